Background: an optimization exercise with open tools, aiming at small area, a short achievable clock period and few clock cycles per item. Do not read the settings as production practice.
Where RTL was checked, it was by simulation tests only, not by an equivalence proof against the original.
The runs stand in the order in which they began. Some may have run side by side, so a run need not build on the results above it, and the first need not be the original design.
Some runs may be left out. An edit can pass the tests and still lose a function that they never use.
Function not checked in run 1: the RTL went through the layout flow alone.

==> design.v <==
module pck_hadamard16 #(
    parameter IW = 9,    
    parameter OW = 13    
) (
    input  wire [16*IW-1:0] x,
    input  wire [1:0]       sz,
    output wire [16*OW-1:0] y
);
    localparam SW = 16*OW;
    wire [5*SW-1:0] st;
    genvar i, s;
    generate
        for (i = 0; i < 16; i = i + 1) begin : g_in
            assign st[OW*i +: OW] = {{(OW-IW){x[IW*i+IW-1]}}, x[IW*i +: IW]};
        end
        for (s = 0; s < 4; s = s + 1) begin : g_stage
            wire en = (s < 2) ? 1'b1 : (s == 2) ? (sz != 2'd0) : (sz == 2'd2);
            for (i = 0; i < 16; i = i + 1) begin : g_el
                if ((i & (1 << s)) == 0) begin : g_sum
                    assign st[SW*(s+1) + OW*i +: OW] = en ?
                        st[SW*s + OW*i +: OW] + st[SW*s + OW*(i+(1<<s)) +: OW] :
                        st[SW*s + OW*i +: OW];
                end else begin : g_dif
                    assign st[SW*(s+1) + OW*i +: OW] = en ?
                        st[SW*s + OW*(i-(1<<s)) +: OW] - st[SW*s + OW*i +: OW] :
                        st[SW*s + OW*i +: OW];
                end
            end
        end
    endgenerate
    assign y = st[SW*4 +: SW];
endmodule
module pck_cost (
    input  wire         clk,
    input  wire         rst,         
    input  wire         in_valid,
    output wire         in_ready,
    input  wire [2:0]   in_op,       
    input  wire [127:0] in_src,      
    input  wire [127:0] in_ref,
    output wire         out_valid,
    input  wire         out_ready,
    output wire [16:0]  out_cost
);
    localparam [1:0] S_ROWS = 2'd0, S_COLS = 2'd1, S_OUT = 2'd2;
    reg  [1:0]  state;
    reg  [3:0]  row_cnt;
    reg  [3:0]  col_cnt;
    reg  [1:0]  sz_q;        
    reg         satd_q;
    reg  [19:0] acc;         
    reg  [1:0] op_sz;
    reg        op_satd;
    always @(*) begin
        case (in_op)
            3'd1:    begin op_sz = 2'd0; op_satd = 1'b0; end
            3'd2:    begin op_sz = 2'd1; op_satd = 1'b0; end
            3'd3:    begin op_sz = 2'd2; op_satd = 1'b0; end
            3'd4:    begin op_sz = 2'd0; op_satd = 1'b1; end
            3'd5:    begin op_sz = 2'd1; op_satd = 1'b1; end
            default: begin op_sz = 2'd2; op_satd = 1'b1; end
        endcase
    end
    wire       first   = (row_cnt == 4'd0);
    wire [1:0] sz      = first ? op_sz   : sz_q;
    wire       satd    = first ? op_satd : satd_q;
    wire [3:0] last_rc = (sz == 2'd0) ? 4'd3 : (sz == 2'd1) ? 4'd7 : 4'd15;
    wire [3:0] last_cc = (sz_q == 2'd0) ? 4'd3 : (sz_q == 2'd1) ? 4'd7 : 4'd15;
    assign in_ready  = (state == S_ROWS);
    wire   in_fire   = in_valid && in_ready;
    wire [16*9-1:0] d_row;
    wire [16*8-1:0] d_abs;       
    reg  [11:0]     row_sad;
    integer k;
    genvar g;
    generate
        for (g = 0; g < 16; g = g + 1) begin : g_diff
            assign d_row[9*g +: 9] = {1'b0, in_src[8*g +: 8]} - {1'b0, in_ref[8*g +: 8]};
            assign d_abs[8*g +: 8] = d_row[9*g+8] ? 8'd0 - d_row[9*g +: 8] : d_row[9*g +: 8];
        end
    endgenerate
    always @(*) begin
        row_sad = 12'd0;
        for (k = 0; k < 16; k = k + 1) begin
            if (k <= last_rc)
                row_sad = row_sad + {4'd0, d_abs[8*k +: 8]};
        end
    end
    wire [16*13-1:0] r_row;
    pck_hadamard16 #(.IW(9), .OW(13)) u_row_tf (
        .x  (d_row),
        .sz (sz),
        .y  (r_row)
    );
    reg [16*13-1:0] rbuf [0:15];
    always @(posedge clk) begin
        if (in_fire)
            rbuf[row_cnt] <= r_row;
    end
    wire [16*13-1:0] col;
    generate
        for (g = 0; g < 16; g = g + 1) begin : g_col
            assign col[13*g +: 13] = rbuf[g][13*col_cnt +: 13];
        end
    endgenerate
    wire [16*18-1:0] t_col;
    pck_hadamard16 #(.IW(13), .OW(18)) u_col_tf (
        .x  (col),
        .sz (sz_q),
        .y  (t_col)
    );
    wire [16*17-1:0] t_abs;      
    generate
        for (g = 0; g < 16; g = g + 1) begin : g_tabs
            assign t_abs[17*g +: 17] = t_col[18*g+17] ? 17'd0 - t_col[18*g +: 17] : t_col[18*g +: 17];
        end
    endgenerate
    reg [20:0] col_sum;
    always @(*) begin
        col_sum = 21'd0;
        for (k = 0; k < 16; k = k + 1) begin
            if (k <= last_cc)
                col_sum = col_sum + {4'd0, t_abs[17*k +: 17]};
        end
    end
    always @(posedge clk) begin
        if (rst) begin
            state   <= S_ROWS;
            row_cnt <= 4'd0;
            col_cnt <= 4'd0;
            sz_q    <= 2'd0;
            satd_q  <= 1'b0;
            acc     <= 20'd0;
        end else begin
            case (state)
                S_ROWS: begin
                    if (in_fire) begin
                        sz_q   <= sz;
                        satd_q <= satd;
                        acc    <= (first ? 20'd0 : acc) + (satd ? 20'd0 : {8'd0, row_sad});
                        if (row_cnt == last_rc) begin
                            row_cnt <= 4'd0;
                            col_cnt <= 4'd0;
                            state   <= satd ? S_COLS : S_OUT;
                        end else begin
                            row_cnt <= row_cnt + 4'd1;
                        end
                    end
                end
                S_COLS: begin
                    acc <= acc + col_sum[19:0];
                    if (col_cnt == last_cc)
                        state <= S_OUT;
                    else
                        col_cnt <= col_cnt + 4'd1;
                end
                default: begin
                    if (out_ready)
                        state <= S_ROWS;
                end
            endcase
        end
    end
    reg [19:0] cost;
    always @(*) begin
        if (!satd_q)
            cost = acc;
        else case (sz_q)
            2'd0:    cost = (acc + 20'd1) >> 1;
            2'd1:    cost = (acc + 20'd2) >> 2;
            default: cost = (acc + 20'd4) >> 3;
        endcase
    end
    assign out_valid = (state == S_OUT);
    assign out_cost  = cost[16:0];
endmodule
==> run.sh <==
#!/bin/bash
# synth_recipe.tcl (not shown) runs the flow's synth.tcl, then flattens the netlist and writes it again
# the make line also repeats each setting of config.mk as NAME=value (left out here)
make -C /OpenROAD-flow-scripts/flow DESIGN_CONFIG=/design/flow/config.mk WORK_HOME=/design/flow/orfs CLKGATE_MAP_FILE= SYNTH_SCRIPT=/design/flow/synth_recipe.tcl finish
==> config.mk <==
export PLATFORM = sky130hd
export DESIGN_NAME = pck_cost
export DESIGN_NICKNAME = pck_cost
export VERILOG_FILES = /design/flow/design.v
export SDC_FILE = /design/flow/constraint.sdc
export NUM_CORES = 4
export LEC_CHECK = 0
export CAP_MARGIN = 20
export CORE_MARGIN = 2
export CORE_UTILIZATION = 40
export SLEW_MARGIN = 20
==> constraint.sdc <==
create_clock -name core_clock -period 27.0 [get_ports {clk}]
set_input_delay 5.4000 -clock core_clock [delete_from_list [all_inputs] [get_ports {clk}]]
set_output_delay 5.4000 -clock core_clock [all_outputs]
set_load 0.01 [all_outputs]
==> summary.md, run 1 <==
| Metric | Value |
|---|---|
| Total Nets Final | 24190 |
| Cell types with the largest area share after synthesis | sky130_fd_sc_hd__edfxtp_1 (43%), sky130_fd_sc_hd__ha_1 (12%), sky130_fd_sc_hd__mux4_2 (9.7%) |
| Max stage delay cell, worst path | sky130_fd_sc_hd__a21oi_1 |
| Sequential-to-total area share from yosys stat | roughly 43% |
| Fin crit period | roughly 26000 ps |
| Post-synth EDFFs | around 3300 |
| Final wirelength | 796500 µm |
| Maximum number of pins on one net before global-route repair | around 150 |
| Hold Buf Count CTS | 0 |
| GRT Util Overall | about a quarter |
| Floorplan Core Area | slightly below 600000 µm² |
| Cell seen most often among critical-path stages | sky130_fd_sc_hd__ha_1 |
| Longest Clk Path Bufs | 4 |
| Non-Filler Instances | approximately 30000 |
| CTS H-tree lvls | 5 |
| HPWL after detailed placement | around 610000 µm |
| Number of buffers inserted by port buffering | about 280 |
| Cts bufs inserted | roughly 330 |
| Type of the worst min-delay path | register to register |
| FF+latch area | 100600 µm² |
| Max-cap violation count | 0 |
| Rows | 280 |
| Area enclosed by the die boundary | a little under 600000 µm² |
| Setup-failing EPs final | 0 |
| Async set-or-reset flop fraction in the synthesized netlist | 0% |
| Number of DRC violations after detailed routing | 0 |
| Detailed router's first-iteration violation count | 18750 |
| Initial Utilization | roughly two fifths |
| Boundary pin count | 282 |
| Normalized max-slew margin | under 10% |
| Post-synthesis register bit count | approximately 3400 |
| Number of filler instances in the final layout | 53020 |
| Skew final | between 70 and 80 ps |
| Cell area after technology mapping | 234100 µm² |
| Max-slew violation total from the final report | 0 |
| CTS tree | done |
| Worst-margin pin slew | around 1300 ps |
| Most frequently used cell type in the post-synthesis netlist | sky130_fd_sc_hd__edfxtp_1 |
| DR vias | ~170k |
| Largest area contributor in the synthesized netlist | sky130_fd_sc_hd__edfxtp_1 |
| Cell family contributing the most delay on the critical path | compound AO/OA/AOI/OAI gates |
| RD Place Congestion | about 1.0 |
| Synth Flop Type | sky130_fd_sc_hd__edfxtp_1 |
| Data arrival time of the critical path | 26460 ps |
| Clock-pin transition on the worst setup and hold timing paths | 70 ps |
| Sink count of the clock tree | between 3000 and 4000 |
| Total global routing overflow | 0 |
| DRT antenna net count | 0 |
| Max stage delay on crit path | 660 ps |
| Minimum setup slack among reg-to-reg paths | 1380 ps |
| Worst setup slack before clock tree synthesis | 387.6 ps |
| Number of detailed-routing iterations run before antenna repair | 6 |
| Antenna violations before repair | 33 |
| Die Span Y | approximately 770 µm |
| Multi-input combinational cell area | ~130000 µm² |
| Clock tree root driver cell | sky130_fd_sc_hd__clkbuf_16 |
| Element type at the critical path start | register |
| Post-route clock period utilization | 94.88% |
| Buffers & Inverters on Critical Path | 13 |
| Commonest cells post-synth | sky130_fd_sc_hd__edfxtp_1 (3328), sky130_fd_sc_hd__ha_1 (2236), sky130_fd_sc_hd__a21oi_1 (2089), sky130_fd_sc_hd__inv_1 (2009), sky130_fd_sc_hd__xnor2_1 (1838) |
| Count of unique library cells instantiated by Yosys | 110 |
| Nets in the synthesized netlist | roughly 23000 |
| Layout cell share with drive strength beyond 1 | between 10% and 20% |
| Worst Setup Slack, final | between 1000 and 1500 ps |
| Yosys top cell area share | ~43% |
| Growth of design area from synthesis to finish | 13.21% |
| Hold slack | ~510 ps |
| Average wire per standard cell | 26.95 µm |
| Peak fanout along the critical path | 10 |
| Critical path class | register to register |
| Placed Instances | roughly 29000 |
| Final hold violation count | 0 |
| Peak clock frequency supported by timing | approximately 0.039 GHz |
| First-pass GRT wire length | roughly 1100000 µm |
| Synthesis warning total | 1 |
| Run status | complete, no violations |
| Vias in the first global route | around 160k |
| Clock latency of the later-clocked register in the worst-skew pair | approximately 990 ps |
| Mapped Avg Cell Area | around 11 µm² |
| Required time of the critical path | 27840 ps |
| Critical path capture point type | register |
| Die Width | 769.0 µm |
| Drt via density | between 5 and 6 |
| Gate count of the mapped netlist | around 21000 |
==> state kept, by name (all words and copies together), names as in the netlist <==
| register | count |
|---|---|
| rbuf | 3328 |
| row_cnt | 4 |
| sz_q | 2 |
| satd_q | 1 |
| state | 2 |
| col_cnt | 4 |
| acc | 20 |
==> cells in the final DEF (no fill, tap or decap), drive strengths merged, types with 26 or more instances in the layout <==
cell           Yosys  layout
nand3b            34      34
inv             2010    2029
dfxtp             33      33
o21bai          1034    1034
a21o             445     445
a31oi             92      92
and2              72      72
nor2b            127     127
o211ai            48      48
nor2            1547    1547
diode              0      26
nand4             28      28
edfxtp          3328    3328
and3              91      91
nand2b           142     142
o21a             121     121
xnor2           1840    1840
or2               37      37
mux2              56      56
nor3             230     230
o31ai            112     112
xor2             414     414
clkinv             1     132
clkbuf           545     430
a211o             26      26
a21oi           2089    2089
a21boi            29      29
fa               176     176
clkdlybuf4s50      0     281
nand2            960     960
o21ai            792     792
a211oi            93      93
mux4            1011    1011
buf              156     982
or3               76      76
a2111oi           26      26
mux2i            101     101
ha              2236    2236
nand3            127     127
==> kinds of logic (layout without fill, tap and decap cells) <==
group                    count (synthesis)  after routing  synth area share, %
flip-flops                            3361           3361                42.97
multiplexers                          1168           1168                10.43
other                                    0             26                    0
AO/OA/AOI/OAI                         5120           5120                13.46
adder cells (fa/ha/maj)               2413           2413                13.46
buffers and inverters                 2712           3881                4.353
AND/OR/NAND/NOR                       3562           3562                6.742
XOR/XNOR                              2268           2268                8.586
==> cell type report <==
type / count / share of cell area, %
clock inverters: 177 / 0.6501
well taps: 7755 / 3.661
repair buffers: 1272 / 4.245
clock buffers: 421 / 3.327
multi-input cells: 14530 / 47.28
diodes: 26 / 0.02455
flip-flops and latches: 3361 / 37.96
inverters: 2011 / 2.849
==> tightest hold or removal path, stage by stage, from the launching register on <==
cell                      delay, ps
sky130_fd_sc_hd__dfxtp_1        330
sky130_fd_sc_hd__nand2_1         60
sky130_fd_sc_hd__a21oi_1         60
==> final timing paths <==
| check | cells past startpoint | start | endpoint |
|---|---|---|---|
| max | 120 | col_cnt[0] | acc[19] |
| min | 2 | satd_q | satd_q |
| max reg2reg | 120 | col_cnt[0] | acc[19] |
| min reg2reg | 2 | satd_q | satd_q |
==> metal layers <==
layer  GRT usage, %  up-vias  wire, µm
met5              0        -       103
met4          10.63       16     39290
met1          35.56    84200    332900
met3          3.490     1061     61690
met2          41.47     6603    362500
li1               -    76440         -
==> timing repair <==
action | 4_1_cts | 5_1_grt
gates resized for setup | 0 | 256
endpoints found under the hold margin | 0 | 0
endpoints found under the setup margin | 0 | 7
setup buffers | 0 | 31
==> stage by stage <==
step / instance area (µm²) / setup TNS, ps / utilization (%)
4_1_cts: 263200 / 0 / 45.20
2_1_floorplan: 234100 / 0 / -
3_5_place_dp: 252700 / 0 / 43.39
5_1_grt: 265000 / -199.6 / 45.51
6_report: 265000 / 0 / 45.52
3_3_place_gp: 252500 / 0 / 43.37
Power of run 1 is not shown: default switching activity piles up to over one toggle a cycle in this logic, so the estimate is an artifact.
==> run 2, diff against run 1 <==
==> design.v (replaced) <==
module pck_rca #(
    parameter W = 8
) (
    input  wire [W-1:0] a,
    input  wire [W-1:0] b,
    input  wire         ci,
    output wire [W-1:0] s,
    output wire         co
);
    wire [W:0] c;
    assign c[0] = ci;
    genvar i;
    generate
        for (i = 0; i < W; i = i + 1) begin : g_bit
            assign s[i]   = a[i] ^ b[i] ^ c[i];
            assign c[i+1] = (a[i] & b[i]) | (c[i] & (a[i] ^ b[i]));
        end
    endgenerate
    assign co = c[W];
endmodule
module pck_csa #(
    parameter W = 20
) (
    input  wire [W-1:0] a,
    input  wire [W-1:0] b,
    input  wire [W-1:0] c,
    input  wire         ci,
    output wire [W-1:0] s,
    output wire [W-1:0] y
);
    wire [W-1:0] m = (a & b) | (c & (a ^ b));
    assign s = a ^ b ^ c;
    assign y = {m[W-2:0], ci};
endmodule
module pck_hadamard16 #(
    parameter IW = 13,   
    parameter OW = 17,   
    parameter B  = 9     
) (
    input  wire             clk,
    input  wire [16*IW-1:0] x,
    output wire [16*OW-1:0] y
);
    localparam HW = OW - B;
    wire [16*B-1:0] lo [0:4];
    wire [63:0]     lc;              
    reg  [16*B-1:0]  lo_r;
    reg  [63:0]      lc_r;
    reg  [16*HW-1:0] xh_r;
    wire [16*HW-1:0] hi [0:4];
    genvar i, s;
    generate
        for (i = 0; i < 16; i = i + 1) begin : g_in
            wire [OW-1:0] xe = {{(OW-IW){x[IW*i+IW-1]}}, x[IW*i +: IW]};
            assign lo[0][B*i +: B] = xe[B-1:0];
            always @(posedge clk)
                xh_r[HW*i +: HW] <= xe[OW-1:B];
            assign hi[0][HW*i +: HW] = xh_r[HW*i +: HW];
        end
        for (s = 0; s < 4; s = s + 1) begin : g_stage
            for (i = 0; i < 16; i = i + 1) begin : g_el
                if ((i & (1 << s)) == 0) begin : g_sum
                    pck_rca #(.W(B)) u_lo (
                        .a  (lo[s][B*i +: B]),
                        .b  (lo[s][B*(i+(1<<s)) +: B]),
                        .ci (1'b0),
                        .s  (lo[s+1][B*i +: B]),
                        .co (lc[16*s+i]));
                    pck_rca #(.W(HW)) u_hi (
                        .a  (hi[s][HW*i +: HW]),
                        .b  (hi[s][HW*(i+(1<<s)) +: HW]),
                        .ci (lc_r[16*s+i]),
                        .s  (hi[s+1][HW*i +: HW]),
                        .co ());
                end else begin : g_dif
                    pck_rca #(.W(B)) u_lo (
                        .a  (lo[s][B*(i-(1<<s)) +: B]),
                        .b  (~lo[s][B*i +: B]),
                        .ci (1'b1),
                        .s  (lo[s+1][B*i +: B]),
                        .co (lc[16*s+i]));
                    pck_rca #(.W(HW)) u_hi (
                        .a  (hi[s][HW*(i-(1<<s)) +: HW]),
                        .b  (~hi[s][HW*i +: HW]),
                        .ci (lc_r[16*s+i]),
                        .s  (hi[s+1][HW*i +: HW]),
                        .co ());
                end
            end
        end
        for (i = 0; i < 16; i = i + 1) begin : g_out
            assign y[OW*i +: OW] = {hi[4][HW*i +: HW], lo_r[B*i +: B]};
        end
    endgenerate
    always @(posedge clk) begin
        lo_r <= lo[4];
        lc_r <= lc;
    end
endmodule
module pck_sdf_stage #(
    parameter L   = 8,
    parameter IW  = 9,
    parameter OW  = 10,
    parameter CUT = 1
) (
    input  wire             clk,
    input  wire             adv,
    input  wire             comb,
    input  wire [16*IW-1:0] x,
    output wire [16*OW-1:0] y
);
    localparam W = 16*OW;
    reg  [L*W-1:0]   sr;         
    wire [W-1:0]     head = sr[W*(L-1) +: W];
    wire [W-1:0]     push;
    wire [W-1:0]     yc;
    genvar i;
    generate
        for (i = 0; i < 16; i = i + 1) begin : g_ln
            wire [OW-1:0] xe = {{(OW-IW){x[IW*i+IW-1]}}, x[IW*i +: IW]};
            wire [OW-1:0] h  = head[OW*i +: OW];
            wire [OW-1:0] df;
            pck_rca #(.W(OW)) u_add (.a(h), .b(xe & {OW{comb}}), .ci(1'b0),
                                     .s(yc[OW*i +: OW]), .co());
            pck_rca #(.W(OW)) u_sub (.a(h), .b(~xe), .ci(1'b1), .s(df), .co());
            assign push[OW*i +: OW] = comb ? df : xe;
        end
        if (L == 1) begin : g_one
            always @(posedge clk)
                if (adv) sr <= push;
        end else begin : g_many
            always @(posedge clk)
                if (adv) sr <= {sr[0 +: (L-1)*W], push};
        end
        if (CUT) begin : g_cut
            reg [W-1:0] yr;
            always @(posedge clk)
                if (adv) yr <= yc;
            assign y = yr;
        end else begin : g_nocut
            assign y = yc;
        end
    endgenerate
endmodule
module pck_cost (
    input  wire         clk,
    input  wire         rst,         
    input  wire         in_valid,
    output wire         in_ready,
    input  wire [2:0]   in_op,       
    input  wire [127:0] in_src,      
    input  wire [127:0] in_ref,
    output wire         out_valid,
    input  wire         out_ready,
    output wire [16:0]  out_cost
);
    localparam QD = 8;       
    localparam BD = QD - 1;  
    localparam P4 = 9;       
    localparam P2 = 14;      
    localparam P1 = 17;      
    localparam PO = 18;      
    genvar g;
    integer k;
    reg         rdy_r;
    reg         r_v;
    reg [2:0]   r_op;
    reg [127:0] r_src, r_ref;
    assign in_ready = rdy_r;
    wire   in_fire  = in_valid && rdy_r;
    always @(posedge clk) begin
        r_src <= in_src;
        r_ref <= in_ref;
        r_op  <= in_op;
        r_v   <= !rst && in_fire;
    end
    reg  [3:0] row;
    reg  [1:0] m_sz;         
    reg        m_satd;
    reg  [1:0] op_sz;
    reg        op_satd;
    always @(*) begin
        case (r_op)
            3'd1:    begin op_sz = 2'd0; op_satd = 1'b0; end
            3'd2:    begin op_sz = 2'd1; op_satd = 1'b0; end
            3'd3:    begin op_sz = 2'd2; op_satd = 1'b0; end
            3'd4:    begin op_sz = 2'd0; op_satd = 1'b1; end
            3'd5:    begin op_sz = 2'd1; op_satd = 1'b1; end
            default: begin op_sz = 2'd2; op_satd = 1'b1; end
        endcase
    end
    wire       first   = (row == 4'd0);
    wire [1:0] sz      = first ? op_sz   : m_sz;
    wire       satd    = first ? op_satd : m_satd;
    wire [3:0] last_rc = (sz == 2'd0) ? 4'd3 : (sz == 2'd1) ? 4'd7 : 4'd15;
    wire       last    = (row == last_rc);
    always @(posedge clk) begin
        if (rst) begin
            row    <= 4'd0;
            m_sz   <= 2'd0;
            m_satd <= 1'b0;
        end else if (r_v) begin
            m_sz   <= sz;
            m_satd <= satd;
            row    <= last ? 4'd0 : row + 4'd1;
        end
    end
    wire [16*9-1:0] dv;
    generate
        for (g = 0; g < 16; g = g + 1) begin : g_diff
            wire [8:0] d1, d2;
            pck_rca #(.W(9)) u_d1 (.a({1'b0, r_src[8*g +: 8]}), .b(~{1'b0, r_ref[8*g +: 8]}),
                                   .ci(1'b1), .s(d1), .co());
            pck_rca #(.W(9)) u_d2 (.a({1'b0, r_ref[8*g +: 8]}), .b(~{1'b0, r_src[8*g +: 8]}),
                                   .ci(1'b1), .s(d2), .co());
            wire [8:0] a  = (!satd && d1[8]) ? d2 : d1;
            wire       on = (g < 4) ? 1'b1 : (g < 8) ? (sz != 2'd0) : (sz == 2'd2);
            assign dv[9*g +: 9] = on ? a : 9'd0;
        end
    endgenerate
    reg             w_v, w_last, w_satd, c8, c4, c2, c1;
    reg [16*9-1:0]  d_r;
    always @(posedge clk) begin
        d_r    <= dv;
        w_v    <= !rst && r_v;
        w_last <= last;
        w_satd <= satd;
        c8     <= r_v && satd && (sz == 2'd2) && row[3];
        c4     <= r_v && satd && (sz != 2'd0) && row[2];
        c2     <= r_v && satd && row[1];
        c1     <= r_v && satd && row[0];
    end
    reg  sdf_mid;            
    wire adv = w_v || !sdf_mid;
    always @(posedge clk) begin
        if (rst)
            sdf_mid <= 1'b0;
        else if (w_v)
            sdf_mid <= !w_last;
    end
    reg [PO:1] tv, tl, ts;
    reg [P1:1] tc1;
    reg [P2:1] tc2;
    reg [P4:1] tc4;
    always @(posedge clk) begin
        if (rst)
            tv <= {PO{1'b0}};
        else if (adv)
            tv <= {tv[PO-1:1], w_v};
    end
    always @(posedge clk) begin
        if (adv) begin
            tl  <= {tl[PO-1:1], w_last};
            ts  <= {ts[PO-1:1], w_satd};
            tc4 <= {tc4[P4-1:1], c4};
            tc2 <= {tc2[P2-1:1], c2};
            tc1 <= {tc1[P1-1:1], c1};
        end
    end
    wire [16*10-1:0] s8_y;
    wire [16*11-1:0] s4_y;
    wire [16*12-1:0] s2_y;
    wire [16*13-1:0] s1_y;
    pck_sdf_stage #(.L(8), .IW(9),  .OW(10), .CUT(1)) u_s8 (
        .clk(clk), .adv(adv), .comb(c8),      .x(d_r),  .y(s8_y));
    pck_sdf_stage #(.L(4), .IW(10), .OW(11), .CUT(1)) u_s4 (
        .clk(clk), .adv(adv), .comb(tc4[P4]), .x(s8_y), .y(s4_y));
    pck_sdf_stage #(.L(2), .IW(11), .OW(12), .CUT(1)) u_s2 (
        .clk(clk), .adv(adv), .comb(tc2[P2]), .x(s4_y), .y(s2_y));
    pck_sdf_stage #(.L(1), .IW(12), .OW(13), .CUT(0)) u_s1 (
        .clk(clk), .adv(adv), .comb(tc1[P1]), .x(s2_y), .y(s1_y));
    reg [16*13-1:0] p1_x;
    reg             p1_v, p1_l, p1_s;
    always @(posedge clk) begin
        p1_x <= s1_y;
        p1_v <= !rst && adv && tv[PO];
        p1_l <= tl[PO];
        p1_s <= ts[PO];
    end
    wire [16*17-1:0] t_row;
    pck_hadamard16 #(.IW(13), .OW(17), .B(9)) u_row_tf (
        .clk (clk),
        .x   (p1_x),
        .y   (t_row)
    );
    reg pw_v, pw_l, pw_s;
    always @(posedge clk) begin
        pw_v <= !rst && p1_v;
        pw_l <= p1_l;
        pw_s <= p1_s;
    end
    reg [16*17-1:0] p2_t;
    reg             p2_v, p2_l, p2_s;
    always @(posedge clk) begin
        p2_t <= t_row;
        p2_v <= !rst && pw_v;
        p2_l <= pw_l;
        p2_s <= pw_s;
    end
    reg  [19:0] acc_s, acc_c;
    reg         acc_empty;
    wire [20*18-1:0] op;
    wire [15:0]      sg;
    generate
        for (g = 0; g < 16; g = g + 1) begin : g_abs
            wire [16:0] t  = p2_t[17*g +: 17];
            wire        on = (g == 0) || p2_s;
            assign sg[g] = on && t[16];
            assign op[20*g +: 20] = on ? {4'd0, t[15:0] ^ {16{t[16]}}} : 20'd0;
        end
    endgenerate
    assign op[20*16 +: 20] = acc_empty ? (p2_s ? 20'd4 : 20'd0) : acc_s;
    assign op[20*17 +: 20] = acc_empty ? 20'd0 : acc_c;
    wire [20*12-1:0] l1;
    wire [20*8-1:0]  l2;
    wire [20*6-1:0]  l3;
    wire [20*4-1:0]  l4;
    wire [20*3-1:0]  l5;
    wire [20*2-1:0]  l6;
    generate
        for (g = 0; g < 6; g = g + 1) begin : g_l1
            pck_csa #(.W(20)) u (.a(op[60*g +: 20]), .b(op[60*g+20 +: 20]), .c(op[60*g+40 +: 20]),
                                 .ci(sg[g]), .s(l1[40*g +: 20]), .y(l1[40*g+20 +: 20]));
        end
        for (g = 0; g < 4; g = g + 1) begin : g_l2
            pck_csa #(.W(20)) u (.a(l1[60*g +: 20]), .b(l1[60*g+20 +: 20]), .c(l1[60*g+40 +: 20]),
                                 .ci(sg[6+g]), .s(l2[40*g +: 20]), .y(l2[40*g+20 +: 20]));
        end
        for (g = 0; g < 2; g = g + 1) begin : g_l3
            pck_csa #(.W(20)) u (.a(l2[60*g +: 20]), .b(l2[60*g+20 +: 20]), .c(l2[60*g+40 +: 20]),
                                 .ci(sg[10+g]), .s(l3[40*g +: 20]), .y(l3[40*g+20 +: 20]));
        end
        assign l3[80 +: 40] = l2[120 +: 40];
        for (g = 0; g < 2; g = g + 1) begin : g_l4
            pck_csa #(.W(20)) u (.a(l3[60*g +: 20]), .b(l3[60*g+20 +: 20]), .c(l3[60*g+40 +: 20]),
                                 .ci(sg[12+g]), .s(l4[40*g +: 20]), .y(l4[40*g+20 +: 20]));
        end
    endgenerate
    pck_csa #(.W(20)) u_l5 (.a(l4[0 +: 20]), .b(l4[20 +: 20]), .c(l4[40 +: 20]),
                            .ci(sg[14]), .s(l5[0 +: 20]), .y(l5[20 +: 20]));
    assign l5[40 +: 20] = l4[60 +: 20];
    pck_csa #(.W(20)) u_l6 (.a(l5[0 +: 20]), .b(l5[20 +: 20]), .c(l5[40 +: 20]),
                            .ci(sg[15]), .s(l6[0 +: 20]), .y(l6[20 +: 20]));
    always @(posedge clk) begin
        if (rst)
            acc_empty <= 1'b1;
        else if (p2_v)
            acc_empty <= p2_l;
        if (p2_v) begin
            acc_s <= l6[0 +: 20];
            acc_c <= l6[20 +: 20];
        end
    end
    reg        e_v, e_s;
    reg [19:0] e_a, e_b;
    always @(posedge clk) begin
        e_v <= !rst && p2_v && p2_l;
        e_s <= p2_s;
        e_a <= l6[0 +: 20];
        e_b <= l6[20 +: 20];
    end
    wire [9:0] f_lo_n;
    wire       f_co_n;
    pck_rca #(.W(10)) u_flo (.a(e_a[9:0]), .b(e_b[9:0]), .ci(1'b0), .s(f_lo_n), .co(f_co_n));
    reg        f_v, f_s, f_co;
    reg [9:0]  f_lo, f_a, f_b;
    always @(posedge clk) begin
        f_v  <= !rst && e_v;
        f_s  <= e_s;
        f_lo <= f_lo_n;
        f_co <= f_co_n;
        f_a  <= e_a[19:10];
        f_b  <= e_b[19:10];
    end
    wire [9:0] f_hi;
    pck_rca #(.W(10)) u_fhi (.a(f_a), .b(f_b), .ci(f_co), .s(f_hi), .co());
    wire [19:0] total     = {f_hi, f_lo};
    wire        push      = f_v;
    wire [16:0] push_cost = f_s ? total[19:3] : total[16:0];
    reg         o_v;
    reg  [16:0] o_cost;
    reg  [17*BD-1:0] qb;
    reg  [2:0]  q_rd, q_wr;
    reg  [3:0]  q_n;         
    wire        pop   = o_v && out_ready;
    wire        take  = pop || !o_v;            
    wire        q_any = (q_n != 4'd0);
    wire [16:0] q_head = qb[17*q_rd +: 17];
    always @(posedge clk) begin
        if (take)
            o_cost <= q_any ? q_head : push_cost;
        for (k = 0; k < BD; k = k + 1)
            if (push && q_wr == k)
                qb[17*k +: 17] <= push_cost;
    end
    wire q_in  = push && (q_any || !take);      
    wire q_out = take && q_any;
    always @(posedge clk) begin
        if (rst) begin
            o_v  <= 1'b0;
            q_rd <= 3'd0;
            q_wr <= 3'd0;
            q_n  <= 4'd0;
        end else begin
            if (take)
                o_v <= q_any || push;
            if (q_in)
                q_wr <= (q_wr == BD - 1) ? 3'd0 : q_wr + 3'd1;
            if (q_out)
                q_rd <= (q_rd == BD - 1) ? 3'd0 : q_rd + 3'd1;
            q_n <= q_n + (q_in ? 4'd1 : 4'd0) - (q_out ? 4'd1 : 4'd0);
        end
    end
    reg  [3:0] owed;
    wire [3:0] owed_a = owed + ((r_v && last) ? 4'd1 : 4'd0);
    always @(posedge clk) begin
        if (rst) begin
            owed  <= 4'd0;
            rdy_r <= 1'b1;
        end else begin
            owed  <= owed_a - (pop ? 4'd1 : 4'd0);
            rdy_r <= in_fire ? (owed_a + 4'd2 <= QD) : (owed_a + 4'd1 <= QD);
        end
    end
    assign out_valid = o_v;
    assign out_cost  = o_cost;
endmodule
==> run 2 against run 1 <==
  * Still clean
  * Cell count decreased by 26%
  * Worst setup slack improved by 18000 ps
  * Synthesized cell count decreased by 32%
  * Global-route usage decreased by 12 points
  * Non-clock buffer count decreased by 901
  * Fmax increased to 3.4 times the previous value
  * Critical endpoint is now u_s2.g_cut.yr[47]
==> summary.md, run 2 <==
| Metric | Value |
|---|---|
| Final hold violation count | 0 (unchanged) |
| DR vias | 96130 (-43%) |
| CTS H-tree lvls | 5 (unchanged) |
| Floorplan Core Area | 533200 µm² (-8.4%) |
| Sink count of the clock tree | 4630 (+38%) |
| Hold Buf Count CTS | 0 (unchanged) |
| Hold slack | 301.3 ps (-203.9 ps) |
| HPWL after detailed placement | 284700 µm (-54%) |
| Commonest cells after routing, fill and taps aside | sky130_fd_sc_hd__edfxtp_1 (3356), sky130_fd_sc_hd__fa_1 (2638), sky130_fd_sc_hd__inv_1 (2637) |
| Required time of the critical path | 27760 ps (-80 ps) |
| Growth of design area from synthesis to finish | 12.78% |
| Largest registers in the final layout | u_s8.sr: 1280 flops, u_s4.sr: 704 flops, u_s2.sr: 384 flops |
| Antenna violations before repair | 14 (-58%) |
| Clock tree root driver cell | sky130_fd_sc_hd__clkbuf_16 |
| Count of unique library cells instantiated by Yosys | 52 (-53%) |
| Synthesis warning total | 6 (+5) |
| Number of flip-flops in the largest register | 1280 (-62%) |
| Type of the worst min-delay path | register to register |
| Most frequently used cell type in the post-synthesis netlist | sky130_fd_sc_hd__edfxtp_1 |
| RSZ-0062 raised after global routing | false |
| Element type at the critical path start | register |
| Run status | complete, no violations |
| Peak clock frequency supported by timing | 0.1330 GHz (+240%) |
| Clock latency of the later-clocked register in the worst-skew pair | 1010 ps (+20 ps) |
| Area enclosed by the die boundary | 541500 µm² (-8.4%) |
| Number of DRC violations after detailed routing | 0 (unchanged) |
| First-pass GRT wire length | 602100 µm (-46%) |
| Layout cell share with drive strength beyond 1 | 6.201% (-7.3 points) |
| Worst path cell trace | buf_12, buf_12, buf_4, buf_4, buf_4, buf_4, and2_1, ha_1, inv_1, fa_1, inv_1, fa_1, fa_1, fa_1, fa_1, fa_1, fa_1, fa_1, fa_1, fa_1, xnor2_1, xnor2_1 |
| Gate count of the mapped netlist | 13910 (-32%) |
| Sequential-to-total area share from yosys stat | 58.94% (+16 points) |
| Post-synthesis register bit count | 4630 (+38%) |
| Mapped Avg Cell Area | 15.40 µm² (+36%) |
| Setup Total Neg Slack | 0 ps (unchanged) |
| Post-route clock period utilization | 27.86% (-67 points) |
| Critical path capture point type | register |
| GRT Util Overall | 14.32% (-12 points) |
| Commonest cells post-synth | sky130_fd_sc_hd__edfxtp_1 (3356), sky130_fd_sc_hd__fa_1 (2638), sky130_fd_sc_hd__inv_1 (2637), sky130_fd_sc_hd__dfxtp_1 (1274), sky130_fd_sc_hd__and2_1 (733) |
| Post-synth EDFFs | 3356 (+0.84%) |
| Initial Utilization | 40.18% (about the same) |
| Data arrival time of the critical path | 8280 ps (-18180 ps) |
| Cell area after technology mapping | 214200 µm² (-8.5%) |
| Max stage delay cell, worst path | sky130_fd_sc_hd__edfxtp_1 |
| Number of detailed-routing iterations run before antenna repair | 8 (+2) |
| Clock-pin transition on the worst setup and hold timing paths | 60 ps (about the same) |
| Normalized max-slew margin | 27.96% (+18 points) |
| Drt via density | 4.395 (-23%) |
| Longest Clk Path Bufs | 4 (unchanged) |
| Number of setup buffers added after CTS | 0 (unchanged) |
| Total global routing overflow | 0 (unchanged) |
| Vias in the first global route | 102400 (-36%) |
| Max stage delay on crit path | 410 ps (-250 ps) |
| Fin crit period | 7521 ps (-18100 ps) |
| Cell types with the largest area share after synthesis | sky130_fd_sc_hd__edfxtp_1 (47%), sky130_fd_sc_hd__fa_1 (25%), sky130_fd_sc_hd__dfxtp_1 (12%) |
| Setup-failing EPs final | 0 (unchanged) |
| Skew final | 90.21 ps (+10.45 ps) |
| Nets in the synthesized netlist | 17060 (-27%) |
| CTS tree | done |
| Register with the most flip-flops | u_s8.sr |
| Total Nets Final | 17570 (-27%) |
| PostCTS Resize Cnt | 0 (unchanged) |
| Async set-or-reset flop fraction in the synthesized netlist | 0% (unchanged) |
| Rows | 268 (-4.3%) |
| Placed Instances | 20970 (-27%) |
| Peak fanout along the critical path | 137 (+127) |
| Die Span Y | 735.9 µm (-4.3%) |
| Critical path class | register to register |
| Non-Filler Instances | 21870 (-26%) |
| Cell seen most often among critical-path stages | sky130_fd_sc_hd__fa_1 |
| Average wire per standard cell | 17.55 µm (-35%) |
| Die Width | 735.9 µm (-4.3%) |
| Number of buffers inserted by port buffering | 281 (unchanged) |
| RD Place Congestion | 0.8845 (-14%) |
| Worst-margin pin slew | 1081 ps (-259.4 ps) |
| Max-slew violation total from the final report | 0 (unchanged) |
| DRT antenna net count | 0 (unchanged) |
| Leading cell type in the layout, fill and taps excluded | sky130_fd_sc_hd__edfxtp_1 |
| Detailed router's first-iteration violation count | 6701 (-64%) |
| Final wirelength | 383800 µm (-52%) |
| Max-cap violation count | 0 (unchanged) |
| Maximum number of pins on one net before global-route repair | 183 (+20%) |
| Synth Flop Type | sky130_fd_sc_hd__edfxtp_1 |
| Largest area contributor in the synthesized netlist | sky130_fd_sc_hd__edfxtp_1 |
| Yosys top cell area share | 47.04% (+4.3 points) |
| Boundary pin count | 282 (unchanged) |
| Cts bufs inserted | 479 (+44%) |
==> run 2: cell count changes in the layout (fill, tap and decap cells not counted), moves of 994 or more <==
| cell | change |
|---|---|
| sky130_fd_sc_hd__fa_1 | +2462 |
| sky130_fd_sc_hd__ha_1 | -1974 |
| sky130_fd_sc_hd__xnor2_1 | -1533 |
| sky130_fd_sc_hd__a21oi_1 | -1432 |
| sky130_fd_sc_hd__dfxtp_1 | +1236 |
| sky130_fd_sc_hd__o21bai_1 | -1029 |
| sky130_fd_sc_hd__mux4_2 | -994 |
==> run 2: critical path, delay by kind of cell (launching register included) <==
family / cells / cell delay, ps
and+or+nand+nor: 1 / 240
xor gates and xnor gates: 2 / 270
adders and majority gates: 11 / 3850
DFF: 1 / 410
buffers and inverters: 8 / 2240
==> run 2: layout make-up <==
cell class	instances	area, µm²
tap	7020	8783
timing repair buffer	371	3636
fill	46610	291500
antenna	2	5.005
multi-input combinational	6308	76830
clock inverter	281	2967
sequential	4630	126300
clock buffer	624	13200
inverter	2638	9910
==> run 2: final timing paths <==
path	from	slack, ps	cells after the start	to
max	tc2[14]	19480	22	u_s2.g_cut.yr[47]
min	u_row_tf.lo_r[5]	300	0	p2_t[5]
max reg2reg	tc2[14]	19480	22	u_s2.g_cut.yr[47]
min reg2reg	u_row_tf.lo_r[5]	300	0	p2_t[5]
==> run 2: routing by layer <==
metal | track usage, % | vias to the layer above | routed length (µm)
met5 | 0 | - | 0
met4 | 4.979 | 0 | 14590
met3 | 1.761 | 563 | 14160
met2 | 21.17 | 1574 | 165400
met1 | 21.89 | 48670 | 189700
li1 | - | 45320 | -
==> run 2: cell families after synthesis <==
family	share of synthesized area (%)
AND/OR/NAND/NOR	4.347
adder cells (fa/ha/maj)	26.07
buffers and inverters	5.237
AO/OA/AOI/OAI	1.953
XOR/XNOR	2.471
multiplexers	0.9764
flip-flops	58.94
==> run 2: metrics by stage <==
| stage | util (%) | area, µm² | worst slack, ps |
|---|---|---|---|
| detailed placement | 42.28 | 225400 | 18780 |
| floorplan | - | 214300 | 2935 |
| global route | 45.32 | 241600 | 19100 |
| CTS | 45.31 | 241600 | 19570 |
| global placement | 42.28 | 225400 | 18710 |
| finish | 45.32 | 241600 | 19480 |
Testbench counts for the RTL of run 2, summed over its fixed seeds: cycles 22,677, blocks 2,400.
Power of run 2 is left out for the same reason.
==> run 3, diff against run 2 <==
--- a/design.v
+++ b/design.v
@@ -36,5 +36,5 @@
     parameter IW = 13,   
     parameter OW = 17,   
-    parameter B  = 9     
+    parameter B  = 8     
 ) (
     input  wire             clk,
@@ -107,5 +107,6 @@
     input  wire             adv,
     input  wire             comb,
-    input  wire [16*IW-1:0] x,
+    input  wire [16*IW-1:0] x,       
+    input  wire [16*IW-1:0] xf,      
     output wire [16*OW-1:0] y
 );
@@ -119,10 +120,11 @@
         for (i = 0; i < 16; i = i + 1) begin : g_ln
             wire [OW-1:0] xe = {{(OW-IW){x[IW*i+IW-1]}}, x[IW*i +: IW]};
+            wire [OW-1:0] xs = {{(OW-IW){xf[IW*i+IW-1]}}, xf[IW*i +: IW]};
             wire [OW-1:0] h  = head[OW*i +: OW];
-            wire [OW-1:0] df;
-            pck_rca #(.W(OW)) u_add (.a(h), .b(xe & {OW{comb}}), .ci(1'b0),
-                                     .s(yc[OW*i +: OW]), .co());
+            wire [OW-1:0] sm, df;
+            pck_rca #(.W(OW)) u_add (.a(h), .b(xe),  .ci(1'b0), .s(sm), .co());
             pck_rca #(.W(OW)) u_sub (.a(h), .b(~xe), .ci(1'b1), .s(df), .co());
-            assign push[OW*i +: OW] = comb ? df : xe;
+            assign yc[OW*i +: OW]   = comb ? sm : h;
+            assign push[OW*i +: OW] = comb ? df : xs;
         end
         if (L == 1) begin : g_one
@@ -206,5 +208,5 @@
         end
     end
-    wire [16*9-1:0] dv;
+    wire [16*9-1:0] dd, dv;
     generate
         for (g = 0; g < 16; g = g + 1) begin : g_diff
@@ -216,26 +218,19 @@
             wire [8:0] a  = (!satd && d1[8]) ? d2 : d1;
             wire       on = (g < 4) ? 1'b1 : (g < 8) ? (sz != 2'd0) : (sz == 2'd2);
+            assign dd[9*g +: 9] = d1;
             assign dv[9*g +: 9] = on ? a : 9'd0;
         end
     endgenerate
-    reg             w_v, w_last, w_satd, c8, c4, c2, c1;
-    reg [16*9-1:0]  d_r;
-    always @(posedge clk) begin
-        d_r    <= dv;
-        w_v    <= !rst && r_v;
-        w_last <= last;
-        w_satd <= satd;
-        c8     <= r_v && satd && (sz == 2'd2) && row[3];
-        c4     <= r_v && satd && (sz != 2'd0) && row[2];
-        c2     <= r_v && satd && row[1];
-        c1     <= r_v && satd && row[0];
-    end
+    wire c8 = r_v && satd && (sz == 2'd2) && row[3];
+    wire c4 = r_v && satd && (sz != 2'd0) && row[2];
+    wire c2 = r_v && satd && row[1];
+    wire c1 = r_v && satd && row[0];
     reg  sdf_mid;            
-    wire adv = w_v || !sdf_mid;
+    wire adv = r_v || !sdf_mid;
     always @(posedge clk) begin
         if (rst)
             sdf_mid <= 1'b0;
-        else if (w_v)
-            sdf_mid <= !w_last;
+        else if (r_v)
+            sdf_mid <= !last;
     end
     reg [PO:1] tv, tl, ts;
@@ -247,10 +242,10 @@
             tv <= {PO{1'b0}};
         else if (adv)
-            tv <= {tv[PO-1:1], w_v};
+            tv <= {tv[PO-1:1], r_v};
     end
     always @(posedge clk) begin
         if (adv) begin
-            tl  <= {tl[PO-1:1], w_last};
-            ts  <= {ts[PO-1:1], w_satd};
+            tl  <= {tl[PO-1:1], last};
+            ts  <= {ts[PO-1:1], satd};
             tc4 <= {tc4[P4-1:1], c4};
             tc2 <= {tc2[P2-1:1], c2};
@@ -263,11 +258,11 @@
     wire [16*13-1:0] s1_y;
     pck_sdf_stage #(.L(8), .IW(9),  .OW(10), .CUT(1)) u_s8 (
-        .clk(clk), .adv(adv), .comb(c8),      .x(d_r),  .y(s8_y));
+        .clk(clk), .adv(adv), .comb(c8),      .x(dd),   .xf(dv),   .y(s8_y));
     pck_sdf_stage #(.L(4), .IW(10), .OW(11), .CUT(1)) u_s4 (
-        .clk(clk), .adv(adv), .comb(tc4[P4]), .x(s8_y), .y(s4_y));
+        .clk(clk), .adv(adv), .comb(tc4[P4]), .x(s8_y), .xf(s8_y), .y(s4_y));
     pck_sdf_stage #(.L(2), .IW(11), .OW(12), .CUT(1)) u_s2 (
-        .clk(clk), .adv(adv), .comb(tc2[P2]), .x(s4_y), .y(s2_y));
+        .clk(clk), .adv(adv), .comb(tc2[P2]), .x(s4_y), .xf(s4_y), .y(s2_y));
     pck_sdf_stage #(.L(1), .IW(12), .OW(13), .CUT(0)) u_s1 (
-        .clk(clk), .adv(adv), .comb(tc1[P1]), .x(s2_y), .y(s1_y));
+        .clk(clk), .adv(adv), .comb(tc1[P1]), .x(s2_y), .xf(s2_y), .y(s1_y));
     reg [16*13-1:0] p1_x;
     reg             p1_v, p1_l, p1_s;
@@ -279,5 +274,5 @@
     end
     wire [16*17-1:0] t_row;
-    pck_hadamard16 #(.IW(13), .OW(17), .B(9)) u_row_tf (
+    pck_hadamard16 #(.IW(13), .OW(17), .B(8)) u_row_tf (
         .clk (clk),
         .x   (p1_x),
@@ -383,17 +378,24 @@
     reg  [2:0]  q_rd, q_wr;
     reg  [3:0]  q_n;         
-    wire        pop   = o_v && out_ready;
-    wire        take  = pop || !o_v;            
-    wire        q_any = (q_n != 4'd0);
+    wire        q_any  = (q_n != 4'd0);
     wire [16:0] q_head = qb[17*q_rd +: 17];
+    wire [2:0]  q_rd1  = (q_rd == BD - 1) ? 3'd0 : q_rd + 3'd1;
+    wire [2:0]  q_wr1  = (q_wr == BD - 1) ? 3'd0 : q_wr + 3'd1;
+    wire        h_go0  = !o_v;                       
+    wire        in0    = push && (q_any || o_v);     
+    wire        out0   = h_go0 && q_any;
+    wire        in1    = push && q_any;
+    wire        out1   = q_any;
+    wire [3:0]  q_n0   = q_n + (in0 ? 4'd1 : 4'd0) - (out0 ? 4'd1 : 4'd0);
+    wire [3:0]  q_n1   = q_n + (in1 ? 4'd1 : 4'd0) - (out1 ? 4'd1 : 4'd0);
+    wire [16:0] h_next = q_any ? q_head : push_cost;
+    wire        v_next = q_any || push;
     always @(posedge clk) begin
-        if (take)
-            o_cost <= q_any ? q_head : push_cost;
+        if (out_ready || !o_v)
+            o_cost <= h_next;
         for (k = 0; k < BD; k = k + 1)
             if (push && q_wr == k)
                 qb[17*k +: 17] <= push_cost;
     end
-    wire q_in  = push && (q_any || !take);      
-    wire q_out = take && q_any;
     always @(posedge clk) begin
         if (rst) begin
@@ -403,15 +405,15 @@
             q_n  <= 4'd0;
         end else begin
-            if (take)
-                o_v <= q_any || push;
-            if (q_in)
-                q_wr <= (q_wr == BD - 1) ? 3'd0 : q_wr + 3'd1;
-            if (q_out)
-                q_rd <= (q_rd == BD - 1) ? 3'd0 : q_rd + 3'd1;
-            q_n <= q_n + (q_in ? 4'd1 : 4'd0) - (q_out ? 4'd1 : 4'd0);
+            o_v  <= (out_ready || !o_v) ? v_next : 1'b1;
+            q_wr <= (out_ready ? in1 : in0) ? q_wr1 : q_wr;
+            q_rd <= (out_ready ? out1 : out0) ? q_rd1 : q_rd;
+            q_n  <= out_ready ? q_n1 : q_n0;
         end
     end
     reg  [3:0] owed;
-    wire [3:0] owed_a = owed + ((r_v && last) ? 4'd1 : 4'd0);
+    wire [3:0] owed_a  = owed + ((r_v && last) ? 4'd1 : 4'd0);
+    wire [3:0] owed_a1 = owed_a - (o_v ? 4'd1 : 4'd0);
+    wire       rdy_f   = (owed_a + 4'd2 <= QD);
+    wire       rdy_n   = (owed_a + 4'd1 <= QD);
     always @(posedge clk) begin
         if (rst) begin
@@ -419,6 +421,6 @@
             rdy_r <= 1'b1;
         end else begin
-            owed  <= owed_a - (pop ? 4'd1 : 4'd0);
-            rdy_r <= in_fire ? (owed_a + 4'd2 <= QD) : (owed_a + 4'd1 <= QD);
+            owed  <= out_ready ? owed_a1 : owed_a;
+            rdy_r <= (in_valid && rdy_r) ? rdy_f : rdy_n;
         end
     end
==> run 3 against run 2 <==
  * Cell count is 4.4% higher
  * Still clean on timing, DRC and antenna
  * Critical endpoint is now out_valid
  * Critical path depth is 21 lower
  * Synthesized cell count is 6.4% higher
  * Die area is 0.24% higher
  * Sequential cell count is 151 lower
  * Sequential share of layout area is 1.2 points lower
  * Via count is 6.2% higher
  * Worst setup slack better by 120 ps
  * Cell area hardly changed
  * Synthesized area is 0.24% higher
  * Worst hold slack worse by 9.9 ps
==> summary.md, run 3 <==
| Metric | Value |
|---|---|
| CTS H-tree lvls | 5 (unchanged) |
| Instance area after placement | 225900 µm² (+0.20%) |
| CTS tree | done |
| Number of setup buffers added after CTS | 0 (unchanged) |
| Hold Buf Count CTS | 0 (unchanged) |
| Post-synthesis register bit count | 4479 (-3.3%) |
| Initial Utilization | 40.08% (-0.10 points) |
| Final Instance Area | 241400 µm² (about the same) |
| Final wirelength | 394100 µm (+2.7%) |
| Simple-gate area share of the yosys netlist | 3.742% (-0.60 points) |
| Run status | complete, no violations |
| Rows | 269 (+0.37%) |
| Leading cell type in the layout, fill and taps excluded | sky130_fd_sc_hd__edfxtp_1 |
| Antenna violations before repair | 9 (-5) |
| Largest registers in the final layout | u_s8.sr: 1280 flops, u_s4.sr: 704 flops, u_s2.sr: 384 flops |
| Maximum number of pins on one net before global-route repair | 223 (+22%) |
| Count of unique library cells instantiated by Yosys | 54 (+3.8%) |
| First-pass GRT wire length | 617100 µm (+2.5%) |
| Cell types with the largest area share after synthesis | sky130_fd_sc_hd__edfxtp_1 (47%), sky130_fd_sc_hd__fa_1 (24%), sky130_fd_sc_hd__dfxtp_1 (10%) |
| Vias in the first global route | 107000 (+4.6%) |
| Routed met1 length | 193200 µm (+1.8%) |
| Post-route clock period utilization | 27.41% (-0.45 points) |
| Worst-margin pin slew | 1106 ps (+25.76 ps) |
| Cts bufs inserted | 467 (-2.5%) |
| Clock latency of the later-clocked register in the worst-skew pair | 1050 ps (+40 ps) |
| Commonest cells post-synth | sky130_fd_sc_hd__edfxtp_1 (3356), sky130_fd_sc_hd__inv_1 (2815), sky130_fd_sc_hd__fa_1 (2591), sky130_fd_sc_hd__dfxtp_1 (1123), sky130_fd_sc_hd__nand2_1 (1069) |
| Cell family contributing the most delay on the critical path | buffers and inverters |
| Type of the worst min-delay path | register to register |
| Async set-or-reset flop fraction in the synthesized netlist | 0% (unchanged) |
| Max-slew violation total from the final report | 0 (unchanged) |
| Number of flip-flops in the largest register | 1280 (unchanged) |
| Commonest cells after routing, fill and taps aside | sky130_fd_sc_hd__edfxtp_1 (3356), sky130_fd_sc_hd__inv_1 (2815), sky130_fd_sc_hd__fa_1 (2591) |
| Peak fanout along the critical path | 5 (-96%) |
| Met2 wire length | 174300 µm (+5.4%) |
| Final hold violation count | 0 (unchanged) |
| Data arrival time of the critical path | 2000 ps (-6280 ps) |
| Largest area contributor in the synthesized netlist | sky130_fd_sc_hd__edfxtp_1 |
| Highest metal layer with signal wires | met4 |
| Post-synth EDFFs | 3356 (unchanged) |
| Growth of design area from synthesis to finish | 12.40% |
| Max-cap violation count | 0 (unchanged) |
| Detailed router's first-iteration violation count | 7143 (+6.6%) |
| Floorplan Core Area | 535800 µm² (+0.50%) |
| Die Span Y | 736.7 µm (+0.12%) |
| Sequential-to-total area share from yosys stat | 57.39% (-1.5 points) |
| Clock tree root driver cell | sky130_fd_sc_hd__clkbuf_16 |
| Register with the most flip-flops | u_s8.sr |
| RD Place Congestion | 0.8743 (-1.2%) |
| Max stage delay on crit path | 570 ps (+160 ps) |
| Nets in the synthesized netlist | 18010 (+5.6%) |
| PostCTS Resize Cnt | 0 (unchanged) |
| Longest Clk Path Bufs | 4 (unchanged) |
| Setup Total Neg Slack | 0 ps (unchanged) |
| Cell area after technology mapping | 214800 µm² (+0.24%) |
| Worst path cell trace | clkdlybuf4s50_1 |
| Compound-Gate Fraction of Synth Area | 3.443% (+1.5 points) |
| Synthesis warning total | 6 (unchanged) |
| Combinational family with the most area after synthesis | adder cells |
| Setup-failing EPs final | 0 (unchanged) |
| Buffers & Inverters on Critical Path | 1 (-7) |
| Normalized max-slew margin | 26.24% (-1.7 points) |
| DR vias | 102100 (+6.2%) |
| Most frequently used cell type in the post-synthesis netlist | sky130_fd_sc_hd__edfxtp_1 |
| Gate count of the mapped netlist | 14810 (+6.4%) |
| Required time of the critical path | 21600 ps (-6160 ps) |
| GRT Util Overall | 14.58% (+0.26 points) |
| Adder-Cell Fraction of Synth Area | 26.17% (+0.094 points) |
| Yosys top cell area share | 46.92% (-0.11 points) |
| Portion of netlist area occupied by mux cells | 1.193% (+0.22 points) |
| Fraction of synthesized cell area in xor and xnor cells | 2.367% (-0.10 points) |
| Drt via density | 4.473 (+1.8%) |
| Layout cell share with drive strength beyond 1 | 5.687% (-0.51 points) |
| Total global routing overflow | 0 (unchanged) |
| Total Nets Final | 18440 (+4.9%) |
| Element type at the critical path start | register |
| Detail Route met3 WL | 14580 µm (+2.9%) |
| Max stage delay cell, worst path | sky130_fd_sc_hd__clkdlybuf4s50_1 |
| Sink count of the clock tree | 4479 (-3.3%) |
| Peak clock frequency supported by timing | 0.1351 GHz (+1.6%) |
| Number of DRC violations after detailed routing | 0 (unchanged) |
| Critical path class | register to output pin |
| Die Width | 736.7 µm (+0.12%) |
| HPWL after detailed placement | 292100 µm (+2.6%) |
| DRT antenna net count | 0 (unchanged) |
| Synth Flop Type | sky130_fd_sc_hd__edfxtp_1 |
| Number of detailed-routing iterations run before antenna repair | 6 (-2) |
| Average wire per standard cell | 17.26 µm (-1.6%) |
| Boundary pin count | 282 (unchanged) |
| Skew final | 105.4 ps (+15.15 ps) |
| Fin crit period | 7400 ps (-121.0 ps) |
| Mapped Avg Cell Area | 14.50 µm² (-5.8%) |
| Number of buffers inserted by port buffering | 281 (unchanged) |
| Area enclosed by the die boundary | 542800 µm² (+0.24%) |
| Clock-pin transition on the worst setup and hold timing paths | 70 ps (about the same) |
| Critical path capture point type | output pin |
| RSZ-0062 raised after global routing | false |
[run 3: layout make-up]
| cell class | instances | area (µm²) |
|---|---|---|
| inverter | 2816 | 10580 |
| clock inverter | 232 | 2276 |
| tap | 7181 | 8985 |
| clock buffer | 650 | 13200 |
| fill | 47610 | 294400 |
| multi-input combinational | 7088 | 79380 |
| timing repair buffer | 385 | 3700 |
| sequential | 4479 | 123300 |
| antenna | 3 | 7.507 |
[run 3: cell families (layout without fill, tap and decap cells)]
kind of cell	Yosys count	count (layout)
AO/OA/AOI/OAI	1393	1393
XOR/XNOR	571	571
adder cells (fa/ha/maj)	2937	2937
buffers and inverters	3242	4083
flip-flops	4479	4479
multiplexers	233	233
other	0	3
AND/OR/NAND/NOR	1954	1954
[run 3: worst paths after layout]
| check | start | end | slack [ps] | cells past startpoint |
|---|---|---|---|---|
| hold reg to reg | e_b[16] | f_b[6] | 290 | 0 |
| hold / removal | e_b[16] | f_b[6] | 290 | 0 |
| setup reg to reg | u_row_tf.lc_r[13] | p2_t[33] | 20630 | 23 |
| setup / recovery | o_v | out_valid | 19600 | 1 |
[run 3: routing by layer]
layer | track usage, % | vias to the layer above
li1 | - | 48370
met3 | 1.837 | 564
met2 | 22.15 | 1584
met5 | 0 | -
met4 | 4.210 | 0
met1 | 22.07 | 51610
[run 3: metrics by stage]
| stage | cells | hold slack [ps] | setup WS (ps) | utilization (%) |
|---|---|---|---|---|
| after floorplan | 14810 | 309.6 | 2952 | - |
| after global placement | 21950 | 310.1 | 19220 | 42.16 |
| after detailed placement | 21950 | 312.1 | 19150 | 42.16 |
| after CTS | 22830 | 289.4 | 19480 | 45.04 |
| after global routing | 22830 | 290.8 | 19470 | 45.05 |
| final | 22830 | 291.5 | 19600 | 45.05 |
Testbench counts for the RTL of run 3, summed over its fixed seeds: cycles 22,669, blocks 2,400.
Power of run 3 is left out for the same reason.
==> run 4, diff against run 3 <==
--- a/design.v
+++ b/design.v
@@ -133,5 +133,5 @@
         end else begin : g_many
             always @(posedge clk)
-                if (adv) sr <= {sr[0 +: (L-1)*W], push};
+                sr <= {sr[0 +: (L-1)*W], adv ? push : head};
         end
         if (CUT) begin : g_cut
@@ -157,5 +157,5 @@
     output wire [16:0]  out_cost
 );
-    localparam QD = 8;       
+    localparam QD = 9;       
     localparam BD = QD - 1;  
     localparam P4 = 9;       
@@ -226,11 +226,17 @@
     wire c2 = r_v && satd && row[1];
     wire c1 = r_v && satd && row[0];
-    reg  sdf_mid;            
-    wire adv = r_v || !sdf_mid;
+    reg        sdf_mid;      
+    reg  [2:0] rot;
+    wire adv = (rot == 3'd0) && (r_v || !sdf_mid);
     always @(posedge clk) begin
-        if (rst)
+        if (rst) begin
             sdf_mid <= 1'b0;
-        else if (r_v)
-            sdf_mid <= !last;
+            rot     <= 3'd0;
+        end else begin
+            if (r_v)
+                sdf_mid <= !last;
+            if (!adv)
+                rot <= rot + 3'd1;
+        end
     end
     reg [PO:1] tv, tl, ts;
@@ -416,4 +422,7 @@
     wire       rdy_f   = (owed_a + 4'd2 <= QD);
     wire       rdy_n   = (owed_a + 4'd1 <= QD);
+    wire       mid_n   = r_v ? !last : sdf_mid;
+    wire [2:0] rot_n   = adv ? 3'd0 : rot + 3'd1;
+    wire       rot_ok  = (rot_n == 3'd0) ? !mid_n : (rot_n == 3'd7);
     always @(posedge clk) begin
         if (rst) begin
@@ -422,5 +431,5 @@
         end else begin
             owed  <= out_ready ? owed_a1 : owed_a;
-            rdy_r <= (in_valid && rdy_r) ? rdy_f : rdy_n;
+            rdy_r <= (in_valid && rdy_r) ? rdy_f : (rdy_n && rot_ok);
         end
     end
--- a/config.mk
+++ b/config.mk
@@ -8,4 +8,6 @@
 export CAP_MARGIN = 20
 export CORE_MARGIN = 2
-export CORE_UTILIZATION = 40
+export CORE_UTILIZATION = 55
+export CTS_CLUSTER_DIAMETER = 100
+export CTS_CLUSTER_SIZE = 28
 export SLEW_MARGIN = 20
==> run 4 against run 3 <==
  * Cell count fell by 11%
  * Die area fell by 33%
  * Via count fell by 3.8%
==> summary.md, run 4 <==
| Metric | Value |
|---|---|
| Setup-failing EPs final | 0 (unchanged) |
| First-pass GRT wire length | 577700 µm (-6.4%) |
| HPWL after detailed placement | 279300 µm (-4.4%) |
| Cell area after technology mapping | 197000 µm² (-8.3%) |
| Total Nets Final | 18710 (+1.5%) |
| Sink count of the clock tree | 4499 (+0.45%) |
| Layout cell share with drive strength beyond 1 | 3.447% (-2.2 points) |
| Number of buffers inserted by port buffering | 281 (unchanged) |
| DRT antenna net count | 0 (unchanged) |
| Yosys top cell area share | 35.51% (-11 points) |
| FF+latch area | 100100 µm² (-19%) |
| Number of flip-flops in the largest register | 1280 (unchanged) |
| Skew final | 69.14 ps (-36.21 ps) |
| Mapped Avg Cell Area | 12.73 µm² (-12%) |
| Die Width | 602.4 µm (-18%) |
| Initial Utilization | 55.29% (+15 points) |
| Final wirelength | 363800 µm (-7.7%) |
| Nets in the synthesized netlist | 18690 (+3.8%) |
| Number of detailed-routing iterations run before antenna repair | 5 (-1) |
| Synthesis warning total | 6 (unchanged) |
| Buffers & Inverters on Critical Path | 1 (unchanged) |
| Drt via density | 4.818 (+7.7%) |
| Max-slew violation total from the final report | 0 (unchanged) |
| Worst-margin pin slew | 1094 ps (-11.90 ps) |
| Antenna violations before repair | 12 (+3) |
| CTS tree | done |
| Number of filler instances in the final layout | 29190 (-39%) |
| Area enclosed by the die boundary | 362900 µm² (-33%) |
| Peak fanout along the critical path | 5 (unchanged) |
| Data arrival time of the critical path | 2070 ps (+70 ps) |
| Register with the most flip-flops | u_s8.sr |
| Worst path cell trace | clkdlybuf4s50_1 |
| Commonest cells after routing, fill and taps aside | sky130_fd_sc_hd__dfxtp_1 (3483), sky130_fd_sc_hd__inv_1 (2861), sky130_fd_sc_hd__fa_1 (2591) |
| Setup Total Neg Slack | 0 ps (unchanged) |
| Boundary pin count | 282 (unchanged) |
| Max-cap violation count | 0 (unchanged) |
| Post-synthesis register bit count | 4499 (+0.45%) |
| Clock latency of the later-clocked register in the worst-skew pair | 930 ps (-120 ps) |
| Total global routing overflow | 0 (unchanged) |
| CTS H-tree lvls | 4 (-1) |
| Required time of the critical path | 21600 ps (about the same) |
| Cell types with the largest area share after synthesis | sky130_fd_sc_hd__dfxtp_1 (36%), sky130_fd_sc_hd__fa_1 (26%), sky130_fd_sc_hd__edfxtp_1 (15%) |
| Placed Instances | 20060 (-8.6%) |
| Sequential-to-total area share from yosys stat | 50.84% (-6.6 points) |
| Clock-pin transition on the worst setup and hold timing paths | 110 ps (+40 ps) |
| GRT Util Overall | 20.56% (+6.0 points) |
| Core occupancy in the finished layout | 59.04% (+14 points) |
| Vias in the first global route | 101000 (-5.6%) |
| Detailed router's first-iteration violation count | 6061 (-15%) |
| Die Span Y | 602.4 µm (-18%) |
| Clock tree root driver cell | sky130_fd_sc_hd__clkbuf_16 |
| RSZ-0062 raised after global routing | false |
| Rows | 219 (-19%) |
| Fin crit period | 7467 ps (+67.10 ps) |
| Max stage delay cell, worst path | sky130_fd_sc_hd__clkdlybuf4s50_1 |
| Number of setup buffers added after CTS | 0 (unchanged) |
| Post-synth EDFFs | 1005 (-70%) |
| Run status | complete, no violations |
| Critical path capture point type | output pin |
| Cell family contributing the most delay on the critical path | buffers and inverters |
| Multi-input combinational cell area | 84170 µm² (+6.0%) |
| Count of unique library cells instantiated by Yosys | 54 (unchanged) |
| Most frequently used cell type in the post-synthesis netlist | sky130_fd_sc_hd__dfxtp_1 |
| RD Place Congestion | 0.9066 (+3.7%) |
| Element type at the critical path start | register |
| Synth Flop Type | sky130_fd_sc_hd__dfxtp_1 |
| Floorplan Core Area | 356200 µm² (-34%) |
| Number of DRC violations after detailed routing | 0 (unchanged) |
| Post-route clock period utilization | 27.66% (+0.25 points) |
| Normalized max-slew margin | 26.79% (+0.55 points) |
| PostCTS Resize Cnt | 0 (unchanged) |
| Type of the worst min-delay path | register to register |
| Largest registers in the final layout | u_s8.sr: 1280 flops, u_s4.sr: 704 flops, u_s2.sr: 384 flops |
| Longest Clk Path Bufs | 4 (unchanged) |
| Gate count of the mapped netlist | 15480 (+4.5%) |
| Commonest cells post-synth | sky130_fd_sc_hd__dfxtp_1 (3494), sky130_fd_sc_hd__inv_1 (2862), sky130_fd_sc_hd__fa_1 (2591), sky130_fd_sc_hd__nand2_1 (1258), sky130_fd_sc_hd__edfxtp_1 (1005) |
| Largest area contributor in the synthesized netlist | sky130_fd_sc_hd__dfxtp_1 |
| Cts bufs inserted | 191 (-59%) |
| DR vias | 98250 (-3.8%) |
| Final hold violation count | 0 (unchanged) |
| Leading cell type in the layout, fill and taps excluded | sky130_fd_sc_hd__dfxtp_1 |
| Max stage delay on crit path | 620 ps (+50 ps) |
| Async set-or-reset flop fraction in the synthesized netlist | 0% (unchanged) |
| Growth of design area from synthesis to finish | 6.774% |
| Average wire per standard cell | 17.84 µm (+3.3%) |
| Critical path class | register to output pin |
| Hold Buf Count CTS | 0 (unchanged) |
| Non-Filler Instances | 20390 (-11%) |
| Peak clock frequency supported by timing | 0.1339 GHz (-0.90%) |
| Maximum number of pins on one net before global-route repair | 215 (-3.6%) |
==> run 4: final timing paths <==
path	startpoint	endpoint	slack [ps]	depth (start not counted)
max	o_v	out_valid	19530	1
min	u_s4.sr[57]	u_s4.sr[233]	300	0
max reg2reg	u_row_tf.xh_r[18]	p2_t[67]	20600	19
min reg2reg	u_s4.sr[57]	u_s4.sr[233]	300	0
==> run 4: per-layer routing <==
metal | share of wire [%] | vias up | GRT usage (%)
met1 | 51 | 49000 | 32.24
met3 | 3.4 | 320 | 2.095
li1 | - | 47730 | -
met4 | 2.3 | 2 | 4.453
met5 | 0.0036 | - | 0
met2 | 43 | 1191 | 31.13
==> run 4: final cells by class <==
class                   instances  share of cell area [%]
repair buffers                348                   1.646
inverters                    2864                   5.115
multi-input cells            7594                   40.02
clock inverters                31                  0.2362
flip-flops and latches       4499                   47.62
well taps                    4751                   2.827
clock buffers                 301                   2.529
diodes                          4                0.004760
==> run 4: worst register-to-register path: cells and delay by family, from the launching register on <==
| family | cells | cell delay, ps |
|---|---|---|
| xor+xnor | 1 | 140 |
| simple gates | 1 | 280 |
| buf+inv | 5 | 370 |
| flops | 1 | 370 |
| fa+ha+maj | 12 | 5160 |
==> run 4: kinds of logic after synthesis <==
family          count (synthesis)  share of synthesized area, %
mux                           412                         2.437
fa+ha+maj                    2949                         28.61
xor+xnor                      513                         2.281
compound gates               1843                         5.500
flops                        4499                         50.84
buf+inv                      3383                         6.462
simple gates                 1877                         3.876
==> run 4: per-stage QoR <==
| step | setup slack (ps) | hold slack [ps] | instance area (µm²) |
|---|---|---|---|
| after floorplan | 2075 | 309.6 | 197000 |
| after global placement | 19180 | 309.5 | 204500 |
| after detailed placement | 19230 | 312.1 | 204500 |
| after CTS | 19420 | 290.5 | 210300 |
| after global routing | 19420 | 301.9 | 210300 |
| final | 19530 | 299.9 | 210300 |
Testbench counts for the RTL of run 4, summed over its fixed seeds: cycles 22,668, blocks 2,400.
Power of run 4 is left out for the same reason.
==> run 5, diff against run 4 <==
--- a/design.v
+++ b/design.v
@@ -159,8 +159,11 @@
     localparam QD = 9;       
     localparam BD = QD - 1;  
-    localparam P4 = 9;       
-    localparam P2 = 14;      
-    localparam P1 = 17;      
-    localparam PO = 18;      
+    localparam K8 = 1;       
+    localparam K4 = 0;       
+    localparam K2 = 1;       
+    localparam P4 = 8 + K8;          
+    localparam P2 = P4 + 4 + K4;     
+    localparam P1 = P2 + 2 + K2;     
+    localparam PO = P1 + 1;          
     genvar g;
     integer k;
@@ -263,9 +266,9 @@
     wire [16*12-1:0] s2_y;
     wire [16*13-1:0] s1_y;
-    pck_sdf_stage #(.L(8), .IW(9),  .OW(10), .CUT(1)) u_s8 (
+    pck_sdf_stage #(.L(8), .IW(9),  .OW(10), .CUT(K8)) u_s8 (
         .clk(clk), .adv(adv), .comb(c8),      .x(dd),   .xf(dv),   .y(s8_y));
-    pck_sdf_stage #(.L(4), .IW(10), .OW(11), .CUT(1)) u_s4 (
+    pck_sdf_stage #(.L(4), .IW(10), .OW(11), .CUT(K4)) u_s4 (
         .clk(clk), .adv(adv), .comb(tc4[P4]), .x(s8_y), .xf(s8_y), .y(s4_y));
-    pck_sdf_stage #(.L(2), .IW(11), .OW(12), .CUT(1)) u_s2 (
+    pck_sdf_stage #(.L(2), .IW(11), .OW(12), .CUT(K2)) u_s2 (
         .clk(clk), .adv(adv), .comb(tc2[P2]), .x(s4_y), .xf(s4_y), .y(s2_y));
     pck_sdf_stage #(.L(1), .IW(12), .OW(13), .CUT(0)) u_s1 (
==> run 5 against run 4 <==
  * Routed wire length is 2.4% higher
  * Register-to-register slack lost 3000 ps
  * Synthesized cell count increased by 0.88%
==> summary.md, run 5 <==
| Metric | Value |
|---|---|
| Run status | complete, no violations |
| Leading cell type in the layout, fill and taps excluded | sky130_fd_sc_hd__dfxtp_1 |
| Detailed router's first-iteration violation count | 6469 (+6.7%) |
| Critical path capture point type | register |
| Yosys top cell area share | 36.32% (+0.81 points) |
| Cell area after technology mapping | 192500 µm² (-2.3%) |
| Post-synth EDFFs | 825 (-18%) |
| Launch instance of the worst register-to-register path | tc4[9] |
| Largest registers in the final layout | u_s8.sr: 1280 flops, u_s4.sr: 704 flops, u_s2.sr: 384 flops |
| CP startpoint | tc4[9] |
| Type of the worst min-delay path | register to register |
| Number of detailed-routing iterations run before antenna repair | 7 (+2) |
| DR vias | 99490 (+1.3%) |
| Max-cap violation count | 0 (unchanged) |
| Max stage delay cell, worst path | sky130_fd_sc_hd__buf_4 |
| Cts bufs inserted | 186 (-2.6%) |
| Longest Clk Path Bufs | 4 (unchanged) |
| GRT Util Overall | 21.45% (+0.89 points) |
| Number of filler instances in the final layout | 28510 (-2.3%) |
| Fin crit period | 9370 ps (+1903 ps) |
| PostCTS Resize Cnt | 0 (unchanged) |
| Drt via density | 4.896 (+1.6%) |
| Area enclosed by the die boundary | 354800 µm² (-2.2%) |
| Total global routing overflow | 0 (unchanged) |
| RD Place Congestion | 0.9276 (+2.3%) |
| Setup-failing EPs final | 0 (unchanged) |
| Nets in the synthesized netlist | 18810 (+0.64%) |
| Cell seen most often among critical-path stages | sky130_fd_sc_hd__fa_1 |
| Peak fanout along the critical path | 96 (+91) |
| Critical path class | register to register |
| Die Span Y | 595.6 µm (-1.1%) |
| Count of unique library cells instantiated by Yosys | 59 (+9.3%) |
| Layout cell share with drive strength beyond 1 | 2.684% (-0.76 points) |
| Post-route clock period utilization | 34.70% (+7.0 points) |
| CTS tree | done |
| Register with the most flip-flops | u_s8.sr |
| DRT antenna net count | 0 (unchanged) |
| Post-synthesis register bit count | 4318 (-4.0%) |
| Hold Buf Count CTS | 0 (unchanged) |
| Average wire per standard cell | 18.33 µm (+2.8%) |
| RSZ-0062 raised after global routing | false |
| HPWL after detailed placement | 286200 µm (+2.5%) |
| Die Width | 595.6 µm (-1.1%) |
| Element type at the critical path start | register |
| Clock latency of the later-clocked register in the worst-skew pair | 940 ps (about the same) |
| Commonest cells post-synth | sky130_fd_sc_hd__dfxtp_1 (3493), sky130_fd_sc_hd__inv_1 (2955), sky130_fd_sc_hd__fa_1 (2607), sky130_fd_sc_hd__nand2_1 (1130), sky130_fd_sc_hd__o21ai_0 (979) |
| Mapped Avg Cell Area | 12.33 µm² (-3.1%) |
| Sink count of the clock tree | 4318 (-4.0%) |
| Final hold violation count | 0 (unchanged) |
| Initial Utilization | 55.18% (-0.11 points) |
| Normalized max-slew margin | 26.00% (-0.79 points) |
| Number of flip-flops in the largest register | 1280 (unchanged) |
| Worst path cell trace | buf_4, buf_4, buf_4, buf_4, buf_4, buf_4, nand2_1, o21ai_0, inv_1, fa_1, fa_1, fa_1, fa_1, fa_1, fa_1, fa_1, fa_1, inv_1, fa_1, inv_1, fa_1, nor3_1, o21ai_0, xnor2_1 |
| Skew final | 67.62 ps (-1.519 ps) |
| Rows | 217 (-0.91%) |
| Cell types with the largest area share after synthesis | sky130_fd_sc_hd__dfxtp_1 (36%), sky130_fd_sc_hd__fa_1 (27%), sky130_fd_sc_hd__edfxtp_1 (13%) |
| Gate count of the mapped netlist | 15610 (+0.88%) |
| Number of buffers inserted by port buffering | 281 (unchanged) |
| Antenna violations before repair | 18 (+6) |
| First-pass GRT wire length | 588300 µm (+1.8%) |
| Growth of design area from synthesis to finish | 6.695% (about the same) |
| Clock tree root driver cell | sky130_fd_sc_hd__clkbuf_16 |
| Required time of the critical path | 27670 ps (+6070 ps) |
| Maximum number of pins on one net before global-route repair | 211 (-1.9%) |
| Commonest cells after routing, fill and taps aside | sky130_fd_sc_hd__dfxtp_1 (3481), sky130_fd_sc_hd__inv_1 (2955), sky130_fd_sc_hd__fa_1 (2607) |
| Setup Total Neg Slack | 0 ps (unchanged) |
| Floorplan Core Area | 348900 µm² (-2.1%) |
| Data arrival time of the critical path | 10050 ps (+7980 ps) |
| Sequential-to-total area share from yosys stat | 49.19% (-1.6 points) |
| Min-Delay Startpoint | u_row_tf.lo_r[100] |
| Largest area contributor in the synthesized netlist | sky130_fd_sc_hd__dfxtp_1 |
| Most frequently used cell type in the post-synthesis netlist | sky130_fd_sc_hd__dfxtp_1 |
| Async set-or-reset flop fraction in the synthesized netlist | 0% (unchanged) |
| Cell family contributing the most delay on the critical path | adder cells |
| Vias in the first global route | 101800 (+0.73%) |
| Total Nets Final | 18790 (+0.42%) |
| Max-slew violation total from the final report | 0 (unchanged) |
| CTS H-tree lvls | 4 (unchanged) |
| Number of DRC violations after detailed routing | 0 (unchanged) |
| Synthesis warning total | 6 (unchanged) |
| Boundary pin count | 282 (unchanged) |
| Buffers & Inverters on Critical Path | 9 (+8) |
| Final wirelength | 372500 µm (+2.4%) |
| Max stage delay on crit path | 750 ps (+130 ps) |
| Clock-pin transition on the worst setup and hold timing paths | 110 ps (about the same) |
| Worst-margin pin slew | 1110 ps (+15.55 ps) |
| Synth Flop Type | sky130_fd_sc_hd__dfxtp_1 |
| Peak clock frequency supported by timing | 0.1067 GHz (-20%) |
| Number of setup buffers added after CTS | 0 (unchanged) |
| Hold slack | 301.9 ps (+1.973 ps) |
==> run 5: cell count changes in the layout (fill, tap and decap cells not counted), moves of 94 or more <==
cell	delta
sky130_fd_sc_hd__edfxtp_1	-180
sky130_fd_sc_hd__nand2_1	-127
sky130_fd_sc_hd__o21ai_0	+123
sky130_fd_sc_hd__and3_1	+121
sky130_fd_sc_hd__a21oi_1	+120
sky130_fd_sc_hd__inv_1	+94
==> run 5: layer usage <==
metal	vias up	wire, µm	global-route usage [%]
li1	48030	-	-
met1	49680	182900	32.93
met2	1429	165200	32.89
met3	353	14960	2.432
met4	0	9471	4.969
met5	-	0	0
==> run 5: area by class of cell <==
class	count	area [µm²]	share of cell area, %
clock buffer	281	5213	2.538
inverter	2958	11110	5.410
multi-input combinational	7770	84580	41.18
clock inverter	35	473.0	0.2302
antenna	1	2.502	0.001218
tap	4599	5754	2.801
sequential	4318	94720	46.11
timing repair buffer	359	3556	1.731
==> run 5: worst paths after layout <==
kind / end / slack [ps] / cells past startpoint
worst max-delay path: u_s2.g_cut.yr[11] / 17630 / 24
worst min-delay path: p2_t[208] / 300 / 0
worst min register to register: p2_t[208] / 300 / 0
worst max register to register: u_s2.g_cut.yr[11] / 17630 / 24
==> run 5: cell families after synthesis <==
group,synth area share [%]
flip-flops,49.19
XOR/XNOR,2.204
AND/OR/NAND/NOR,4.273
adder cells (fa/ha/maj),29.22
AO/OA/AOI/OAI,6.422
multiplexers,1.796
buffers and inverters,6.894
==> run 5: stage by stage <==
step	instances	utilization (%)	setup slack (ps)	cell area (µm²)
finish	20320	58.88	17630	205400
global route	20320	58.88	16850	205400
CTS	20320	58.87	17570	205400
detailed placement	20000	57.24	17590	199700
global placement	20000	57.24	17690	199700
floorplan	15610	-	7196	192500
Testbench counts for the RTL of run 5, summed over its fixed seeds: cycles 22,660, blocks 2,400.
Power of run 5 is left out for the same reason.
==> run 6, diff against run 5 <==
--- a/design.v
+++ b/design.v
@@ -157,20 +157,17 @@
     output wire [16:0]  out_cost
 );
-    localparam QD = 9;       
+    localparam QD = 8;       
     localparam BD = QD - 1;  
-    localparam K8 = 1;       
-    localparam K4 = 0;       
-    localparam K2 = 1;       
-    localparam P4 = 8 + K8;          
-    localparam P2 = P4 + 4 + K4;     
-    localparam P1 = P2 + 2 + K2;     
-    localparam PO = P1 + 1;          
+    localparam P4 = 9;       
+    localparam P2 = 14;      
+    localparam P1 = 17;      
+    localparam PO = 18;      
     genvar g;
     integer k;
-    reg         rdy_r;
+    reg         rdy_r, rdy_o;
     reg         r_v;
     reg [2:0]   r_op;
     reg [127:0] r_src, r_ref;
-    assign in_ready = rdy_r;
+    assign in_ready = rdy_o;
     wire   in_fire  = in_valid && rdy_r;
     always @(posedge clk) begin
@@ -266,9 +263,9 @@
     wire [16*12-1:0] s2_y;
     wire [16*13-1:0] s1_y;
-    pck_sdf_stage #(.L(8), .IW(9),  .OW(10), .CUT(K8)) u_s8 (
+    pck_sdf_stage #(.L(8), .IW(9),  .OW(10), .CUT(1)) u_s8 (
         .clk(clk), .adv(adv), .comb(c8),      .x(dd),   .xf(dv),   .y(s8_y));
-    pck_sdf_stage #(.L(4), .IW(10), .OW(11), .CUT(K4)) u_s4 (
+    pck_sdf_stage #(.L(4), .IW(10), .OW(11), .CUT(1)) u_s4 (
         .clk(clk), .adv(adv), .comb(tc4[P4]), .x(s8_y), .xf(s8_y), .y(s4_y));
-    pck_sdf_stage #(.L(2), .IW(11), .OW(12), .CUT(K2)) u_s2 (
+    pck_sdf_stage #(.L(2), .IW(11), .OW(12), .CUT(1)) u_s2 (
         .clk(clk), .adv(adv), .comb(tc2[P2]), .x(s4_y), .xf(s4_y), .y(s2_y));
     pck_sdf_stage #(.L(1), .IW(12), .OW(13), .CUT(0)) u_s1 (
@@ -382,5 +379,5 @@
     wire        push      = f_v;
     wire [16:0] push_cost = f_s ? total[19:3] : total[16:0];
-    reg         o_v;
+    reg         o_v, o_vo;       
     reg  [16:0] o_cost;
     reg  [17*BD-1:0] qb;
@@ -410,4 +407,5 @@
         if (rst) begin
             o_v  <= 1'b0;
+            o_vo <= 1'b0;
             q_rd <= 3'd0;
             q_wr <= 3'd0;
@@ -415,4 +413,5 @@
         end else begin
             o_v  <= (out_ready || !o_v) ? v_next : 1'b1;
+            o_vo <= (out_ready || !o_vo) ? v_next : 1'b1;
             q_wr <= (out_ready ? in1 : in0) ? q_wr1 : q_wr;
             q_rd <= (out_ready ? out1 : out0) ? q_rd1 : q_rd;
@@ -423,5 +422,4 @@
     wire [3:0] owed_a  = owed + ((r_v && last) ? 4'd1 : 4'd0);
     wire [3:0] owed_a1 = owed_a - (o_v ? 4'd1 : 4'd0);
-    wire       rdy_f   = (owed_a + 4'd2 <= QD);
     wire       rdy_n   = (owed_a + 4'd1 <= QD);
     wire       mid_n   = r_v ? !last : sdf_mid;
@@ -432,10 +430,12 @@
             owed  <= 4'd0;
             rdy_r <= 1'b1;
+            rdy_o <= 1'b1;
         end else begin
             owed  <= out_ready ? owed_a1 : owed_a;
-            rdy_r <= (in_valid && rdy_r) ? rdy_f : (rdy_n && rot_ok);
+            rdy_r <= rdy_n && ((in_valid && rdy_r) || rot_ok);
+            rdy_o <= rdy_n && ((in_valid && rdy_o) || rot_ok);
         end
     end
-    assign out_valid = o_v;
+    assign out_valid = o_vo;
     assign out_cost  = o_cost;
 endmodule
==> run 6 against run 5 <==
  * Sequential share of layout area grew 1.4 points
  * Register-to-register slack gained 2900 ps
  * Critical path depth down 23
  * Worst setup slack better by 2200 ps
  * Sequential cell count rose by 166
  * Worst hold slack lost 2.6 ps
  * Clock skew is 16 ps lower
  * Fmax up 30%
  * Non-clock buffer count rose by 11
  * Count of clock-buffer cells in the layout is 3 higher
  * Cell count increased by 1.1%
  * Synthesized area increased by 2.2%
==> summary.md, run 6 <==
| Metric | Value |
|---|---|
| Worst setup path endpoint | in_ready |
| Skew final | 51.36 ps (-16.27 ps) |
| Area enclosed by the die boundary | 362400 µm² (+2.1%) |
| Cell area after technology mapping | 196700 µm² (+2.2%) |
| Max-cap violation count | 0 (unchanged) |
| Final wirelength | 373000 µm (+0.15%) |
| Normalized max-slew margin | 24.61% (-1.4 points) |
| Worst path cell trace | clkdlybuf4s50_1 |
| Growth of design area from synthesis to finish | 6.672% (about the same) |
| Number of DRC violations after detailed routing | 0 (unchanged) |
| Average wire per standard cell | 18.15 µm (-0.96%) |
| Type of the worst min-delay path | register to register |
| Max-slew violation total from the final report | 0 (unchanged) |
| Buffers & Inverters on Critical Path | 1 (-8) |
| Hold slack | 299.3 ps (-2.569 ps) |
| Total global routing overflow | 0 (unchanged) |
| Vias in the first global route | 102000 (+0.28%) |
| Data arrival time of the critical path | 1820 ps (-8230 ps) |
| Gate count of the mapped netlist | 15650 (+0.26%) |
| Largest registers in the final layout | u_s8.sr: 1280 flops, u_s4.sr: 704 flops, u_s2.sr: 384 flops |
| Max stage delay on crit path | 540 ps (-210 ps) |
| Register with the most flip-flops | u_s8.sr |
| Clock tree root driver cell | sky130_fd_sc_hd__clkbuf_16 |
| Total number of cells along the worst setup path | 1 (-96%) |
| Initial Utilization | 55.26% (+0.074 points) |
| Critical path class | register to output pin |
| DRT antenna net count | 0 (unchanged) |
| DR vias | 99790 (+0.31%) |
| Post-route clock period utilization | 26.73% (-8.0 points) |
| Cts bufs inserted | 189 (+1.6%) |
| Final Instance Area | 209800 µm² (+2.1%) |
| Minimum setup slack among reg-to-reg paths | 20530 ps (+2900 ps) |
| Commonest cells post-synth | sky130_fd_sc_hd__dfxtp_1 (3496), sky130_fd_sc_hd__inv_1 (2860), sky130_fd_sc_hd__fa_1 (2591), sky130_fd_sc_hd__nand2_1 (1350), sky130_fd_sc_hd__o21ai_0 (1003) |
| Clock latency of the later-clocked register in the worst-skew pair | 930 ps (about the same) |
| Most frequently used cell type in the post-synthesis netlist | sky130_fd_sc_hd__dfxtp_1 |
| CTS tree | done |
| Floorplan Core Area | 355900 µm² (+2.0%) |
| Setup-failing EPs final | 0 (unchanged) |
| Required time of the critical path | 21600 ps (-6070 ps) |
| Cell family contributing the most delay on the critical path | buffers and inverters |
| Hold Buf Count CTS | 0 (unchanged) |
| Number of detailed-routing iterations run before antenna repair | 5 (-2) |
| Drt via density | 4.856 (-0.80%) |
| Number of flip-flops in the largest register | 1280 (unchanged) |
| Largest area contributor in the synthesized netlist | sky130_fd_sc_hd__dfxtp_1 |
| Async set-or-reset flop fraction in the synthesized netlist | 0% (unchanged) |
| Die Span Y | 602.0 µm (+1.1%) |
| Number of buffers inserted by port buffering | 281 (unchanged) |
| R2r worst-path depth | 11 (-54%) |
| Die Width | 602.0 µm (+1.1%) |
| Detailed router's first-iteration violation count | 6602 (+2.1%) |
| Synthesis warning total | 6 (unchanged) |
| Layout cell share with drive strength beyond 1 | 2.850% (+0.17 points) |
| Max stage delay cell, worst path | sky130_fd_sc_hd__clkdlybuf4s50_1 |
| Post-synthesis register bit count | 4484 (+3.8%) |
| Boundary pin count | 282 (unchanged) |
| Sequential-to-total area share from yosys stat | 50.67% (+1.5 points) |
| Antenna violations before repair | 23 (+5) |
| Multi-input combinational cell area | 84170 µm² (-0.48%) |
| Fin crit period | 7216 ps (-2154 ps) |
| Mapped Avg Cell Area | 12.57 µm² (+1.9%) |
| Launch instance of the worst register-to-register path | tc2[14] |
| Worst-margin pin slew | 1131 ps (+20.81 ps) |
| HPWL after detailed placement | 289300 µm (+1.1%) |
| Run status | complete, no violations |
| Leading cell type in the layout, fill and taps excluded | sky130_fd_sc_hd__dfxtp_1 |
| GRT Util Overall | 21.12% (-0.33 points) |
| Number of setup buffers added after CTS | 0 (unchanged) |
| Sink count of the clock tree | 4484 (+3.8%) |
| Number of filler instances in the final layout | 29100 (+2.1%) |
| RD Place Congestion | 0.9060 (-2.3%) |
| CP startpoint | rdy_o |
| Critical path capture point type | output pin |
| Nets in the synthesized netlist | 18850 (+0.24%) |
| Element type at the critical path start | register |
| Longest Clk Path Bufs | 4 (unchanged) |
| PostCTS Resize Cnt | 0 (unchanged) |
| Setup Total Neg Slack | 0 ps (unchanged) |
| Cell types with the largest area share after synthesis | sky130_fd_sc_hd__dfxtp_1 (36%), sky130_fd_sc_hd__fa_1 (26%), sky130_fd_sc_hd__edfxtp_1 (15%) |
| Yosys top cell area share | 35.58% (-0.74 points) |
| Core occupancy in the finished layout | 58.94% (+0.066 points) |
| Post-synth EDFFs | 988 (+20%) |
| Rows | 219 (+0.92%) |
| Instance area after placement | 204100 µm² (+2.2%) |
| Total Nets Final | 18860 (+0.40%) |
| Final hold violation count | 0 (unchanged) |
| Commonest cells after routing, fill and taps aside | sky130_fd_sc_hd__dfxtp_1 (3486), sky130_fd_sc_hd__inv_1 (2860), sky130_fd_sc_hd__fa_1 (2591) |
| Peak clock frequency supported by timing | 0.1386 GHz (+30%) |
| CTS H-tree lvls | 4 (unchanged) |
| Peak fanout along the critical path | 2 (-98%) |
| Endpoint of the worst-slack reg-to-reg timing path | u_s2.sr[23] |
| First-pass GRT wire length | 591400 µm (+0.52%) |
| Count of unique library cells instantiated by Yosys | 59 (unchanged) |
| Synth Flop Type | sky130_fd_sc_hd__dfxtp_1 |
| FF+latch area | 99670 µm² (+5.2%) |
| RSZ-0062 raised after global routing | false |
| Clock-pin transition on the worst setup and hold timing paths | 120 ps (about the same) |
| Maximum number of pins on one net before global-route repair | 218 (+3.3%) |
==> run 6: final cells by class <==
type	instances	share of cell area, %
antenna	8	0.009542
clock buffer	284	2.459
clock inverter	34	0.2380
inverter	2862	5.125
multi-input combinational	7756	40.12
sequential	4484	47.51
tap	4751	2.833
timing repair buffer	370	1.707
==> run 6: per-stage QoR <==
stage               worst slack, ps  cells
finish                        19780  20550
global route                  19670  20550
CTS                           19680  20540
detailed placement            19650  20220
global placement              19670  20220
floorplan                      2029  15650
==> run 6: how the worst min path moves through the flow <==
stage / startpoint / end / slack, ps / cells past startpoint
3_5_place_dp: u_s8.sr[1111] / u_s8.sr[1271] / 310 / 0
5_1_grt: u_s2.sr[164] / u_s2.sr[356] / 320 / 0
4_1_cts: u_row_tf.lo_r[121] / p2_t[256] / 310 / 0
3_3_place_gp: u_s8.sr[653] / u_s8.sr[813] / 310 / 0
2_1_floorplan: e_a[10] / f_a[0] / 310 / 0
6_report: p1_x[77] / u_row_tf.xh_r[49] / 300 / 0
==> run 6: cells by family (layout without fill, tap and decap cells) <==
family,count (synthesis),after routing,synth area share (%)
DFF,4484,4484,50.67
other,0,8,0
buffers and inverters,3412,3550,6.573
and+or+nand+nor,1956,1956,4.141
AOI/OAI and AO/OA,2034,2034,5.961
muxes,322,322,1.781
xor gates and xnor gates,507,507,2.300
adders and majority gates,2937,2937,28.57
==> run 6: routing by layer <==
metal  wire length [µm]  GRT usage (%)  part of all wire [%]
met2             163400          31.99                    44
met4               9068          4.805                   2.4
met5                  0              0                     0
met3              13140          2.074                   3.5
met1             187400          33.03                    50
Testbench counts for the RTL of run 6, summed over its fixed seeds: cycles 22,668, blocks 2,400.
Power of run 6 is left out for the same reason.
==> run 7, diff against run 6 <==
--- a/config.mk
+++ b/config.mk
@@ -8,5 +8,5 @@
 export CAP_MARGIN = 20
 export CORE_MARGIN = 2
-export CORE_UTILIZATION = 55
+export CORE_UTILIZATION = 65
 export CTS_CLUSTER_DIAMETER = 100
 export CTS_CLUSTER_SIZE = 28
==> run 7 against run 6 <==
  * Still clean
  * Core utilization grew 10 points
  * Die area shrank 15%
  * Register-to-register slack worse by 740 ps
  * Clock skew increased by 20 ps
  * Cell area decreased by 0.57%
  * Fmax about the same
  * Non-clock buffer count down 16
  * Routed wire length is 1.3% higher
  * First-iteration DRC count increased by 7.0%
  * Worst hold slack got worse by 12 ps
  * Sequential share of layout area grew 0.27 points
  * Largest cell class unchanged
==> summary.md, run 7 <==
| Metric | Value |
|---|---|
| Number of DRC violations after detailed routing | 0 (unchanged) |
| Peak clock frequency supported by timing | 0.1384 GHz (about the same) |
| Worst path cell trace | clkdlybuf4s50_1 |
| Final hold violation count | 0 (unchanged) |
| Longest Clk Path Bufs | 4 (unchanged) |
| Setup Total Neg Slack | 0 ps (unchanged) |
| Largest registers in the final layout | u_s8.sr: 1280 flops, u_s4.sr: 704 flops, u_s2.sr: 384 flops |
| Setup-failing EPs final | 0 (unchanged) |
| Launch instance of the worst register-to-register path | tc2[14] |
| HPWL after detailed placement | 294700 µm (+1.9%) |
| Number of setup buffers added after CTS | 0 (unchanged) |
| Post-synthesis register bit count | 4484 (unchanged) |
| R2r worst-path depth | 11 (unchanged) |
| DR vias | 102200 (+2.4%) |
| Drt via density | 5.173 (+6.5%) |
| Skew final | 71.15 ps (+19.79 ps) |
| Mapped Avg Cell Area | 12.57 µm² (unchanged) |
| Total global routing overflow | 0 (unchanged) |
| Min-Delay Path Depth | 0 (unchanged) |
| Buffers & Inverters on Critical Path | 1 (unchanged) |
| Hold Buf Count CTS | 0 (unchanged) |
| Boundary pin count | 282 (unchanged) |
| Element type at the critical path start | register |
| Antenna violations before repair | 16 (-30%) |
| Gate count of the mapped netlist | 15650 (unchanged) |
| CTS H-tree lvls | 4 (unchanged) |
| Yosys top cell area share | 35.58% (unchanged) |
| RD Place Congestion | 0.9673 (+6.8%) |
| Max stage delay cell, worst path | sky130_fd_sc_hd__clkdlybuf4s50_1 |
| Sequential-to-total area share from yosys stat | 50.67% (unchanged) |
| Endpoint of the worst-slack reg-to-reg timing path | u_s2.sr[23] |
| Critical path capture point type | output pin |
| Post-synth EDFFs | 988 (unchanged) |
| Run status | complete, no violations |
| Cts bufs inserted | 188 (-0.53%) |
| Number of flip-flops in the largest register | 1280 (unchanged) |
| Detailed router's first-iteration violation count | 7063 (+7.0%) |
| Synth Flop Type | sky130_fd_sc_hd__dfxtp_1 |
| Normalized max-slew margin | 22.60% (-2.0 points) |
| Peak fanout along the critical path | 1 (-1) |
| Largest area contributor in the synthesized netlist | sky130_fd_sc_hd__dfxtp_1 |
| Vias in the first global route | 108500 (+6.3%) |
| Area enclosed by the die boundary | 307000 µm² (-15%) |
| Synthesis warning total | 6 (unchanged) |
| Rows | 201 (-8.2%) |
| Cell types with the largest area share after synthesis | sky130_fd_sc_hd__dfxtp_1 (36%), sky130_fd_sc_hd__fa_1 (26%), sky130_fd_sc_hd__edfxtp_1 (15%) |
| Minimum setup slack among reg-to-reg paths | 19790 ps (-740 ps) |
| Total Nets Final | 18850 (-0.090%) |
| Final wirelength | 377900 µm (+1.3%) |
| Fin crit period | 7223 ps (+6.900 ps) |
| Commonest cells post-synth | sky130_fd_sc_hd__dfxtp_1 (3496), sky130_fd_sc_hd__inv_1 (2860), sky130_fd_sc_hd__fa_1 (2591), sky130_fd_sc_hd__nand2_1 (1350), sky130_fd_sc_hd__o21ai_0 (1003) |
| Type of the worst min-delay path | register to register |
| Critical path class | register to output pin |
| First-pass GRT wire length | 600900 µm (+1.6%) |
| Count of unique library cells instantiated by Yosys | 59 (unchanged) |
| Sink count of the clock tree | 4484 (unchanged) |
| Growth of design area from synthesis to finish | 6.060% |
| Max stage delay on crit path | 560 ps (+20 ps) |
| PostCTS Resize Cnt | 0 (unchanged) |
| Average wire per standard cell | 19.13 µm (+5.4%) |
| Layout cell share with drive strength beyond 1 | 2.656% (-0.19 points) |
| Die Width | 554.1 µm (-8.0%) |
| GRT Util Overall | 25.19% (+4.1 points) |
| Number of filler instances in the final layout | 21440 (-26%) |
| Min-Delay Startpoint | p1_x[89] |
| Die Span Y | 554.1 µm (-8.0%) |
| Max-cap violation count | 0 (unchanged) |
| Leading cell type in the layout, fill and taps excluded | sky130_fd_sc_hd__dfxtp_1 |
| Floorplan Core Area | 300500 µm² (-16%) |
| Async set-or-reset flop fraction in the synthesized netlist | 0% (unchanged) |
| DRT antenna net count | 0 (unchanged) |
| CTS tree | done |
| Number of buffers inserted by port buffering | 281 (unchanged) |
| Cell area after technology mapping | 196700 µm² (unchanged) |
| Most frequently used cell type in the post-synthesis netlist | sky130_fd_sc_hd__dfxtp_1 |
| Maximum number of pins on one net before global-route repair | 234 (+7.3%) |
| Nets in the synthesized netlist | 18850 (unchanged) |
| Data arrival time of the critical path | 1820 ps (about the same) |
| FF+latch area | 99670 µm² (about the same) |
| Post-route clock period utilization | 26.75% (about the same) |
| Hold path endpoint | u_row_tf.xh_r[57] |
| Max-slew violation total from the final report | 0 (unchanged) |
| Clock latency of the later-clocked register in the worst-skew pair | 930 ps (about the same) |
| Multi-input combinational cell area | 84180 µm² (about the same) |
| Clock-pin transition on the worst setup and hold timing paths | 100 ps (-20 ps) |
| RSZ-0062 raised after global routing | false |
| Register with the most flip-flops | u_s8.sr |
| Required time of the critical path | 21600 ps (about the same) |
| Initial Utilization | 65.44% (+10 points) |
| Clock tree root driver cell | sky130_fd_sc_hd__clkbuf_16 |
| Number of detailed-routing iterations run before antenna repair | 5 (unchanged) |
| Cell family contributing the most delay on the critical path | buffers and inverters |
| CP startpoint | o_cost[13] |
| Worst-margin pin slew | 1161 ps (+30.12 ps) |
| Commonest cells after routing, fill and taps aside | sky130_fd_sc_hd__dfxtp_1 (3489), sky130_fd_sc_hd__inv_1 (2860), sky130_fd_sc_hd__fa_1 (2591) |
## run 7: cells by family (layout without fill, tap and decap cells)
kind of cell	count (synthesis)	in the layout	synth area share (%)
XOR/XNOR	507	507	2.300
multiplexers	322	322	1.781
adder cells (fa/ha/maj)	2937	2937	28.57
AO/OA/AOI/OAI	2034	2034	5.961
flip-flops	4484	4484	50.67
other	0	20	0
buffers and inverters	3412	3535	6.573
AND/OR/NAND/NOR	1956	1956	4.141
## run 7: layout make-up
cell class,count,area share (%)
flip-flops and latches,4484,47.78
multi-input cells,7756,40.36
inverters,2862,5.154
clock buffers,295,2.471
well taps,3958,2.374
repair buffers,354,1.657
clock inverters,24,0.1823
diodes,20,0.02399
## run 7: metrics by stage
step / utilization (%) / hold slack (ps) / cell area (µm²) / std cells / worst slack, ps
floorplan: - / 309.6 / 196700 / 15650 / 2029
global placement: 67.55 / 309.5 / 203000 / 19410 / 19710
detailed placement: 67.55 / 311.8 / 203000 / 19410 / 19680
CTS: 69.39 / 264.4 / 208500 / 19730 / 19690
global route: 69.41 / 274.4 / 208600 / 19750 / 19070
finish: 69.41 / 287.5 / 208600 / 19750 / 19780
## run 7: worst max-delay path by stage
stage / end / slack [ps] / cells past startpoint
global route: u_s2.sr[23] / 19070 / 11
finish: out_cost[13] / 19780 / 1
global placement: q_wr[1] / 19710 / 5
floorplan: u_s4.sr[101] / 2030 / 9
detailed placement: q_wr[1] / 19680 / 5
CTS: out_cost[13] / 19690 / 1
## run 7: routing by layer
layer / up-vias / track usage, % / wire (µm)
li1: 48260 / - / -
met1: 52050 / 36.79 / 172700
met2: 1522 / 40.88 / 179800
met3: 353 / 2.352 / 13860
met4: 0 / 7.028 / 11480
met5: - / 0 / 0
Power of run 7 is left out for the same reason.
==> run 8, diff against run 7 <==
--- a/design.v
+++ b/design.v
@@ -109,4 +109,6 @@
     input  wire [16*IW-1:0] x,       
     input  wire [16*IW-1:0] xf,      
+    input  wire [15:0]      neg,     
+    input  wire             hz,      
     output wire [16*OW-1:0] y
 );
@@ -124,7 +126,7 @@
             wire [OW-1:0] sm, df;
             pck_rca #(.W(OW)) u_add (.a(h), .b(xe),  .ci(1'b0), .s(sm), .co());
-            pck_rca #(.W(OW)) u_sub (.a(h), .b(~xe), .ci(1'b1), .s(df), .co());
+            pck_rca #(.W(OW)) u_sub (.a(hz ? {OW{1'b0}} : h), .b(~xe), .ci(1'b1), .s(df), .co());
             assign yc[OW*i +: OW]   = comb ? sm : h;
-            assign push[OW*i +: OW] = comb ? df : xs;
+            assign push[OW*i +: OW] = (comb || neg[i]) ? df : xs;
         end
         if (L == 1) begin : g_one
@@ -209,15 +211,14 @@
     end
     wire [16*9-1:0] dd, dv;
+    wire [15:0]     dneg;
     generate
         for (g = 0; g < 16; g = g + 1) begin : g_diff
-            wire [8:0] d1, d2;
+            wire [8:0] d1;
             pck_rca #(.W(9)) u_d1 (.a({1'b0, r_src[8*g +: 8]}), .b(~{1'b0, r_ref[8*g +: 8]}),
                                    .ci(1'b1), .s(d1), .co());
-            pck_rca #(.W(9)) u_d2 (.a({1'b0, r_ref[8*g +: 8]}), .b(~{1'b0, r_src[8*g +: 8]}),
-                                   .ci(1'b1), .s(d2), .co());
-            wire [8:0] a  = (!satd && d1[8]) ? d2 : d1;
             wire       on = (g < 4) ? 1'b1 : (g < 8) ? (sz != 2'd0) : (sz == 2'd2);
             assign dd[9*g +: 9] = d1;
-            assign dv[9*g +: 9] = on ? a : 9'd0;
+            assign dv[9*g +: 9] = on ? d1 : 9'd0;
+            assign dneg[g] = on && !satd && d1[8];
         end
     endgenerate
@@ -264,11 +265,11 @@
     wire [16*13-1:0] s1_y;
     pck_sdf_stage #(.L(8), .IW(9),  .OW(10), .CUT(1)) u_s8 (
-        .clk(clk), .adv(adv), .comb(c8),      .x(dd),   .xf(dv),   .y(s8_y));
+        .clk(clk), .adv(adv), .comb(c8),      .x(dd),   .xf(dv),   .neg(dneg),  .hz(!satd), .y(s8_y));
     pck_sdf_stage #(.L(4), .IW(10), .OW(11), .CUT(1)) u_s4 (
-        .clk(clk), .adv(adv), .comb(tc4[P4]), .x(s8_y), .xf(s8_y), .y(s4_y));
+        .clk(clk), .adv(adv), .comb(tc4[P4]), .x(s8_y), .xf(s8_y), .neg(16'd0), .hz(1'b0), .y(s4_y));
     pck_sdf_stage #(.L(2), .IW(11), .OW(12), .CUT(1)) u_s2 (
-        .clk(clk), .adv(adv), .comb(tc2[P2]), .x(s4_y), .xf(s4_y), .y(s2_y));
+        .clk(clk), .adv(adv), .comb(tc2[P2]), .x(s4_y), .xf(s4_y), .neg(16'd0), .hz(1'b0), .y(s2_y));
     pck_sdf_stage #(.L(1), .IW(12), .OW(13), .CUT(0)) u_s1 (
-        .clk(clk), .adv(adv), .comb(tc1[P1]), .x(s2_y), .xf(s2_y), .y(s1_y));
+        .clk(clk), .adv(adv), .comb(tc1[P1]), .x(s2_y), .xf(s2_y), .neg(16'd0), .hz(1'b0), .y(s1_y));
     reg [16*13-1:0] p1_x;
     reg             p1_v, p1_l, p1_s;
--- a/config.mk
+++ b/config.mk
@@ -8,5 +8,5 @@
 export CAP_MARGIN = 20
 export CORE_MARGIN = 2
-export CORE_UTILIZATION = 65
+export CORE_UTILIZATION = 55
 export CTS_CLUSTER_DIAMETER = 100
 export CTS_CLUSTER_SIZE = 28
==> run 8 against run 7 <==
  * Still clean
  * First-iteration DRC count decreased by 7.1%
  * Global-route usage decreased by 3.8 points
  * Worst setup slack got worse by 1.2 ps
  * Sequential cell count is the same
  * Critical path depth unchanged
  * Die area increased by 16%
==> summary.md, run 8 <==
| Metric | Value |
|---|---|
| Peak fanout along the critical path | 2 (+1) |
| Nets in the synthesized netlist | 18410 (-2.4%) |
| Vias in the first global route | 105700 (-2.6%) |
| Synthesis warning total | 6 (unchanged) |
| Run status | complete, no violations |
| GRT Util Overall | 21.42% (-3.8 points) |
| Max-cap violation count | 0 (unchanged) |
| DR vias | 99410 (-2.7%) |
| Number of buffers inserted by port buffering | 281 (unchanged) |
| Largest area contributor in the synthesized netlist | sky130_fd_sc_hd__dfxtp_1 |
| Clock-pin transition on the worst setup and hold timing paths | 110 ps (about the same) |
| Critical path class | register to output pin |
| Register with the most flip-flops | u_s8.sr |
| Yosys top cell area share | 36.18% (+0.60 points) |
| Post-synth EDFFs | 988 (unchanged) |
| Number of setup buffers added after CTS | 0 (unchanged) |
| Setup Total Neg Slack | 0 ps (unchanged) |
| Peak clock frequency supported by timing | 0.1384 GHz (about the same) |
| Initial Utilization | 55.31% (-10 points) |
| Drt via density | 4.943 (-4.4%) |
| Setup-failing EPs final | 0 (unchanged) |
| Mapped Avg Cell Area | 12.61 µm² (+0.37%) |
| Final wirelength | 374400 µm (-0.93%) |
| Cell types with the largest area share after synthesis | sky130_fd_sc_hd__dfxtp_1 (36%), sky130_fd_sc_hd__fa_1 (26%), sky130_fd_sc_hd__edfxtp_1 (15%) |
| Buffers & Inverters on Critical Path | 1 (unchanged) |
| Cell area after technology mapping | 193400 µm² (-1.7%) |
| Skew final | 81.29 ps (+10.14 ps) |
| Sink count of the clock tree | 4484 (unchanged) |
| Worst-margin pin slew | 1159 ps (-2.374 ps) |
| Critical path capture point type | output pin |
| Clock tree root driver cell | sky130_fd_sc_hd__clkbuf_16 |
| CTS tree | done |
| CTS H-tree lvls | 4 (unchanged) |
| Total Nets Final | 18440 (-2.2%) |
| Cell family contributing the most delay on the critical path | buffers and inverters |
| Post-route clock period utilization | 26.76% (about the same) |
| First-pass GRT wire length | 595200 µm (-0.96%) |
| Hold Buf Count CTS | 0 (unchanged) |
| Area enclosed by the die boundary | 356400 µm² (+16%) |
| Data arrival time of the critical path | 1820 ps (about the same) |
| RSZ-0062 raised after global routing | false |
| Boundary pin count | 282 (unchanged) |
| Synth Flop Type | sky130_fd_sc_hd__dfxtp_1 |
| Detailed router's first-iteration violation count | 6565 (-7.1%) |
| Normalized max-slew margin | 22.76% (+0.16 points) |
| Die Span Y | 597.0 µm (+7.8%) |
| HPWL after detailed placement | 290300 µm (-1.5%) |
| RD Place Congestion | 0.9308 (-3.8%) |
| Clock latency of the later-clocked register in the worst-skew pair | 940 ps (about the same) |
| Average wire per standard cell | 18.61 µm (-2.7%) |
| Commonest cells after routing, fill and taps aside | sky130_fd_sc_hd__dfxtp_1 (3490), sky130_fd_sc_hd__inv_1 (2708), sky130_fd_sc_hd__fa_1 (2479) |
| Number of flip-flops in the largest register | 1280 (unchanged) |
| Required time of the critical path | 21600 ps (about the same) |
| Growth of design area from synthesis to finish | 6.752% |
| Largest registers in the final layout | u_s8.sr: 1280 flops, u_s4.sr: 704 flops, u_s2.sr: 384 flops |
| Type of the worst min-delay path | register to register |
| PostCTS Resize Cnt | 0 (unchanged) |
| Count of unique library cells instantiated by Yosys | 62 (+5.1%) |
| Longest Clk Path Bufs | 4 (unchanged) |
| Max-slew violation total from the final report | 0 (unchanged) |
| Die Width | 597.0 µm (+7.8%) |
| Element type at the critical path start | register |
| Number of DRC violations after detailed routing | 0 (unchanged) |
| Fin crit period | 7224 ps (+1.200 ps) |
| Leading cell type in the layout, fill and taps excluded | sky130_fd_sc_hd__dfxtp_1 |
| Most frequently used cell type in the post-synthesis netlist | sky130_fd_sc_hd__dfxtp_1 |
| Cts bufs inserted | 192 (+2.1%) |
| Post-synthesis register bit count | 4484 (unchanged) |
| Total global routing overflow | 0 (unchanged) |
| Antenna violations before repair | 16 (unchanged) |
| Sequential-to-total area share from yosys stat | 51.52% (+0.85 points) |
| Number of detailed-routing iterations run before antenna repair | 7 (+2) |
| Rows | 217 (+8.0%) |
| Async set-or-reset flop fraction in the synthesized netlist | 0% (unchanged) |
| Commonest cells post-synth | sky130_fd_sc_hd__dfxtp_1 (3496), sky130_fd_sc_hd__inv_1 (2710), sky130_fd_sc_hd__fa_1 (2479), sky130_fd_sc_hd__nand2_1 (1499), sky130_fd_sc_hd__o21ai_0 (1025) |
| Floorplan Core Area | 349700 µm² (+16%) |
| Max stage delay on crit path | 570 ps (about the same) |
| Max stage delay cell, worst path | sky130_fd_sc_hd__clkdlybuf4s50_1 |
| Gate count of the mapped netlist | 15340 (-2.0%) |
| Maximum number of pins on one net before global-route repair | 263 (+12%) |
| Worst path cell trace | clkdlybuf4s50_1 |
| Final hold violation count | 0 (unchanged) |
| Layout cell share with drive strength beyond 1 | 2.993% (+0.34 points) |
| DRT antenna net count | 0 (unchanged) |
run 8: stage by stage:
step	hold slack, ps	setup slack (ps)	std cells	area (µm²)	utilization [%]
floorplan	309.6	939.5	15340	193400	-
finish	286.3	19780	20110	206500	59.05
global placement	309.6	19660	19770	200700	57.39
CTS	286.4	19670	20100	206400	59.04
detailed placement	312.1	19590	19770	200700	57.39
global route	280.4	19380	20110	206500	59.05
run 8: routing by layer:
metal	track usage [%]	part of all wire, %
met5	0	0
met3	1.776	2.9
met2	34.15	46
met1	32.19	49
met4	4.953	2.4
run 8: final cells by class:
| cell class | count | area, µm² |
|---|---|---|
| diodes | 8 | 20.02 |
| multi-input cells | 7621 | 81660 |
| repair buffers | 359 | 3456 |
| inverters | 2710 | 10180 |
| well taps | 4599 | 5754 |
| fillers | 28030 | 143200 |
| flip-flops and latches | 4484 | 99670 |
| clock buffers | 296 | 5259 |
| clock inverters | 34 | 490.5 |
run 8: worst paths after layout:
check	start	endpoint	slack, ps	cells after the start
hold reg to reg	pw_s	p2_s	290	0
setup reg to reg	row[0]	u_s8.sr[39]	20010	25
setup / recovery	o_vo	out_valid	19780	1
hold / removal	pw_s	p2_s	290	0
run 8: kinds of logic after synthesis:
family                   share of synthesized area (%)
AO/OA/AOI/OAI                                    5.552
AND/OR/NAND/NOR                                  4.443
flip-flops                                       51.52
multiplexers                                     2.049
adder cells (fa/ha/maj)                          27.79
buffers and inverters                            6.326
XOR/XNOR                                         2.316
run 8: worst reg2reg max path, stage by stage, from the launching register on:
cell and delay (ps):
sky130_fd_sc_hd__dfxtp_1 360, sky130_fd_sc_hd__inv_1 100, sky130_fd_sc_hd__ha_1 200, sky130_fd_sc_hd__nor3b_2 840, sky130_fd_sc_hd__mux2i_4 360, sky130_fd_sc_hd__buf_4 330
sky130_fd_sc_hd__inv_4 390, sky130_fd_sc_hd__buf_4 650, sky130_fd_sc_hd__nand2_1 200, sky130_fd_sc_hd__ha_1 220, sky130_fd_sc_hd__fa_1 390, sky130_fd_sc_hd__fa_1 370
sky130_fd_sc_hd__inv_1 70, sky130_fd_sc_hd__fa_1 170, sky130_fd_sc_hd__fa_1 180, sky130_fd_sc_hd__fa_1 180, sky130_fd_sc_hd__inv_1 60, sky130_fd_sc_hd__fa_1 350
sky130_fd_sc_hd__inv_1 80, sky130_fd_sc_hd__fa_1 170, sky130_fd_sc_hd__inv_1 50, sky130_fd_sc_hd__fa_1 440, sky130_fd_sc_hd__nand2b_1 180, sky130_fd_sc_hd__o21ai_0 160
sky130_fd_sc_hd__a21oi_1 70, sky130_fd_sc_hd__o32a_1 340
Testbench counts for the RTL of run 8, summed over its fixed seeds: cycles 22,668, blocks 2,400.
Power of run 8 is left out for the same reason.
==> run 9, diff against run 8 <==
--- a/design.v
+++ b/design.v
@@ -47,5 +47,5 @@
     reg  [16*B-1:0]  lo_r;
     reg  [63:0]      lc_r;
-    reg  [16*HW-1:0] xh_r;
+    reg  [16*(IW-B)-1:0] xh_r;
     wire [16*HW-1:0] hi [0:4];
     genvar i, s;
@@ -55,9 +55,14 @@
             assign lo[0][B*i +: B] = xe[B-1:0];
             always @(posedge clk)
-                xh_r[HW*i +: HW] <= xe[OW-1:B];
-            assign hi[0][HW*i +: HW] = xh_r[HW*i +: HW];
+                xh_r[(IW-B)*i +: IW-B] <= x[IW*i+B +: IW-B];
+            assign hi[0][HW*i +: HW] = {{(HW-IW+B){xh_r[(IW-B)*i+IW-B-1]}}, xh_r[(IW-B)*i +: IW-B]};
         end
         for (s = 0; s < 4; s = s + 1) begin : g_stage
+            localparam HI = IW + s - B;
+            localparam HO = HI + 1;
             for (i = 0; i < 16; i = i + 1) begin : g_el
+                if (HO < HW) begin : g_ext
+                    assign hi[s+1][HW*i+HO +: HW-HO] = {(HW-HO){hi[s+1][HW*i+HO-1]}};
+                end
                 if ((i & (1 << s)) == 0) begin : g_sum
                     pck_rca #(.W(B)) u_lo (
@@ -67,9 +72,9 @@
                         .s  (lo[s+1][B*i +: B]),
                         .co (lc[16*s+i]));
-                    pck_rca #(.W(HW)) u_hi (
-                        .a  (hi[s][HW*i +: HW]),
-                        .b  (hi[s][HW*(i+(1<<s)) +: HW]),
+                    pck_rca #(.W(HO)) u_hi (
+                        .a  ({hi[s][HW*i+HI-1], hi[s][HW*i +: HI]}),
+                        .b  ({hi[s][HW*(i+(1<<s))+HI-1], hi[s][HW*(i+(1<<s)) +: HI]}),
                         .ci (lc_r[16*s+i]),
-                        .s  (hi[s+1][HW*i +: HW]),
+                        .s  (hi[s+1][HW*i +: HO]),
                         .co ());
                 end else begin : g_dif
@@ -80,9 +85,9 @@
                         .s  (lo[s+1][B*i +: B]),
                         .co (lc[16*s+i]));
-                    pck_rca #(.W(HW)) u_hi (
-                        .a  (hi[s][HW*(i-(1<<s)) +: HW]),
-                        .b  (~hi[s][HW*i +: HW]),
+                    pck_rca #(.W(HO)) u_hi (
+                        .a  ({hi[s][HW*(i-(1<<s))+HI-1], hi[s][HW*(i-(1<<s)) +: HI]}),
+                        .b  (~{hi[s][HW*i+HI-1], hi[s][HW*i +: HI]}),
                         .ci (lc_r[16*s+i]),
-                        .s  (hi[s+1][HW*i +: HW]),
+                        .s  (hi[s+1][HW*i +: HO]),
                         .co ());
                 end
==> run 9 against run 8 <==
  * First-iteration DRC count fell by 7.6%
  * Cell count barely moved
  * Worst hold slack improved by 18 ps
  * Clock skew decreased by 18 ps
  * Non-clock buffer count fell by 1
  * Die area fell by 0.63%
  * Synthesized area decreased by 0.63%
==> summary.md, run 9 <==
| Metric | Value |
|---|---|
| Yosys top cell area share | 36.41% (+0.23 points) |
| Number of setup buffers added after CTS | 0 (unchanged) |
| Max-slew violation total from the final report | 0 (unchanged) |
| Mapped Avg Cell Area | 12.53 µm² (-0.66%) |
| Die Width | 595.2 µm (-0.31%) |
| Commonest cells post-synth | sky130_fd_sc_hd__dfxtp_1 (3496), sky130_fd_sc_hd__inv_1 (2769), sky130_fd_sc_hd__fa_1 (2431), sky130_fd_sc_hd__nand2_1 (1487), sky130_fd_sc_hd__o21ai_0 (1008) |
| Skew final | 63.43 ps (-17.85 ps) |
| Setup Total Neg Slack | 0 ps (unchanged) |
| CTS H-tree lvls | 4 (unchanged) |
| Max stage delay on crit path | 540 ps (-30 ps) |
| Die Span Y | 595.2 µm (-0.31%) |
| Hold slack | 304.6 ps (+18.31 ps) |
| Leading cell type in the layout, fill and taps excluded | sky130_fd_sc_hd__dfxtp_1 |
| Drt via density | 4.841 (-2.1%) |
| HPWL after detailed placement | 277700 µm (-4.4%) |
| Async set-or-reset flop fraction in the synthesized netlist | 0% (unchanged) |
| Post-synth EDFFs | 988 (unchanged) |
| Synth Flop Type | sky130_fd_sc_hd__dfxtp_1 |
| Core occupancy in the finished layout | 58.84% (-0.21 points) |
| Max stage delay cell, worst path | sky130_fd_sc_hd__clkdlybuf4s50_1 |
| Boundary pin count | 282 (unchanged) |
| Total Nets Final | 18390 (-0.26%) |
| Sink count of the clock tree | 4484 (unchanged) |
| Placed Instances | 19770 (-0.0051%) |
| Cell types with the largest area share after synthesis | sky130_fd_sc_hd__dfxtp_1 (36%), sky130_fd_sc_hd__fa_1 (25%), sky130_fd_sc_hd__edfxtp_1 (15%) |
| CTS tree | done |
| Total number of cells along the worst setup path | 1 (unchanged) |
| Cts bufs inserted | 192 (unchanged) |
| Post-synthesis register bit count | 4484 (unchanged) |
| DRT antenna net count | 0 (unchanged) |
| Total global routing overflow | 0 (unchanged) |
| GRT Util Overall | 20.77% (-0.66 points) |
| Max-cap violation count | 0 (unchanged) |
| Maximum number of pins on one net before global-route repair | 258 (-1.9%) |
| Average wire per standard cell | 17.96 µm (-3.5%) |
| Peak clock frequency supported by timing | 0.1386 GHz (+0.10%) |
| Number of filler instances in the final layout | 28660 (+2.2%) |
| Detailed router's first-iteration violation count | 6067 (-7.6%) |
| Normalized max-slew margin | 30.15% (+7.4 points) |
| Required time of the critical path | 21600 ps (about the same) |
| Non-Filler Instances | 20110 (-0.020%) |
| Final hold violation count | 0 (unchanged) |
| Largest area contributor in the synthesized netlist | sky130_fd_sc_hd__dfxtp_1 |
| Register with the most flip-flops | u_s8.sr |
| CP startpoint | o_cost[7] |
| Launch instance of the worst register-to-register path | u_row_tf.xh_r[70] |
| Element type at the critical path start | register |
| Type of the worst min-delay path | register to register |
| Synthesis warning total | 6 (unchanged) |
| Post-route clock period utilization | 26.73% (-0.028 points) |
| Final wirelength | 361200 µm (-3.5%) |
| Peak fanout along the critical path | 1 (-1) |
| Critical path class | register to output pin |
| Clock-pin transition on the worst setup and hold timing paths | 100 ps (about the same) |
| Cell area after technology mapping | 192200 µm² (-0.63%) |
| Most frequently used cell type in the post-synthesis netlist | sky130_fd_sc_hd__dfxtp_1 |
| Number of detailed-routing iterations run before antenna repair | 5 (-2) |
| Nets in the synthesized netlist | 18360 (-0.24%) |
| Buffers & Inverters on Critical Path | 1 (unchanged) |
| DR vias | 97350 (-2.1%) |
| Number of buffers inserted by port buffering | 281 (unchanged) |
| Clock latency of the later-clocked register in the worst-skew pair | 940 ps (about the same) |
| Largest registers in the final layout | u_s8.sr: 1280 flops, u_s4.sr: 704 flops, u_s2.sr: 384 flops |
| Number of flip-flops in the largest register | 1280 (unchanged) |
| Number of DRC violations after detailed routing | 0 (unchanged) |
| R2r worst-path depth | 22 (-12%) |
| Endpoint of the worst-slack reg-to-reg timing path | p2_t[66] |
| Longest Clk Path Bufs | 4 (unchanged) |
| Sequential-to-total area share from yosys stat | 51.85% (+0.33 points) |
| Setup-failing EPs final | 0 (unchanged) |
| First-pass GRT wire length | 568100 µm (-4.5%) |
| Layout cell share with drive strength beyond 1 | 2.903% (-0.090 points) |
| Antenna violations before repair | 7 (-9) |
| Count of unique library cells instantiated by Yosys | 67 (+8.1%) |
| Commonest cells after routing, fill and taps aside | sky130_fd_sc_hd__dfxtp_1 (3487), sky130_fd_sc_hd__inv_1 (2768), sky130_fd_sc_hd__fa_1 (2431) |
| Rows | 217 (unchanged) |
| Vias in the first global route | 98640 (-6.6%) |
| RD Place Congestion | 0.9042 (-2.9%) |
| Clock tree root driver cell | sky130_fd_sc_hd__clkbuf_16 |
| PostCTS Resize Cnt | 0 (unchanged) |
| Floorplan Core Area | 348600 µm² (-0.31%) |
| Run status | complete, no violations |
| Critical path capture point type | output pin |
| Growth of design area from synthesis to finish | 6.721% (about the same) |
| Fin crit period | 7217 ps (-7.500 ps) |
| RSZ-0062 raised after global routing | false |
| Worst setup path endpoint | out_cost[7] |
| Worst path cell trace | clkdlybuf4s50_1 |
| Cell family contributing the most delay on the critical path | buffers and inverters |
| Gate count of the mapped netlist | 15340 (+0.026%) |
| Hold Buf Count CTS | 0 (unchanged) |
| Area enclosed by the die boundary | 354200 µm² (-0.63%) |
| Initial Utilization | 55.13% (-0.18 points) |
| Data arrival time of the critical path | 1820 ps (about the same) |
| Worst-margin pin slew | 1047 ps (-111.9 ps) |
| Minimum setup slack among reg-to-reg paths | 20750 ps (+740 ps) |
run 9: per-stage QoR:
stage / instance area [µm²] / setup WS (ps)
detailed placement: 199300 / 19610
global placement: 199300 / 19620
floorplan: 192200 / 15390
global route: 205100 / 19690
CTS: 205100 / 19670
finish: 205100 / 19780
run 9: worst min-delay path by stage:
| stage | startpoint | end | slack (ps) | cells after the start |
|---|---|---|---|---|
| after floorplan | e_a[10] | f_a[0] | 310 | 0 |
| after global placement | u_s4.sr[303] | u_s4.sr[479] | 310 | 0 |
| after detailed placement | u_s4.sr[506] | u_s4.sr[682] | 310 | 0 |
| after CTS | pw_s | p2_s | 310 | 0 |
| after global routing | pw_s | p2_s | 310 | 0 |
| final | pw_s | p2_s | 300 | 0 |
run 9: kinds of logic after synthesis:
family	after synthesis	synth area share, %
and+or+nand+nor	2214	4.718
xor gates and xnor gates	436	1.987
buffers and inverters	3295	6.539
DFF	4484	51.85
AOI/OAI and AO/OA	1821	5.578
muxes	329	1.861
adders and majority gates	2761	27.47
run 9: per-layer routing:
layer	vias up	global-route usage [%]	part of all wire (%)	routed length, µm
met3	327	2.217	3.5	12660
met2	1232	31.82	44	159600
li1	47290	-	-	-
met4	0	4.806	2.4	8626
met5	-	0	0	0
met1	48490	32.01	50	180300
run 9: final cells by class:
type	count	area [µm²]	area share (%)
clock inverters	37	498.0	0.2428
clock buffers	291	5250	2.559
multi-input cells	7561	80060	39.03
flip-flops and latches	4484	99670	48.59
inverters	2771	10410	5.076
repair buffers	358	3460	1.687
diodes	6	15.01	0.007320
well taps	4599	5754	2.805
Testbench counts for the RTL of run 9, summed over its fixed seeds: cycles 22,668, blocks 2,400.
Power of run 9 is left out for the same reason.
==> run 10, diff against run 9 <==
--- a/config.mk
+++ b/config.mk
@@ -9,5 +9,5 @@
 export CORE_MARGIN = 2
 export CORE_UTILIZATION = 55
-export CTS_CLUSTER_DIAMETER = 100
-export CTS_CLUSTER_SIZE = 28
+export CTS_CLUSTER_DIAMETER = 60
+export CTS_CLUSTER_SIZE = 32
 export SLEW_MARGIN = 20
==> run 10 against run 9 <==
  * Still clean
  * Count of clock-buffer cells in the layout rose by 61
  * Synthesized cell count unchanged
  * Critical path depth did not move
  * Global-route usage rose by 0.28 points
  * Worst hold slack got worse by 15 ps
  * Sequential cell count stayed put
  * Critical endpoint is now in_ready
==> summary.md, run 10 <==
| Metric | Value |
|---|---|
| Die Span Y | 595.2 µm (unchanged) |
| Average wire per standard cell | 17.93 µm (-0.19%) |
| Setup-failing EPs final | 0 (unchanged) |
| HPWL after detailed placement | 277700 µm (unchanged) |
| Final wirelength | 365800 µm (+1.3%) |
| Max stage delay cell, worst path | sky130_fd_sc_hd__clkdlybuf4s50_1 |
| Mapped Avg Cell Area | 12.53 µm² (unchanged) |
| Largest registers in the final layout | u_s8.sr: 1280 flops, u_s4.sr: 704 flops, u_s2.sr: 384 flops |
| Simple-gate area share of the yosys netlist | 4.718% (unchanged) |
| Longest Clk Path Bufs | 4 (unchanged) |
| Clock tree root driver cell | sky130_fd_sc_hd__clkbuf_16 |
| Compound-Gate Fraction of Synth Area | 5.578% (unchanged) |
| Total Nets Final | 18540 (+0.78%) |
| Leading cell type in the layout, fill and taps excluded | sky130_fd_sc_hd__dfxtp_1 |
| Data arrival time of the critical path | 1830 ps (about the same) |
| Fraction of synthesized cell area in xor and xnor cells | 1.987% (unchanged) |
| Boundary pin count | 282 (unchanged) |
| Run status | complete, no violations |
| Most frequently used cell type in the post-synthesis netlist | sky130_fd_sc_hd__dfxtp_1 |
| Commonest cells after routing, fill and taps aside | sky130_fd_sc_hd__dfxtp_1 (3487), sky130_fd_sc_hd__inv_1 (2768), sky130_fd_sc_hd__fa_1 (2431) |
| Initial Utilization | 55.13% (unchanged) |
| Register with the most flip-flops | u_s8.sr |
| Total global routing overflow | 0 (unchanged) |
| Max-slew violation total from the final report | 0 (unchanged) |
| Portion of netlist area occupied by mux cells | 1.861% (unchanged) |
| Element type at the critical path start | register |
| Nets in the synthesized netlist | 18360 (unchanged) |
| Number of setup buffers added after CTS | 0 (unchanged) |
| CTS tree | done |
| Count of unique library cells instantiated by Yosys | 67 (unchanged) |
| Max-cap violation count | 0 (unchanged) |
| Sequential-to-total area share from yosys stat | 51.85% (unchanged) |
| Cts bufs inserted | 335 (+74%) |
| GRT Util Overall | 21.05% (+0.28 points) |
| Worst-margin pin slew | 1078 ps (+31.16 ps) |
| Maximum number of pins on one net before global-route repair | 258 (unchanged) |
| Synth Flop Type | sky130_fd_sc_hd__dfxtp_1 |
| Detailed router's first-iteration violation count | 6224 (+2.6%) |
| Async set-or-reset flop fraction in the synthesized netlist | 0% (unchanged) |
| Commonest cells post-synth | sky130_fd_sc_hd__dfxtp_1 (3496), sky130_fd_sc_hd__inv_1 (2769), sky130_fd_sc_hd__fa_1 (2431), sky130_fd_sc_hd__nand2_1 (1487), sky130_fd_sc_hd__o21ai_0 (1008) |
| Buffers & Inverters on Critical Path | 1 (unchanged) |
| Layout cell share with drive strength beyond 1 | 5.266% (+2.4 points) |
| Cell family contributing the most delay on the critical path | buffers and inverters |
| Number of flip-flops in the largest register | 1280 (unchanged) |
| CTS H-tree lvls | 5 (+1) |
| Vias in the first global route | 100600 (+2.0%) |
| Cell types with the largest area share after synthesis | sky130_fd_sc_hd__dfxtp_1 (36%), sky130_fd_sc_hd__fa_1 (25%), sky130_fd_sc_hd__edfxtp_1 (15%) |
| Combinational family with the most area after synthesis | adder cells |
| Post-synth EDFFs | 988 (unchanged) |
| Die Width | 595.2 µm (unchanged) |
| Skew final | 65.97 ps (+2.538 ps) |
| DRT antenna net count | 0 (unchanged) |
| Number of DRC violations after detailed routing | 0 (unchanged) |
| RD Place Congestion | 0.9042 (unchanged) |
| Post-synthesis register bit count | 4484 (unchanged) |
| Fin crit period | 7234 ps (+17.40 ps) |
| PostCTS Resize Cnt | 0 (unchanged) |
| Growth of design area from synthesis to finish | 10.37% |
| Drt via density | 4.838 (about the same) |
| Type of the worst min-delay path | register to register |
| Gate count of the mapped netlist | 15340 (unchanged) |
| RSZ-0062 raised after global routing | false |
| Sink count of the clock tree | 4484 (unchanged) |
| Floorplan Core Area | 348600 µm² (unchanged) |
| Number of buffers inserted by port buffering | 281 (unchanged) |
| Clock-pin transition on the worst setup and hold timing paths | 110 ps (about the same) |
| Clock latency of the later-clocked register in the worst-skew pair | 950 ps (about the same) |
| Critical path class | register to output pin |
| Yosys top cell area share | 36.41% (unchanged) |
| Max stage delay on crit path | 540 ps (about the same) |
| Worst path cell trace | clkdlybuf4s50_1 |
| Peak clock frequency supported by timing | 0.1382 GHz (-0.24%) |
| Final hold violation count | 0 (unchanged) |
| First-pass GRT wire length | 576300 µm (+1.4%) |
| Peak fanout along the critical path | 2 (+1) |
| Adder-Cell Fraction of Synth Area | 27.47% (unchanged) |
| Area enclosed by the die boundary | 354200 µm² (unchanged) |
| Rows | 217 (unchanged) |
| Critical path capture point type | output pin |
| Largest area contributor in the synthesized netlist | sky130_fd_sc_hd__dfxtp_1 |
| Post-route clock period utilization | 26.79% (+0.064 points) |
| Antenna violations before repair | 8 (+1) |
| Setup Total Neg Slack | 0 ps (unchanged) |
| DR vias | 98710 (+1.4%) |
| Hold Buf Count CTS | 0 (unchanged) |
| Required time of the critical path | 21600 ps (about the same) |
| Number of detailed-routing iterations run before antenna repair | 5 (unchanged) |
| Normalized max-slew margin | 28.07% (-2.1 points) |
| Cell area after technology mapping | 192200 µm² (unchanged) |
| Synthesis warning total | 6 (unchanged) |
run 10: cell counts after synthesis:
No cell type changed its count.
run 10: worst paths after layout:
kind | from | endpoint | slack, ps | cells past startpoint
setup / recovery | rdy_o | in_ready | 19770 | 1
hold / removal | pw_s | p2_s | 290 | 0
setup reg to reg | u_row_tf.xh_r[30] | p2_t[270] | 20740 | 20
hold reg to reg | pw_s | p2_s | 290 | 0
run 10: area by class of cell:
cell class	instances	area [µm²]
antenna	2	5.005
tap	4599	5754
multi-input combinational	7561	80060
sequential	4484	99670
inverter	2771	10410
fill	27910	136500
timing repair buffer	358	3460
clock inverter	274	4199
clock buffer	352	8566
run 10: cell families after synthesis:
| logic type | Yosys count |
|---|---|
| mux | 329 |
| flops | 4484 |
| simple gates | 2214 |
| fa+ha+maj | 2761 |
| xor+xnor | 436 |
| buf+inv | 3295 |
| compound gates | 1821 |
run 10: per-layer routing:
metal	routed length (µm)	GRT usage, %
met3	14780	2.845
met5	0	0
met2	161100	31.93
met1	180600	32.17
met4	9346	5.247
run 10: stage by stage:
stage	instances	hold slack (ps)	setup slack, ps	util (%)	instance area [µm²]
5_1_grt	20400	278.9	19670	60.85	212100
3_3_place_gp	19770	309.5	19620	57.18	199300
4_1_cts	20400	275.1	19650	60.84	212100
3_5_place_dp	19770	312.1	19610	57.18	199300
6_report	20400	289.4	19770	60.85	212100
2_1_floorplan	15340	309.6	15390	-	192200
Power of run 10 is left out for the same reason.
==> run 11, diff against run 10 <==
==> flow/run.sh (new file) <==
#!/bin/bash
# The standard layout (standard.sh), unchanged except that the port
# buffers buffer_ports inserts are plain sky130_fd_sc_hd__buf_2 cells rather
# than the delay buffers it picks by default. Every port still gets its own
# buffer. ORFS's console output goes to standard.log here; each ORFS step
# keeps its own log under orfs/logs.
set -euo pipefail
export BUFFER_PORTS_ARGS="-buffer_cell sky130_fd_sc_hd__buf_2"
bash standard.sh > standard.log 2>&1
==> standard.sh (new file) <==
#!/bin/bash
# synth_recipe.tcl (not shown) runs the flow's synth.tcl, then flattens the netlist and writes it again
# the make line also repeats each setting of config.mk as NAME=value (left out here)
make -C /OpenROAD-flow-scripts/flow DESIGN_CONFIG=/design/flow/config.mk WORK_HOME=/design/flow/orfs CLKGATE_MAP_FILE= SYNTH_SCRIPT=/design/flow/synth_recipe.tcl "${@:-finish}"
--- a/config.mk
+++ b/config.mk
@@ -9,5 +9,5 @@
 export CORE_MARGIN = 2
 export CORE_UTILIZATION = 55
-export CTS_CLUSTER_DIAMETER = 60
-export CTS_CLUSTER_SIZE = 32
+export CTS_CLUSTER_DIAMETER = 100
+export CTS_CLUSTER_SIZE = 28
 export SLEW_MARGIN = 20
removed: run.sh
==> run 11 against run 10 <==
  * Synthesized area unchanged
  * Non-clock buffer count decreased by 2
  * Sequential share of layout area increased by 2.0 points
  * Critical endpoint is now out_cost[9]
  * Register-to-register slack got worse by 250 ps
  * First-iteration DRC count decreased by 0.59%
  * Count of clock-buffer cells in the layout decreased by 60
  * Critical path type unchanged
  * Worst hold slack improved by 13 ps
  * Cell count decreased by 1.5%
  * Clock skew increased by 5.8 ps
==> summary.md, run 11 <==
| Metric | Value |
|---|---|
| Run status | complete, no violations |
| Global routing usage on met3 | 1.900% (-0.94 points) |
| Max stage delay cell, worst path | sky130_fd_sc_hd__edfxtp_1 |
| Worst path cell trace | buf_2 |
| RD Place Congestion | 0.9188 (+1.6%) |
| Gate count of the mapped netlist | 15340 (unchanged) |
| Antenna violations before repair | 20 (+12) |
| Commonest cells post-synth | sky130_fd_sc_hd__dfxtp_1 (3496), sky130_fd_sc_hd__inv_1 (2769), sky130_fd_sc_hd__fa_1 (2431), sky130_fd_sc_hd__nand2_1 (1487), sky130_fd_sc_hd__o21ai_0 (1008) |
| Setup Total Neg Slack | 0 ps (unchanged) |
| Total global routing overflow | 0 (unchanged) |
| Number of setup buffers added after CTS | 0 (unchanged) |
| PostCTS Resize Cnt | 0 (unchanged) |
| Die Width | 595.2 µm (unchanged) |
| Final wirelength | 362700 µm (-0.83%) |
| Boundary pin count | 282 (unchanged) |
| Largest registers in the final layout | u_s8.sr: 1280 flops, u_s4.sr: 704 flops, u_s2.sr: 384 flops |
| Leading cell type in the layout, fill and taps excluded | sky130_fd_sc_hd__dfxtp_1 |
| DR vias | 97370 (-1.4%) |
| Post-synthesis register bit count | 4484 (unchanged) |
| Post-synth EDFFs | 988 (unchanged) |
| Buffers & Inverters on Critical Path | 1 (unchanged) |
| Drt via density | 4.845 (+0.14%) |
| Die Span Y | 595.2 µm (unchanged) |
| Detailed router's first-iteration violation count | 6187 (-0.59%) |
| Cell family contributing the most delay on the critical path | flip-flops |
| Sequential-to-total area share from yosys stat | 51.85% (unchanged) |
| Placed Instances | 19770 (-0.0051%) |
| Number of buffers inserted by port buffering | 281 (unchanged) |
| Async set-or-reset flop fraction in the synthesized netlist | 0% (unchanged) |
| HPWL after detailed placement | 278900 µm (+0.46%) |
| Most frequently used cell type in the post-synthesis netlist | sky130_fd_sc_hd__dfxtp_1 |
| Number of DRC violations after detailed routing | 0 (unchanged) |
| Type of the worst min-delay path | register to register |
| Min-Delay Path Depth | 0 (unchanged) |
| Sink count of the clock tree | 4484 (unchanged) |
| Hold path endpoint | u_s8.sr[1036] |
| Max stage delay on crit path | 410 ps (-130 ps) |
| GRT Util Overall | 20.93% (-0.12 points) |
| Normalized max-slew margin | 25.73% (-2.3 points) |
| RSZ-0062 raised after global routing | false |
| Hold Buf Count CTS | 0 (unchanged) |
| Final hold violation count | 0 (unchanged) |
| Endpoint of the worst-slack reg-to-reg timing path | u_s8.sr[127] |
| Met2 Usage GRT | 31.84% (-0.089 points) |
| Most used routing layer in global routing | met1 |
| Growth of design area from synthesis to finish | 5.883% |
| R2r worst-path depth | 12 (-40%) |
| Peak fanout along the critical path | 1 (-1) |
| Floorplan Core Area | 348600 µm² (unchanged) |
| Peak clock frequency supported by timing | 0.1452 GHz (+5.0%) |
| Worst setup slack before clock tree synthesis | 20140 ps (+534.5 ps) |
| Commonest cells after routing, fill and taps aside | sky130_fd_sc_hd__dfxtp_1 (3488), sky130_fd_sc_hd__inv_1 (2768), sky130_fd_sc_hd__fa_1 (2431) |
| Vias in the first global route | 99190 (-1.4%) |
| Synth Flop Type | sky130_fd_sc_hd__dfxtp_1 |
| Global-route met1 utilization | 32.68% (+0.52 points) |
| Fin crit period | 6887 ps (-346.8 ps) |
| Worst-margin pin slew | 1114 ps (+36.22 ps) |
| Element type at the critical path start | register |
| Cell area after technology mapping | 192200 µm² (unchanged) |
| Post-route clock period utilization | 25.51% (-1.3 points) |
| Number of detailed-routing iterations run before antenna repair | 6 (+1) |
| Clock latency of the later-clocked register in the worst-skew pair | 920 ps (-30 ps) |
| Average wire per standard cell | 18.05 µm (+0.67%) |
| Worst Setup Slack, final | 20110 ps (+346.8 ps) |
| Initial Utilization | 55.13% (unchanged) |
| Synthesis warning total | 6 (unchanged) |
| Yosys top cell area share | 36.41% (unchanged) |
| Total Nets Final | 18390 (-0.80%) |
| CTS H-tree lvls | 4 (-1) |
| Number of flip-flops in the largest register | 1280 (unchanged) |
| Data arrival time of the critical path | 1490 ps (-340 ps) |
| Register with the most flip-flops | u_s8.sr |
| Clock-pin transition on the worst setup and hold timing paths | 110 ps (about the same) |
| Non-Filler Instances | 20100 (-1.5%) |
| Clock tree root driver cell | sky130_fd_sc_hd__clkbuf_16 |
| Cell types with the largest area share after synthesis | sky130_fd_sc_hd__dfxtp_1 (36%), sky130_fd_sc_hd__fa_1 (25%), sky130_fd_sc_hd__edfxtp_1 (15%) |
| Min-Delay Startpoint | u_s8.sr[876] |
| DRT antenna net count | 0 (unchanged) |
| Skew final | 71.77 ps (+5.793 ps) |
| Launch instance of the worst register-to-register path | r_v |
| Largest area contributor in the synthesized netlist | sky130_fd_sc_hd__dfxtp_1 |
| Critical path class | register to output pin |
| Longest Clk Path Bufs | 4 (unchanged) |
| Required time of the critical path | 21600 ps (about the same) |
| Cts bufs inserted | 188 (-44%) |
| Max-slew violation total from the final report | 0 (unchanged) |
| CTS tree | done |
| Area enclosed by the die boundary | 354200 µm² (unchanged) |
| Critical path capture point type | output pin |
| Setup-failing EPs final | 0 (unchanged) |
| Minimum setup slack among reg-to-reg paths | 20490 ps (-250 ps) |
| Rows | 217 (unchanged) |
| Nets in the synthesized netlist | 18360 (unchanged) |
| Mapped Avg Cell Area | 12.53 µm² (unchanged) |
| Count of unique library cells instantiated by Yosys | 67 (unchanged) |
| Max-cap violation count | 0 (unchanged) |
| Maximum number of pins on one net before global-route repair | 220 (-15%) |
| Layout cell share with drive strength beyond 1 | 4.622% (-0.64 points) |
| First-pass GRT wire length | 574800 µm (-0.26%) |
run 11: cell types whose count changed in the layout (fill, tap and decap cells not counted), moves of 4 or more:
cell                              delta
sky130_fd_sc_hd__buf_2             +280
sky130_fd_sc_hd__diode_2             +4
sky130_fd_sc_hd__bufinv_16           -4
sky130_fd_sc_hd__clkbuf_1           +89
sky130_fd_sc_hd__clkinv_8           -37
sky130_fd_sc_hd__inv_6              -29
sky130_fd_sc_hd__clkinv_16          -23
sky130_fd_sc_hd__clkbuf_16         -147
sky130_fd_sc_hd__inv_16             -37
sky130_fd_sc_hd__clkinv_4           -16
sky130_fd_sc_hd__inv_12             -47
sky130_fd_sc_hd__clkinvlp_4         -11
sky130_fd_sc_hd__inv_8              -36
sky130_fd_sc_hd__clkdlybuf4s50_1   -280
run 11: worst max-delay path by stage:
stage	from	endpoint	slack (ps)	cells after the start
4_1_cts	o_cost[7]	out_cost[7]	19960	1
3_5_place_dp	rst	row[3]	20140	5
6_report	o_cost[9]	out_cost[9]	20110	1
5_1_grt	r_v	u_s8.sr[127]	19690	12
3_3_place_gp	rst	row[3]	20100	5
2_1_floorplan	rot[0]	tc1[10]	15390	9
run 11: cell type report:
cell class	count	area, µm²
Antenna cell	6	15.01
Timing Repair Buffer	356	2039
Sequential cell	4484	99670
Fill cell	28680	145100
Inverter	2771	10410
Multi-Input combinational cell	7561	80060
Tap cell	4599	5754
Clock buffer	292	5200
Clock inverter	28	367.9
run 11: logic make-up (layout without fill, tap and decap cells):
kind of cell | after synthesis | after routing | share of synthesized area, %
AOI/OAI and AO/OA | 1821 | 1821 | 5.578
muxes | 329 | 329 | 1.861
other | 0 | 6 | 0
DFF | 4484 | 4484 | 51.85
xor gates and xnor gates | 436 | 436 | 1.987
adders and majority gates | 2761 | 2761 | 27.47
and+or+nand+nor | 2214 | 2214 | 4.718
buffers and inverters | 3295 | 3447 | 6.539
run 11: per-layer routing:
metal	part of all wire, %	up-vias
met5	0.0074	-
met3	3.5	346
met2	44	1242
li1	-	47260
met1	50	48520
met4	2.6	4
run 11: stage by stage:
step	hold WS, ps	cell area, µm²	util [%]
finish	302.8	203500	58.38
CTS	296.3	203500	58.37
detailed placement	312.1	197900	56.77
global route	307.8	203500	58.38
global placement	309.6	197900	56.76
floorplan	309.6	192200	-
Power of run 11 is left out for the same reason.

-- re-timing with driven ports --
How much do the figures lean on ideal ports? The routed layouts below were timed once more, with nothing changed but the port constraints. Step 1: set_driving_cell puts a clkbuf_16 on clk and a buf_2 on each other input, an assumption about the parent block. Step 2 also shifts input and output timing later by t, the mid clock arrival at the registers, as if the neighbouring blocks saw the same clock. a / b / c = ideal / step 1 / step 2; a / b = the first two.
run	shift t [ns]	setup WS [ns]	worst hold slack (ns)	worst setup path after step 2
run 1	1.066	1.382 / 1.382 / 1.382	0.505 / 0.505 / 0.505	register to register
run 2	1.090	19.479 / 19.479 / 18.819	0.301 / 0.301 / 0.301	input to register
run 3	1.114	19.600 / 19.484 / 19.181	0.291 / 0.291 / 0.291	input to register
run 4	1.006	19.533 / 19.431 / 19.274	0.300 / 0.300 / 0.300	input to register
run 5	1.015	17.630 / 17.630 / 17.630	0.302 / 0.302 / 0.302	register to register
run 6	1.019	19.784 / 19.680 / 19.673	0.299 / 0.299 / 0.299	input to register
run 7	0.996	19.777 / 19.676 / 19.663	0.287 / 0.287 / 0.287	input to register
run 8	1.008	19.776 / 19.675 / 19.617	0.286 / 0.286 / 0.286	input to register
run 9	1.017	19.783 / 19.677 / 19.684	0.305 / 0.305 / 0.305	input to register
run 10	1.028	19.766 / 19.661 / 19.642	0.289 / 0.289 / 0.289	input to register
run 11	1.005	20.113 / 20.008 / 20.118	0.303 / 0.303 / 0.303	input to register
After both steps every run listed still meets setup and hold. For run 2, which loses most, drivers alone change the setup slack by 0.000 ns; drivers and shift together by -0.660 ns.
